Context: an optimization exercise on an open-source flow, tuned for small area, a short achievable clock period and few clock cycles. The choices shown serve that exercise and are no tape-out recipe.
Function was checked by simulation only, so behaviour that the tests miss may differ from the original.
Order is by start time. A run may have started before the one above it ended, and the first run may already hold edits.
Some runs may be left out. An edit can pass the tests and still lose a function that they never use.

$ cat flow/config.mk
export PLATFORM = sky130hd
export DESIGN_NAME = wfe_fwd_line
export DESIGN_NICKNAME = wfe_fwd_line
export VERILOG_FILES = /design/flow/design.v
export SDC_FILE = /design/flow/constraint.sdc
export NUM_CORES = 4
export LEC_CHECK = 0
export CAP_MARGIN = 40
export CORE_MARGIN = 2
export CORE_UTILIZATION = 40
export SLEW_MARGIN = 20
$ cat flow/constraint.sdc
create_clock -name core_clock -period 52.0 [get_ports {clk}]
set_input_delay 10.4000 -clock core_clock [delete_from_list [all_inputs] [get_ports {clk}]]
set_output_delay 10.4000 -clock core_clock [all_outputs]
set_load 0.01 [all_outputs]
$ cat flow/design.v
module wfe_fround (
    input  wire               sign,
    input  wire signed [11:0] exp,
    input  wire [26:0]        sig,
    input  wire               sticky_in,
    output reg  [31:0]        result
);
    reg [11:0] sh;
    reg [53:0] wide;
    reg [26:0] m;
    reg        st;
    reg [23:0] m24;
    reg        rb;
    reg        inc;
    reg [33:0] pack;
    reg [7:0]  ef;
    always @* begin
        if (exp >= 1) begin
            sh = 12'd0;
        end else begin
            sh = 12'd1 - exp;
            if (sh > 12'd28) sh = 12'd28;
        end
        wide = {sig, 27'd0} >> sh;
        m    = wide[53:27];
        st   = sticky_in | (|wide[26:0]);
        m24 = m[26:3];
        rb  = m[2];
        st  = st | m[1] | m[0];
        inc = rb & (st | m24[0]);
        ef   = (exp >= 1) ? exp[7:0] - 8'd1 : 8'd0;
        pack = {3'd0, ef, 23'd0} + {10'd0, m24} + {33'd0, inc};
        if (exp >= 255 || pack[31:0] >= 32'h7f80_0000)
            result = {sign, 31'h7f80_0000};
        else
            result = {sign, pack[30:0]};
    end
endmodule
module wfe_fmul (
    input  wire [31:0] a,
    input  wire [31:0] b,
    output reg  [31:0] y
);
    wire        sa = a[31];
    wire        sb = b[31];
    wire [7:0]  ea = a[30:23];
    wire [7:0]  eb = b[30:23];
    wire [22:0] fa = a[22:0];
    wire [22:0] fb = b[22:0];
    wire a_nan  = (ea == 8'hff) && (fa != 0);
    wire b_nan  = (eb == 8'hff) && (fb != 0);
    wire a_inf  = (ea == 8'hff) && (fa == 0);
    wire b_inf  = (eb == 8'hff) && (fb == 0);
    wire a_zero = (ea == 8'h00) && (fa == 0);
    wire b_zero = (eb == 8'h00) && (fb == 0);
    wire s      = sa ^ sb;
    wire [23:0] ma = {ea != 0, fa};
    wire [23:0] mb = {eb != 0, fb};
    wire [8:0]  xa = (ea == 0) ? 9'd1 : {1'b0, ea};
    wire [8:0]  xb = (eb == 0) ? 9'd1 : {1'b0, eb};
    wire [47:0] p = ma * mb;
    reg [5:0] lz;
    integer   i;
    always @* begin
        lz = 6'd48;
        for (i = 0; i < 48; i = i + 1)
            if (p[i]) lz = 6'd47 - i[5:0];
    end
    wire [47:0]        pn  = p << lz;
    wire signed [11:0] ex  = $signed({3'd0, xa}) + $signed({3'd0, xb}) - 12'sd127 + 12'sd1 - $signed({6'd0, lz});
    wire [31:0]        rnd;
    wfe_fround u_round (
        .sign     (s),
        .exp      (ex),
        .sig      (pn[47:21]),
        .sticky_in(|pn[20:0]),
        .result   (rnd)
    );
    always @* begin
        if (a_nan || b_nan || (a_inf && b_zero) || (a_zero && b_inf))
            y = 32'h7fc0_0000;
        else if (a_inf || b_inf)
            y = {s, 31'h7f80_0000};
        else if (a_zero || b_zero)
            y = {s, 31'd0};
        else
            y = rnd;
    end
endmodule
module wfe_fadd (
    input  wire [31:0] a,
    input  wire [31:0] b,
    output reg  [31:0] y
);
    wire a_nan = (a[30:23] == 8'hff) && (a[22:0] != 0);
    wire b_nan = (b[30:23] == 8'hff) && (b[22:0] != 0);
    wire a_inf = (a[30:23] == 8'hff) && (a[22:0] == 0);
    wire b_inf = (b[30:23] == 8'hff) && (b[22:0] == 0);
    wire        swap = b[30:0] > a[30:0];
    wire [31:0] x    = swap ? b : a;
    wire [31:0] z    = swap ? a : b;
    wire [7:0]  ex_b = x[30:23];
    wire [7:0]  ez_b = z[30:23];
    wire [7:0]  ex   = (ex_b == 0) ? 8'd1 : ex_b;
    wire [7:0]  ez   = (ez_b == 0) ? 8'd1 : ez_b;
    wire [23:0] mx   = {ex_b != 0, x[22:0]};
    wire [23:0] mz   = {ez_b != 0, z[22:0]};
    wire [7:0]  d    = ex - ez;
    wire [53:0] zw   = {mz, 3'd0, 27'd0} >> ((d > 8'd54) ? 8'd54 : d);
    wire [26:0] za   = {zw[53:28], |zw[27:0]};
    wire [26:0] xa   = {mx, 3'd0};
    wire        sub  = x[31] ^ z[31];
    wire [27:0] sum  = sub ? ({1'b0, xa} - {1'b0, za}) : ({1'b0, xa} + {1'b0, za});
    reg [5:0] lz;
    integer   i;
    always @* begin
        lz = 6'd28;
        for (i = 0; i < 28; i = i + 1)
            if (sum[i]) lz = 6'd27 - i[5:0];
    end
    wire [27:0]        sn = sum << lz;
    wire signed [11:0] en = $signed({4'd0, ex}) + 12'sd1 - $signed({6'd0, lz});
    wire [31:0]        rnd;
    wfe_fround u_round (
        .sign     (x[31]),
        .exp      (en),
        .sig      (sn[27:1]),
        .sticky_in(sn[0]),
        .result   (rnd)
    );
    always @* begin
        if (a_nan || b_nan || (a_inf && b_inf && (a[31] != b[31])))
            y = 32'h7fc0_0000;
        else if (a_inf)
            y = a;
        else if (b_inf)
            y = b;
        else if (sum == 0)
            y = {(a[31] & b[31]), 31'd0};
        else
            y = rnd;
    end
endmodule
module wfe_fwd_line (
    input  wire        clk,
    input  wire        rst,
    input  wire        tap_we,
    input  wire        tap_hi,
    input  wire [3:0]  tap_idx,
    input  wire [31:0] tap_data,
    input  wire        start,
    input  wire [5:0]  n,
    input  wire [4:0]  lsz,
    input  wire [4:0]  hsz,
    input  wire        inv,
    output wire        busy,
    input  wire        in_valid,
    input  wire [31:0] in_data,
    output wire        in_ready,
    output reg         out_valid,
    output reg  [31:0] out_data,
    output reg         done,
    output reg         err
);
    localparam MAXN = 32;
    localparam S_IDLE  = 3'd0;
    localparam S_CHECK = 3'd1;
    localparam S_LOAD  = 3'd2;
    localparam S_CALC  = 3'd3;
    localparam S_DONE  = 3'd4;
    reg [2:0]  state;
    reg [31:0] lotap [0:15];
    reg [31:0] hitap [0:15];
    reg [31:0] xbuf  [0:MAXN-1];
    reg [5:0]  nr;       
    reg [4:0]  lr;       
    reg [4:0]  hr;       
    reg        invr;     
    reg [5:0]  cnt;      
    reg [3:0]  ti;       
    reg [31:0] acc;
    assign busy     = (state != S_IDLE);
    assign in_ready = (state == S_LOAD);
    wire        odd  = lr[0];
    wire [5:0]  llen = (nr + 6'd1) >> 1;
    wire [5:0]  hlen = nr >> 1;
    wire signed [8:0] sn   = $signed({3'd0, nr});
    wire signed [8:0] sl   = $signed({4'd0, lr});
    wire signed [8:0] sh   = $signed({4'd0, hr});
    wire signed [8:0] sll  = $signed({3'd0, llen});
    wire signed [8:0] shl  = $signed({3'd0, hlen});
    wire signed [8:0] lmin = odd ? -((sl - 9'sd1) >>> 1) : -(sl >>> 1) + 9'sd1;
    wire signed [8:0] lmax = odd ? 9'sd2 * (sll - 9'sd1) + ((sl - 9'sd1) >>> 1)
                                 : 9'sd2 * (sll - 9'sd1) + (sl >>> 1);
    wire signed [8:0] hmin = odd ? -((sh - 9'sd1) >>> 1) + 9'sd1 : -(sh >>> 1) + 9'sd1;
    wire signed [8:0] hmax = odd ? 9'sd2 * (shl - 9'sd1) + ((sh - 9'sd1) >>> 1) + 9'sd1
                                 : 9'sd2 * (shl - 9'sd1) + (sh >>> 1);
    wire signed [8:0] wlo  = odd ? -(sn - 9'sd1) : -sn;
    wire signed [8:0] whi  = odd ? 9'sd2 * sn - 9'sd2 : 9'sd2 * sn - 9'sd1;
    wire signed [8:0] mn   = (lmin < hmin) ? lmin : hmin;
    wire signed [8:0] mx   = (lmax > hmax) ? lmax : hmax;
    wire cfg_ok = (lr >= 5'd2) && (lr <= 5'd16) &&
                  (hr >= 5'd2) && (hr <= 5'd16) &&
                  (lr[0] == hr[0]) &&
                  (nr >= 6'd2) && (nr <= MAXN) &&
                  (wlo <= mn) && (mx <= whi);
    reg        is_hi;
    reg [5:0]  k;
    always @* begin
        if (!invr) begin
            is_hi = (cnt >= llen);
            k     = is_hi ? cnt - llen : cnt;
        end else begin
            is_hi = (cnt < hlen);
            k     = is_hi ? cnt : cnt - hlen;
        end
    end
    wire [4:0]  ntaps = is_hi ? hr : lr;
    wire signed [8:0] sk = $signed({3'd0, k});
    reg signed [8:0] e0;
    always @* begin
        if (odd)
            e0 = is_hi ? 9'sd2 * sk - ((sh - 9'sd1) >>> 1) + 9'sd1
                       : 9'sd2 * sk - ((sl - 9'sd1) >>> 1);
        else
            e0 = is_hi ? 9'sd2 * sk - (sh >>> 1) + 9'sd1
                       : 9'sd2 * sk - (sl >>> 1) + 9'sd1;
    end
    wire signed [8:0] ke = e0 + $signed({5'd0, ti});
    reg  signed [8:0] j;
    always @* begin
        if (ke < 0)
            j = odd ? -ke : -9'sd1 - ke;
        else if (ke > sn - 9'sd1)
            j = odd ? 9'sd2 * (sn - 9'sd1) - ke : 9'sd2 * sn - 9'sd1 - ke;
        else
            j = ke;
    end
    wire [31:0] xs   = xbuf[j[4:0]];
    wire [31:0] tlo  = lotap[ti];
    wire [31:0] thi  = hitap[ti];
    wire [31:0] tap  = is_hi ? (odd ? thi : {~thi[31], thi[30:0]}) : tlo;
    wire [31:0] prod;
    wire [31:0] sum;
    wfe_fmul u_mul (.a(xs),  .b(tap),  .y(prod));
    wfe_fadd u_add (.a(acc), .b(prod), .y(sum));
    wire [31:0] acc_next = (ti == 4'd0) ? prod : sum;
    wire        last_tap = ({1'b0, ti} == ntaps - 5'd1);
    always @(posedge clk) begin
        if (tap_we && state == S_IDLE) begin
            if (tap_hi) hitap[tap_idx] <= tap_data;
            else        lotap[tap_idx] <= tap_data;
        end
        if (state == S_LOAD && in_valid)
            xbuf[cnt[4:0]] <= in_data;
    end
    always @(posedge clk) begin
        if (rst) begin
            state     <= S_IDLE;
            out_valid <= 1'b0;
            out_data  <= 32'd0;
            done      <= 1'b0;
            err       <= 1'b0;
            nr        <= 6'd0;
            lr        <= 5'd0;
            hr        <= 5'd0;
            invr      <= 1'b0;
            cnt       <= 6'd0;
            ti        <= 4'd0;
            acc       <= 32'd0;
        end else begin
            out_valid <= 1'b0;
            done      <= 1'b0;
            case (state)
                S_IDLE: begin
                    if (start) begin
                        nr    <= n;
                        lr    <= lsz;
                        hr    <= hsz;
                        invr  <= inv;
                        err   <= 1'b0;
                        state <= S_CHECK;
                    end
                end
                S_CHECK: begin
                    cnt <= 6'd0;
                    ti  <= 4'd0;
                    if (cfg_ok) begin
                        state <= S_LOAD;
                    end else begin
                        err   <= 1'b1;
                        state <= S_DONE;
                    end
                end
                S_LOAD: begin
                    if (in_valid) begin
                        if (cnt == nr - 6'd1) begin
                            cnt   <= 6'd0;
                            state <= S_CALC;
                        end else begin
                            cnt <= cnt + 6'd1;
                        end
                    end
                end
                S_CALC: begin
                    acc <= acc_next;
                    if (last_tap) begin
                        out_valid <= 1'b1;
                        out_data  <= acc_next;
                        ti        <= 4'd0;
                        if (cnt == nr - 6'd1) begin
                            state <= S_DONE;
                        end else begin
                            cnt <= cnt + 6'd1;
                        end
                    end else begin
                        ti <= ti + 4'd1;
                    end
                end
                S_DONE: begin
                    done  <= 1'b1;
                    state <= S_IDLE;
                end
                default: state <= S_IDLE;
            endcase
        end
    end
endmodule
$ cat flow/run.sh
#!/bin/bash
# synth_recipe.tcl (not shown) runs the flow's synth.tcl, then flattens the netlist and writes it again
# the make line also repeats each setting of config.mk as NAME=value (left out here)
make -C /OpenROAD-flow-scripts/flow DESIGN_CONFIG=/design/flow/config.mk WORK_HOME=/design/flow/orfs CLKGATE_MAP_FILE= SYNTH_SCRIPT=/design/flow/synth_recipe.tcl finish
==> results.json, run 1 <==
{
  "outcome": "timing/DRC/antenna clean",
  "synth_cells": 10700,
  "routed_via_density": 6.10,
  "totalWireLength_um": 435000,
  "worst-path-buf-inv": 26,
  "crit_path_frequent_cell": "nor2_1",
  "layout_common_cells": "edfxtp_1 (2048), nor2_1 (1018), nand2_1 (939)",
  "cp_max_fo": 79,
  "grt_max_degree": 102,
  "ys_async_sr_fraction_pct": 0,
  "crit_slowest_cell": "or4b_1",
  "cts_root_buf": "clkbuf_16",
  "yosys_register_bits": 2149,
  "detail_route.iter0.violations": 10500,
  "vias": 94300,
  "clockBufferDepth": 4,
  "multi_input_area_sq_um": 62900,
  "grt_pass1_wl_um": 638000,
  "wl_met3_um": 37200,
  "postCtsHoldBufs": 0,
  "initial_core_util_pct": 40.2,
  "final_antenna_net_count": 0,
  "syn_area_sq_um": 130000,
  "nFillCells": 29000,
  "cp-start-kind": "flop",
  "grt_usage_pct": 25.8,
  "numCtsBuffers": 222,
  "critPathCaptureType": "flop",
  "fin_skew_ps": 83.9,
  "portBuffers": 127,
  "ys_seq_area_share_pct": 48.7,
  "rows": 209,
  "drc": 0,
  "htreeDepth": 4,
  "critPathArrivalTime_ps": 49330,
  "hold_path.class": "reg -> reg",
  "firstDrtPassIters": 6,
  "synth_ff_type": "edfxtp_1",
  "finalNetCount": 11900,
  "die-area_sq_um": 331000,
  "hold_slack_ps": 455,
  "cts.clk_slew.worst_paths_ps": 60,
  "m1WireLength_um": 184000,
  "tightest_slew_ps": 1030,
  "first_global_vias": 93400,
  "max_freq_mhz": 20.6,
  "wl_met2_um": 200000,
  "final.min_clock_period_ps": 48560,
  "io_pins": 128,
  "dp_hpwl_um": 293000,
  "final_common_cell": "edfxtp_1",
  "critPathTopFamily": "compound AO/OA/AOI/OAI gates",
  "dr.max_layer_used": "met5",
  "gp_congestion": 0.978,
  "crit_type": "reg -> reg",
  "routedWlPerCell_um": 28.2,
  "ys_types": 148,
  "cts_sinks": 2149,
  "drv_cap": 0,
  "setup_viol": 0,
  "rsz0062_at_grt": "no",
  "die_x_um": 575,
  "synth_edf_count": 2048,
  "period_share_pct": 93.4,
  "coreArea_sq_um": 325000,
  "slew_viol_final": 0,
  "drive_above_1_share_pct": 16.0,
  "yosys_warnings": 4,
  "relSlewSlack_pct": 31.4,
  "seqCellArea_sq_um": 63500,
  "report.final.hold_viol_count": 0,
  "cts_tree": "built",
  "antenna_found_initial": 24,
  "fin_setup_tns_ps": 0,
  "synth_area_per_cell_sq_um": 12.2,
  "clk_latency_ps": 940,
  "area_growth_pct": 13.1,
  "overflow": 0,
  "required_ps": 52770,
  "die_h_um": 575,
  "max_stage_delay_ps": 790
}
-- cell type report --
class,count,area share (%)
flip-flops and latches,2149,43.0
diodes,12,0.0203
clock buffers,263,3.92
clock inverters,142,1.02
inverters,755,1.93
multi-input cells,7227,42.6
well taps,4325,3.67
repair buffers,568,3.79
-- flip-flops by register name (all words and copies together), names as in the netlist, 3 cells and up, named ones only --
signal,count
lotap,512
hr,5
lr,5
xbuf,1024
hitap,512
out_data,32
cnt,6
nr,6
ti,4
acc,32
state,3
-- cells in the mapped netlist (78+ instances only) --
master	instances	area [sq um]
nor2_1	1087	4080
a21o_1	78	586
o211ai_1	134	1010
clkbuf_1	406	1520
dfxtp_1	101	2020
fa_1	496	9930
nand4_1	84	526
ha_1	431	5390
xor2_1	88	771
a211oi_1	82	616
nor3_1	177	886
mux4_2	574	12900
o21ai_0	307	1540
nand3_1	199	996
nand2b_1	101	632
or2_2	141	882
buf_1	100	375
mux2i_1	166	1660
and3_1	130	813
nand2_1	940	3530
a21oi_1	493	2470
a31oi_1	104	651
inv_1	740	2780
edfxtp_1	2048	61500
xnor2_1	203	1780
-- timing repair --
action | 4_1_cts | 5_1_grt
gates resized for setup | 0 | 22
setup endpoints to repair | 0 | 62
setup buffers | 0 | 17
-- worst reg2reg max path: cells and delay by family (launching register included) --
kind	cells	cell delay (ps)
AO/OA/AOI/OAI	80	17020
AND/OR/NAND/NOR	71	13940
adder cells (fa/ha/maj)	24	9430
buffers and inverters	26	4310
multiplexers	5	1880
XOR/XNOR	7	1320
flip-flops	1	500
-- logic make-up after synthesis --
family,after synthesis,share of synthesized area (%)
simple gates,3168,11.2
compound gates,2045,10.8
xor+xnor,297,2.05
buf+inv,1340,3.98
mux,784,11.6
fa+ha+maj,928,11.8
flops,2149,48.7
other cells,1,0.00287
-- final timing paths --
kind / from / end / slack (ps) / depth (start not counted)
worst max-delay path: nr[1]$_SDFFE_PP0P_ / out_data[6]$_SDFFE_PP0P_ / 3440 / 213
worst min-delay path: out_data[13]$_SDFFE_PP0P_ / out_data[13]$_SDFFE_PP0P_ / 460 / 2
worst min register to register: out_data[13]$_SDFFE_PP0P_ / out_data[13]$_SDFFE_PP0P_ / 460 / 2
worst max register to register: nr[1]$_SDFFE_PP0P_ / out_data[6]$_SDFFE_PP0P_ / 3440 / 213
-- metal layers --
metal	vias to the layer above	global-route usage [%]
met3	684	4.29
met1	48600	36.5
met4	16	7.32
li1	40500	-
met2	4485	40.9
met5	-	0
-- through the flow --
stage                     instance area, sq um  std cells  util, %  setup slack [ps]
after floorplan                         130000      10700        -              5230
after global placement                  138000      14900     42.6              1940
after detailed placement                139000      14900     42.9              1830
after CTS                               146000      15400     45.1              1570
after global routing                    148000      15400     45.5              41.7
final                                   148000      15400     45.5              3440
Testbench counts, summed over its fixed seeds: cycles 75,852.
Power of run 1 is left out: the tool's default activity adds up to more than one toggle a clock period on the data nets, which glitch-free logic cannot reach.
==> run 2, diff against run 1 <==
==> flow/design.v (replaced) <==
module wfe_fround (
    input  wire [47:0]        p,
    input  wire signed [10:0] e_in,
    input  wire               s,
    input  wire               nan,
    input  wire               inf,
    input  wire               zero,
    output reg  [31:0]        y
);
    wire        top = p[47];
    wire [23:0] m0  = top ? p[47:24] : p[46:23];
    wire        r0  = top ? p[23] : p[22];
    wire        s0  = top ? (|p[22:0]) : (|p[21:0]);
    wire signed [10:0] e = e_in + {10'd0, top};
    wire        norm = (e >= 11'sd1);
    wire        big  = (e >= 11'sd255);
    wire signed [10:0] shs = 11'sd1 - e;
    wire [4:0]  sh   = norm ? 5'd0 : ((shs > 11'sd26) ? 5'd26 : shs[4:0]);
    wire [50:0] w  = {m0, r0, 26'd0} >> sh;
    wire [23:0] m  = w[50:27];
    wire        r  = w[26];
    wire        st = s0 | (|w[25:0]);
    wire        inc = r & (st | m[0]);
    wire [7:0]  ef = norm ? e[7:0] - 8'd1 : 8'd0;
    wire [31:0] pack = {1'b0, ef, 23'd0} + {8'd0, m} + {31'd0, inc};
    always @* begin
        if (nan)
            y = 32'h7fc0_0000;
        else if (inf)
            y = {s, 31'h7f80_0000};
        else if (zero)
            y = {s, 31'd0};
        else if (big || pack[30:23] == 8'hff)
            y = {s, 31'h7f80_0000};
        else
            y = {s, pack[30:0]};
    end
endmodule
module wfe_fmul (
    input  wire [32:0]        a,
    input  wire [32:0]        b,
    output wire [47:0]        p,
    output wire signed [10:0] e,
    output wire               s,
    output wire               nan,
    output wire               inf,
    output wire               zero
);
    wire a_zero = a[31] & ~a[30];
    wire b_zero = b[31] & ~b[30];
    wire a_top  = (a[31:23] == 9'h0ff);
    wire b_top  = (b[31:23] == 9'h0ff);
    wire a_frac = |a[22:0];
    wire b_frac = |b[22:0];
    wire a_nan  = a_top & a_frac;
    wire b_nan  = b_top & b_frac;
    wire a_inf  = a_top & ~a_frac;
    wire b_inf  = b_top & ~b_frac;
    assign s    = a[32] ^ b[32];
    assign nan  = a_nan | b_nan | (a_inf & b_zero) | (a_zero & b_inf);
    assign inf  = a_inf | b_inf;
    assign zero = a_zero | b_zero;
    assign p    = {1'b1, a[22:0]} * {1'b1, b[22:0]};
    assign e    = $signed({{2{a[31]}}, a[31:23]}) + $signed({{2{b[31]}}, b[31:23]}) - 11'sd127;
endmodule
module wfe_fadd (
    input  wire [31:0] a,
    input  wire [31:0] b,
    output reg  [31:0] y
);
    wire [7:0]  ea_f = a[30:23];
    wire [7:0]  eb_f = b[30:23];
    wire        a_top = &ea_f;
    wire        b_top = &eb_f;
    wire        a_frac = |a[22:0];
    wire        b_frac = |b[22:0];
    wire        a_nan = a_top & a_frac;
    wire        b_nan = b_top & b_frac;
    wire        a_inf = a_top & ~a_frac;
    wire        b_inf = b_top & ~b_frac;
    wire        ha = |ea_f;
    wire        hb = |eb_f;
    wire [7:0]  ea = {ea_f[7:1], ea_f[0] | ~ha};
    wire [7:0]  eb = {eb_f[7:1], eb_f[0] | ~hb};
    wire [23:0] ma = {ha, a[22:0]};
    wire [23:0] mb = {hb, b[22:0]};
    wire        sub = a[31] ^ b[31];
    wire [8:0]  dab = {1'b0, ea} - {1'b0, eb};
    wire [8:0]  dba = {1'b0, eb} - {1'b0, ea};
    wire        agb = ~dab[8];
    wire [7:0]  d   = agb ? dab[7:0] : dba[7:0];
    wire [7:0]  eL  = agb ? ea : eb;
    wire [23:0] mL  = agb ? ma : mb;
    wire [23:0] mS  = agb ? mb : ma;
    wire        sL  = agb ? a[31] : b[31];
    wire [4:0]  dsh = (d > 8'd26) ? 5'd26 : d[4:0];
    wire [49:0] al  = {mS, 26'd0} >> dsh;
    wire [26:0] mSa = {al[49:24], |al[23:0]};
    wire [26:0] mLa = {mL, 3'd0};
    wire [27:0] fs  = sub ? ({1'b0, mLa} - {1'b0, mSa}) : ({1'b0, mLa} + {1'b0, mSa});
    reg  [23:0] fm;
    reg         fr, fst;
    reg  [7:0]  fe;       
    always @* begin
        if (fs[27]) begin
            fm = fs[27:4]; fr = fs[3]; fst = |fs[2:0]; fe = eL;
        end else if (fs[26] || !sub) begin
            fm = fs[26:3]; fr = fs[2]; fst = |fs[1:0]; fe = eL - 8'd1;
        end else begin
            fm = fs[25:2]; fr = fs[1]; fst = fs[0];    fe = eL - 8'd2;
        end
    end
    wire        finc  = fr & (fst | fm[0]);
    wire [31:0] fpack = {1'b0, fe, 23'd0} + {8'd0, fm} + {31'd0, finc};
    wire [24:0] dd0 = {1'b0, ma} - {1'b0, mb};
    wire [24:0] dd1 = {1'b0, mb} - {1'b0, ma};
    wire        altb = dd0[24];
    wire [24:0] df1 = {mL, 1'b0} - {1'b0, mS};
    wire        d0  = (d == 8'd0);
    wire [24:0] nv  = d0 ? {(altb ? dd1[23:0] : dd0[23:0]), 1'b0} : df1;
    wire        use_near = sub & (d0 | ((d == 8'd1) & ~df1[24]));
    wire        nsign = d0 ? (altb ? b[31] : a[31]) : sL;
    wire [24:0] lim = (eL < 8'd26) ? (25'd1 << (8'd25 - eL)) : 25'd0;
    wire [24:0] nq  = nv | lim;
    reg  [4:0]  lz;
    integer     i;
    always @* begin
        lz = 5'd24;
        for (i = 0; i < 25; i = i + 1)
            if (nq[i]) lz = 5'd24 - i[4:0];
    end
    wire [24:0] nsh = nv << lz;
    wire [7:0]  ne  = eL - {3'd0, lz} - 8'd1;
    wire [31:0] npack = {1'b0, ne, 23'd0} + {8'd0, nsh[24:1]};
    wire        nzero = (nv == 25'd0);
    always @* begin
        if (a_nan || b_nan || (a_inf && b_inf && sub))
            y = 32'h7fc0_0000;
        else if (a_inf)
            y = a;
        else if (b_inf)
            y = b;
        else if (use_near)
            y = nzero ? 32'd0 : {nsign, npack[30:0]};
        else if (fpack[30:23] == 8'hff)
            y = {sL, 31'h7f80_0000};
        else
            y = {sL, fpack[30:0]};
    end
endmodule
module wfe_fwd_line (
    input  wire        clk,
    input  wire        rst,
    input  wire        tap_we,
    input  wire        tap_hi,
    input  wire [3:0]  tap_idx,
    input  wire [31:0] tap_data,
    input  wire        start,
    input  wire [5:0]  n,
    input  wire [4:0]  lsz,
    input  wire [4:0]  hsz,
    input  wire        inv,
    output reg         busy,
    input  wire        in_valid,
    input  wire [31:0] in_data,
    output reg         in_ready,
    output wire        out_valid,
    output wire [31:0] out_data,
    output reg         done,
    output reg         err
);
    localparam M    = 4;
    localparam MAXN = 32;
    localparam S_IDLE  = 2'd0;
    localparam S_CHECK = 2'd1;
    localparam S_RUN   = 2'd2;
    localparam S_DRAIN = 2'd3;
    reg [1:0]  state;
    reg        tw_v;
    reg        tw_hi;
    reg [3:0]  tw_idx;
    reg [31:0] tw_data;
    reg        sv_v;
    reg [31:0] sv_data;
    reg [32:0] lotap [0:15];
    reg [32:0] hitap [0:15];
    reg [32:0] xbuf  [0:MAXN-1];
    wire [32:0] nrm;
    wfe_fnorm u_norm (.x(tw_v ? tw_data : sv_data), .y(nrm));
    reg [5:0]  wr_ptr;    
    reg [5:0]  taken;     
    always @(posedge clk) begin
        if (tw_v) begin
            if (tw_hi) hitap[tw_idx] <= nrm;
            else       lotap[tw_idx] <= nrm;
        end
        if (sv_v)
            xbuf[wr_ptr[4:0]] <= nrm;
    end
    always @(posedge clk) begin
        tw_hi   <= tap_hi;
        tw_idx  <= tap_idx;
        tw_data <= tap_data;
        sv_data <= in_data;
        if (rst) begin
            tw_v <= 1'b0;
            sv_v <= 1'b0;
        end else begin
            tw_v <= tap_we & ~busy;
            sv_v <= in_valid & in_ready;
        end
    end
    reg [5:0]  nr;
    reg [4:0]  lr;
    reg [4:0]  hr;
    reg        invr;
    wire        odd  = lr[0];
    wire [5:0]  llen = (nr + 6'd1) >> 1;
    wire [5:0]  hlen = nr >> 1;
    wire signed [8:0] sn   = $signed({3'd0, nr});
    wire signed [8:0] sl   = $signed({4'd0, lr});
    wire signed [8:0] sh   = $signed({4'd0, hr});
    wire signed [8:0] sll  = $signed({3'd0, llen});
    wire signed [8:0] shl  = $signed({3'd0, hlen});
    wire signed [8:0] lmin = odd ? -((sl - 9'sd1) >>> 1) : -(sl >>> 1) + 9'sd1;
    wire signed [8:0] lmax = odd ? 9'sd2 * (sll - 9'sd1) + ((sl - 9'sd1) >>> 1)
                                 : 9'sd2 * (sll - 9'sd1) + (sl >>> 1);
    wire signed [8:0] hmin = odd ? -((sh - 9'sd1) >>> 1) + 9'sd1 : -(sh >>> 1) + 9'sd1;
    wire signed [8:0] hmax = odd ? 9'sd2 * (shl - 9'sd1) + ((sh - 9'sd1) >>> 1) + 9'sd1
                                 : 9'sd2 * (shl - 9'sd1) + (sh >>> 1);
    wire signed [8:0] wlo  = odd ? -(sn - 9'sd1) : -sn;
    wire signed [8:0] whi  = odd ? 9'sd2 * sn - 9'sd2 : 9'sd2 * sn - 9'sd1;
    wire signed [8:0] mn   = (lmin < hmin) ? lmin : hmin;
    wire signed [8:0] mx   = (lmax > hmax) ? lmax : hmax;
    wire cfg_ok = (lr >= 5'd2) && (lr <= 5'd16) &&
                  (hr >= 5'd2) && (hr <= 5'd16) &&
                  (lr[0] == hr[0]) &&
                  (nr >= 6'd2) && (nr <= MAXN) &&
                  (wlo <= mn) && (mx <= whi);
    wire signed [7:0] ca = odd ? -$signed({4'd0, lr[4:1]})
                               : -$signed({4'd0, lr[4:1]}) + 8'sd1;
    wire signed [7:0] cd = odd ? -$signed({4'd0, hr[4:1]}) + 8'sd1
                               : -$signed({4'd0, hr[4:1]}) + 8'sd1;
    wire signed [7:0] rneg = odd ? 8'sd0 : -8'sd1;
    wire signed [7:0] rpos = odd ? $signed({1'b0, nr, 1'b0}) - 8'sd2
                                 : $signed({1'b0, nr, 1'b0}) - 8'sd1;
    function [5:0] refl(input signed [7:0] k, input signed [7:0] rn,
                        input signed [7:0] rp, input [5:0] nn);
        reg signed [7:0] t;
        begin
            if (k < 0)
                t = rn - k;
            else if (k > $signed({2'd0, nn}) - 8'sd1)
                t = rp - k;
            else
                t = k;
            refl = t[5:0];
        end
    endfunction
    reg        ph;        
    reg        ph2;       
    reg [5:0]  k0;        
    reg [3:0]  ti;        
    reg signed [7:0] kb;  
    reg [5:0]  jm [0:M-1];
    reg [2:0]  gcnt;      
    reg [3:0]  gap;       
    wire [4:0]  T    = ph ? hr : lr;
    wire [5:0]  hl   = ph ? hlen : llen;
    wire signed [7:0] cc = ph ? cd : ca;
    wire        lst  = ({1'b0, ti} == T - 5'd1);
    wire [5:0]  k0n  = k0 + M;
    wire        hdone = (k0n >= hl);
    wire        fin  = hdone & ph2;
    reg         avail;
    integer     q;
    always @* begin
        avail = 1'b1;
        for (q = 0; q < M; q = q + 1)
            if (q < gcnt && jm[q] >= wr_ptr) avail = 1'b0;
    end
    wire        gap_ok = (gap >= M - 1);
    wire        issue  = (state == S_RUN) && avail && (!lst || gap_ok);
    wire        nph   = hdone ? ~ph : ph;
    wire [5:0]  nk0   = hdone ? 6'd0 : k0n;
    wire [5:0]  nhl   = hdone ? (ph ? llen : hlen) : hl;
    wire signed [7:0] ncc = hdone ? (ph ? ca : cd) : cc;
    wire signed [7:0] nkb = $signed({1'b0, nk0, 1'b0}) + ncc;
    wire [5:0]  nrem  = nhl - nk0;
    wire [2:0]  ncnt  = (nrem >= M) ? M : nrem[2:0];
    wire signed [7:0] fkb  = $signed({1'b0, 7'd0}) + (invr ? cd : ca);
    wire [5:0]  fhl  = invr ? hlen : llen;
    wire [2:0]  fcnt = (fhl >= M) ? M : fhl[2:0];
    wire signed [7:0] kbn = (state == S_CHECK) ? fkb : (lst ? nkb : kb + 8'sd1);
    integer g;
    always @(posedge clk) begin
        if (state == S_CHECK || issue) begin
            kb <= kbn;
            for (g = 0; g < M; g = g + 1)
                jm[g] <= refl(kbn + 2 * g, rneg, rpos, nr);
        end
    end
    reg [32:0] xr [0:M-1];
    reg [32:0] tr;
    reg        v1, f1, l1, z1;
    reg [2:0]  c1;
    wire [32:0] tlo = lotap[ti];
    wire [32:0] thi = hitap[ti];
    integer r;
    always @(posedge clk) begin
        for (r = 0; r < M; r = r + 1)
            xr[r] <= xbuf[jm[r][4:0]];
        tr <= ph ? {thi[32] ^ ~odd, thi[31:0]} : tlo;
        f1 <= (ti == 4'd0);
        l1 <= lst;
        z1 <= fin;
        c1 <= gcnt;
    end
    wire [47:0]        mp [0:M-1];
    wire signed [10:0] me [0:M-1];
    wire [M-1:0]       ms, mnan, minf, mzero;
    reg  [47:0]        pr [0:M-1];
    reg  signed [10:0] pe [0:M-1];
    reg  [M-1:0]       ps, pnan, pinf, pzero;
    reg                v2, f2, l2, z2;
    reg  [2:0]         c2;
    wire [31:0]        rp [0:M-1];
    reg  [31:0]        qr [0:M-1];
    reg                v3, f3, l3, z3;
    reg  [2:0]         c3;
    wire [31:0]        sm [0:M-1];
    reg  [31:0]        acc [0:M-1];
    wire [31:0]        an [0:M-1];
    genvar ge;
    generate
        for (ge = 0; ge < M; ge = ge + 1) begin : eng
            wfe_fmul u_mul (.a(xr[ge]), .b(tr), .p(mp[ge]), .e(me[ge]), .s(ms[ge]),
                            .nan(mnan[ge]), .inf(minf[ge]), .zero(mzero[ge]));
            always @(posedge clk) begin
                pr[ge]    <= mp[ge];
                pe[ge]    <= me[ge];
                ps[ge]    <= ms[ge];
                pnan[ge]  <= mnan[ge];
                pinf[ge]  <= minf[ge];
                pzero[ge] <= mzero[ge];
            end
            wfe_fround u_rnd (.p(pr[ge]), .e_in(pe[ge]), .s(ps[ge]), .nan(pnan[ge]),
                              .inf(pinf[ge]), .zero(pzero[ge]), .y(rp[ge]));
            always @(posedge clk)
                qr[ge] <= rp[ge];
            wfe_fadd u_add (.a(acc[ge]), .b(qr[ge]), .y(sm[ge]));
            assign an[ge] = f3 ? qr[ge] : sm[ge];
            always @(posedge clk)
                if (v3) acc[ge] <= an[ge];
        end
    endgenerate
    always @(posedge clk) begin
        f2 <= f1; l2 <= l1; z2 <= z1; c2 <= c1;
        f3 <= f2; l3 <= l2; z3 <= z2; c3 <= c2;
    end
    reg [31:0]  ob  [0:M-1];
    reg [M-1:0] obv;
    reg [M-1:0] obl;
    wire        load = v3 & l3;
    assign out_valid = obv[0];
    assign out_data  = ob[0];
    integer o;
    always @(posedge clk) begin
        for (o = 0; o < M; o = o + 1) begin
            if (load)
                ob[o] <= an[o];
            else if (o < M - 1)
                ob[o] <= ob[o + 1];
        end
    end
    wire        last_next = load ? (z3 && c3 == 3'd1) : (obv[1] & obl[1]);
    always @(posedge clk) begin
        if (rst) begin
            state    <= S_IDLE;
            busy     <= 1'b0;
            in_ready <= 1'b0;
            done     <= 1'b0;
            err      <= 1'b0;
            v1       <= 1'b0;
            v2       <= 1'b0;
            v3       <= 1'b0;
            obv      <= {M{1'b0}};
            obl      <= {M{1'b0}};
            wr_ptr   <= 6'd0;
            taken    <= 6'd0;
            gap      <= 4'd0;
        end else begin
            v1 <= issue;
            v2 <= v1;
            v3 <= v2;
            done <= 1'b0;
            if (gap != 4'hf) gap <= gap + 4'd1;
            if (load) begin
                for (o = 0; o < M; o = o + 1) begin
                    obv[o] <= (o < c3);
                    obl[o] <= z3 && (o == c3 - 1);
                end
            end else begin
                for (o = 0; o < M - 1; o = o + 1) begin
                    obv[o] <= obv[o + 1];
                    obl[o] <= obl[o + 1];
                end
                obv[M-1] <= 1'b0;
                obl[M-1] <= 1'b0;
            end
            if (sv_v) wr_ptr <= wr_ptr + 6'd1;
            if (in_valid && in_ready) begin
                taken <= taken + 6'd1;
                if (taken == nr - 6'd1) in_ready <= 1'b0;
            end
            case (state)
                S_IDLE: begin
                    if (start && !busy) begin
                        nr    <= n;
                        lr    <= lsz;
                        hr    <= hsz;
                        invr  <= inv;
                        busy  <= 1'b1;
                        state <= S_CHECK;
                    end else if (busy && last_next) begin
                        busy <= 1'b0;
                        done <= 1'b1;
                        err  <= 1'b0;
                    end
                end
                S_CHECK: begin
                    wr_ptr <= 6'd0;
                    taken  <= 6'd0;
                    ph     <= invr;
                    ph2    <= 1'b0;
                    k0     <= 6'd0;
                    ti     <= 4'd0;
                    gcnt   <= fcnt;
                    gap    <= 4'hf;
                    if (cfg_ok) begin
                        in_ready <= 1'b1;
                        state    <= S_RUN;
                    end else begin
                        err   <= 1'b1;
                        done  <= 1'b1;
                        busy  <= 1'b0;
                        state <= S_IDLE;
                    end
                end
                S_RUN: begin
                    if (issue) begin
                        if (lst) begin
                            gap <= 4'd0;
                            ti  <= 4'd0;
                            if (fin) begin
                                state <= S_IDLE;
                            end else begin
                                if (hdone) ph2 <= 1'b1;
                                ph   <= nph;
                                k0   <= nk0;
                                gcnt <= ncnt;
                            end
                        end else begin
                            ti <= ti + 4'd1;
                        end
                    end
                end
                default: state <= S_IDLE;
            endcase
        end
    end
endmodule
module wfe_fnorm (
    input  wire [31:0] x,
    output reg  [32:0] y
);
    wire [7:0]  ex = x[30:23];
    wire [22:0] fr = x[22:0];
    reg  [4:0]  lz;
    integer     i;
    always @* begin
        lz = 5'd0;
        for (i = 0; i < 23; i = i + 1)
            if (fr[i]) lz = 5'd22 - i[4:0];
    end
    wire [22:0] fs = (fr << lz) << 1;
    always @* begin
        if (ex != 8'd0)
            y = {x[31], 1'b0, ex, fr};
        else if (fr == 23'd0)
            y = {x[31], 9'h100, 23'd0};
        else
            y = {x[31], -{4'd0, lz}, fs};
    end
endmodule
==> results.json, run 2 <==
{
  "yosys_warnings": 18,
  "worst-path-buf-inv": 7,
  "yosys_register_bits": 3102,
  "relSlewSlack_pct": 18.7,
  "fin_skew_ps": 98.8,
  "die_x_um": 849,
  "max_stage_delay_ps": 550,
  "drive_above_1_share_pct": 13.9,
  "hold_path.class": "reg -> reg",
  "totalWireLength_um": 1030000,
  "setup_viol": 0,
  "coreArea_sq_um": 712000,
  "cp_max_fo": 35,
  "layout_common_cells": "inv_1 (2972), nand2_1 (2657), edfxtp_1 (2336)",
  "initial_core_util_pct": 40.1,
  "postCtsHoldBufs": 0,
  "cts_tree": "built",
  "ys_seq_area_share_pct": 30.0,
  "final_antenna_net_count": 0,
  "drv_cap": 0,
  "die-area_sq_um": 720000,
  "synth_cells": 27000,
  "multi_input_area_sq_um": 184000,
  "grt_max_degree": 146,
  "htreeDepth": 5,
  "detail_route.iter0.violations": 26200,
  "final.min_clock_period_ps": 15050,
  "clk_latency_ps": 1020,
  "grt_usage_pct": 28.0,
  "routed_via_density": 6.08,
  "rrSetupSlack_ps": 36950,
  "antenna_found_initial": 80,
  "critPathCaptureType": "flop",
  "cts.clk_slew.worst_paths_ps": 60,
  "portBuffers": 127,
  "routedWlPerCell_um": 28.1,
  "cts_root_buf": "clkbuf_16",
  "required_ps": 52830,
  "largest_reg_flops": 1056,
  "cts_setup_buffers": 0,
  "tightest_slew_ps": 1220,
  "nFillCells": 66400,
  "synth_area_per_cell_sq_um": 10.6,
  "dp_hpwl_um": 742000,
  "grt_pass1_wl_um": 1500000,
  "synth_top_area_share_pct": 24.6,
  "die_h_um": 849,
  "rsz0062_at_grt": "no",
  "syn_area_sq_um": 285000,
  "yosysMostFrequentCell": "inv_1",
  "yosys.area.top_type": "edfxtp_1",
  "clockBufferDepth": 4,
  "ys_async_sr_fraction_pct": 0,
  "final_common_cell": "inv_1",
  "crit_type": "reg -> reg",
  "gp_congestion": 0.976,
  "cp-start-kind": "flop",
  "synth_edf_count": 2336,
  "io_pins": 128,
  "crit_slowest_cell": "or4_1",
  "cts_sinks": 3102,
  "seqCellArea_sq_um": 85600,
  "critPathTopFamily": "compound AO/OA/AOI/OAI gates",
  "ys_types": 131,
  "rows": 310,
  "finalNetCount": 30400,
  "report.final.hold_viol_count": 0,
  "outcome": "timing/DRC/antenna clean",
  "post_cts_resize_count": 0,
  "synthTopCellsByArea": "edfxtp_1 (25%), fa_1 (14%), mux4_2 (13%)",
  "critPathArrivalTime_ps": 15870,
  "overflow": 0,
  "crit_path_frequent_cell": "nor2_1",
  "first_global_vias": 221000,
  "synth_ff_type": "edfxtp_1",
  "max_freq_mhz": 66.5,
  "slew_viol_final": 0,
  "numCtsBuffers": 342,
  "vias": 223000,
  "synth.cells.most_frequent": "inv_1 (2973), nand2_1 (2663), edfxtp_1 (2336)",
  "period_share_pct": 28.9,
  "drc": 0,
  "fin_setup_tns_ps": 0,
  "area_growth_pct": 9.80,
  "firstDrtPassIters": 7
}
## run 2: layout make-up
cell class,count,area share [%]
repair buffers,904,2.82
clock buffers,435,3.00
well taps,9516,3.80
inverters,2991,3.58
multi-input cells,19400,58.7
flip-flops and latches,3102,27.3
clock inverters,191,0.682
diodes,112,0.0894
## run 2: final timing paths
kind,start,to,cells past startpoint
worst min-delay path,c2[2]$_DFF_P_,c3[2]$_DFF_P_,0
worst max-delay path,qr[1][29]$_SDFF_PP1_,ob[1][16]$_DFF_P_,55
worst max register to register,qr[1][29]$_SDFF_PP1_,ob[1][16]$_DFF_P_,55
worst min register to register,c2[2]$_DFF_P_,c3[2]$_DFF_P_,0
## run 2: per-layer routing
metal / global-route usage, % / vias to the layer above / routed length, um
li1: - / 96200 / -
met1: 37.5 / 113000 / 409000
met2: 44.0 / 11900 / 464000
met3: 5.54 / 2246 / 102000
met4: 12.6 / 32 / 55800
met5: 0 / - / 235
## run 2: cells by family after synthesis
kind of cell / synth area share [%]
other: 0.00131
buffers and inverters: 5.98
xor gates and xnor gates: 3.07
and+or+nand+nor: 12.6
muxes: 17.1
adders and majority gates: 20.6
AOI/OAI and AO/OA: 10.8
DFF: 30.0
## run 2: stage by stage
stage | instances | util [%] | area (sq um) | worst slack (ps) | hold slack, ps
final | 36700 | 44.0 | 313000 | 36950 | 327
after global routing | 36600 | 44.0 | 313000 | 35970 | 332
after CTS | 36500 | 43.9 | 312000 | 37150 | 329
after detailed placement | 35900 | 42.3 | 301000 | 37250 | 315
after global placement | 35700 | 41.9 | 299000 | 35880 | 310
after floorplan | 27000 | - | 285000 | 39400 | 310
Testbench counts for the RTL of run 2, summed over its fixed seeds: cycles 25,541.
Power of run 2 is left out for the same reason.
## Run 3: large edit since run 2, in outline
flow/design.v: 495 -> 2481 lines; modules unchanged: 1
  wfe_fround: edited, 38 -> 43 lines
  wfe_fmul: edited, 27 -> 32 lines
  wfe_booth: new, 19 lines
  wfe_mul24: new, 1879 lines, shown in part
  wfe_fadd: edited, 85 -> 98 lines
  wfe_padd: new, 30 lines
  wfe_pinc: new, 24 lines
  wfe_fwd_line: edited, 322 -> 333 lines
==> module wfe_fround as of run 3 <==
module wfe_fround (
    input  wire [26:0]        p,      
    input  wire signed [10:0] e_in,
    input  wire               s,
    input  wire               nan,
    input  wire               inf,
    input  wire               zero,
    output reg  [31:0]        y
);
    wire        top = p[26];
    wire [23:0] m0  = top ? p[26:3] : p[25:2];
    wire        r0  = top ? p[2] : p[1];
    wire        s0  = top ? (p[1] | p[0]) : p[0];
    wire signed [10:0] e0 = e_in;
    wire signed [10:0] e1 = e_in + 11'sd1;
    wire signed [10:0] e  = top ? e1 : e0;
    wire        norm = top ? (e1 >= 11'sd1) : (e0 >= 11'sd1);
    wire        ovf  = top ? (e1 >= 11'sd255) : (e0 >= 11'sd255);
    wire signed [10:0] sh0 = 11'sd1 - e0;
    wire signed [10:0] sh1 = -e0;
    wire signed [10:0] shs = top ? sh1 : sh0;
    wire [4:0]  sh   = norm ? 5'd0 : ((shs > 11'sd26) ? 5'd26 : shs[4:0]);
    wire [50:0] w  = {m0, r0, 26'd0} >> sh;
    wire [23:0] m  = w[50:27];
    wire        r  = w[26];
    wire        st = s0 | (|w[25:0]);
    wire        inc = r & (st | m[0]);
    wire [7:0]  ef = norm ? e[7:0] : 8'd0;
    wire [30:0] pack;
    wfe_pinc #(31) u_pk (.x({ef, m[22:0]}), .ci(inc), .s(pack));
    always @* begin
        if (nan)
            y = 32'h7fc0_0000;
        else if (inf)
            y = {s, 31'h7f80_0000};
        else if (zero)
            y = {s, 31'd0};
        else if (ovf || (&pack[30:23]))
            y = {s, 31'h7f80_0000};
        else
            y = {s, pack};
    end
endmodule
==> module wfe_fmul, changes in run 3 <==
@@ -3,3 +3,6 @@
     input  wire [32:0]        b,
-    output wire [47:0]        p,
+    input  wire [12:0]        b_one,
+    input  wire [12:0]        b_two,
+    input  wire [12:0]        b_neg,
+    output wire [26:0]        p,
     output wire signed [10:0] e,
@@ -24,3 +27,5 @@
     assign zero = a_zero | b_zero;
-    assign p    = {1'b1, a[22:0]} * {1'b1, b[22:0]};
+    wire [47:0] pf;
+    wfe_mul24 u_m (.a({1'b1, a[22:0]}), .one(b_one), .two(b_two), .neg(b_neg), .p(pf));
+    assign p    = {pf[47:22], |pf[21:0]};
     assign e    = $signed({{2{a[31]}}, a[31:23]}) + $signed({{2{b[31]}}, b[31:23]}) - 11'sd127;
==> module wfe_booth as of run 3 <==
module wfe_booth (
    input  wire [23:0] b,
    output wire [12:0] one,
    output wire [12:0] two,
    output wire [12:0] neg
);
    wire [26:0] bx = {2'b00, b, 1'b0};
    genvar i;
    generate
        for (i = 0; i < 13; i = i + 1) begin : dig
            wire hi = bx[2*i+2];
            wire md = bx[2*i+1];
            wire lo = bx[2*i];
            assign one[i] = md ^ lo;
            assign two[i] = (hi & ~md & ~lo) | (~hi & md & lo);
            assign neg[i] = hi & ~(md & lo);
        end
    endgenerate
endmodule
==> module wfe_mul24 as of run 3, first 46 of 1879 lines <==
module wfe_mul24 (
    input  wire [23:0] a,
    input  wire [12:0] one,
    input  wire [12:0] two,
    input  wire [12:0] neg,
    output wire [47:0] p
);
    wire pp_0_0;
    assign pp_0_0 = ((one[0] & a[0])) ^ neg[0];
    wire pp_0_1;
    assign pp_0_1 = ((one[0] & a[1]) | (two[0] & a[0])) ^ neg[0];
    wire pp_0_2;
    assign pp_0_2 = ((one[0] & a[2]) | (two[0] & a[1])) ^ neg[0];
    wire pp_0_3;
    assign pp_0_3 = ((one[0] & a[3]) | (two[0] & a[2])) ^ neg[0];
    wire pp_0_4;
    assign pp_0_4 = ((one[0] & a[4]) | (two[0] & a[3])) ^ neg[0];
    wire pp_0_5;
    assign pp_0_5 = ((one[0] & a[5]) | (two[0] & a[4])) ^ neg[0];
    wire pp_0_6;
    assign pp_0_6 = ((one[0] & a[6]) | (two[0] & a[5])) ^ neg[0];
    wire pp_0_7;
    assign pp_0_7 = ((one[0] & a[7]) | (two[0] & a[6])) ^ neg[0];
    wire pp_0_8;
    assign pp_0_8 = ((one[0] & a[8]) | (two[0] & a[7])) ^ neg[0];
    wire pp_0_9;
    assign pp_0_9 = ((one[0] & a[9]) | (two[0] & a[8])) ^ neg[0];
    wire pp_0_10;
    assign pp_0_10 = ((one[0] & a[10]) | (two[0] & a[9])) ^ neg[0];
    wire pp_0_11;
    assign pp_0_11 = ((one[0] & a[11]) | (two[0] & a[10])) ^ neg[0];
    wire pp_0_12;
    assign pp_0_12 = ((one[0] & a[12]) | (two[0] & a[11])) ^ neg[0];
    wire pp_0_13;
    assign pp_0_13 = ((one[0] & a[13]) | (two[0] & a[12])) ^ neg[0];
    wire pp_0_14;
    assign pp_0_14 = ((one[0] & a[14]) | (two[0] & a[13])) ^ neg[0];
    wire pp_0_15;
    assign pp_0_15 = ((one[0] & a[15]) | (two[0] & a[14])) ^ neg[0];
    wire pp_0_16;
    assign pp_0_16 = ((one[0] & a[16]) | (two[0] & a[15])) ^ neg[0];
    wire pp_0_17;
    assign pp_0_17 = ((one[0] & a[17]) | (two[0] & a[16])) ^ neg[0];
    wire pp_0_18;
    assign pp_0_18 = ((one[0] & a[18]) | (two[0] & a[17])) ^ neg[0];
    wire pp_0_19;
==> module wfe_fadd as of run 3 <==
module wfe_fadd (
    input  wire [31:0] a,
    input  wire [31:0] b,
    output reg  [31:0] y
);
    wire [7:0]  ea_f = a[30:23];
    wire [7:0]  eb_f = b[30:23];
    wire        a_top = &ea_f;
    wire        b_top = &eb_f;
    wire        a_frac = |a[22:0];
    wire        b_frac = |b[22:0];
    wire        a_nan = a_top & a_frac;
    wire        b_nan = b_top & b_frac;
    wire        a_inf = a_top & ~a_frac;
    wire        b_inf = b_top & ~b_frac;
    wire        ha = |ea_f;
    wire        hb = |eb_f;
    wire [7:0]  ea = {ea_f[7:1], ea_f[0] | ~ha};
    wire [7:0]  eb = {eb_f[7:1], eb_f[0] | ~hb};
    wire [23:0] ma = {ha, a[22:0]};
    wire [23:0] mb = {hb, b[22:0]};
    wire        sub = a[31] ^ b[31];
    wire [8:0]  dab, dba;
    wfe_padd #(9) u_dab (.x({1'b0, ea}), .y({1'b1, ~eb}), .ci(1'b1), .s(dab));
    wfe_padd #(9) u_dba (.x({1'b0, eb}), .y({1'b1, ~ea}), .ci(1'b1), .s(dba));
    wire        agb = ~dab[8];                   
    wire        d0  = ~dab[8] & ~dba[8];         
    wire        d1  = (dab == 9'd1) | (dba == 9'd1);
    wire [7:0]  eL  = agb ? ea : eb;
    wire [23:0] mL  = agb ? ma : mb;
    wire [23:0] mS  = agb ? mb : ma;
    wire        sL  = agb ? a[31] : b[31];
    wire [7:0]  eLp1 = eL + 8'd1;
    wire [7:0]  eLm1 = eL - 8'd1;
    wire        bigb = |dab[8:5] | (dab[4:0] > 5'd26);
    wire        biga = |dba[8:5] | (dba[4:0] > 5'd26);
    wire [4:0]  shb  = bigb ? 5'd26 : dab[4:0];
    wire [4:0]  sha  = biga ? 5'd26 : dba[4:0];
    wire [49:0] alb  = {mb, 26'd0} >> shb;
    wire [49:0] ala  = {ma, 26'd0} >> sha;
    wire [26:0] mbA  = {alb[49:24], |alb[23:0]};
    wire [26:0] maA  = {ala[49:24], |ala[23:0]};
    wire [26:0] mSa  = agb ? mbA : maA;
    wire [26:0] mLa  = {mL, 3'd0};
    wire [27:0] fs;
    wfe_padd #(28) u_fs (.x({1'b0, mLa}), .y(sub ? {1'b1, ~mSa} : {1'b0, mSa}),
                         .ci(sub), .s(fs));
    wire [23:0] m1 = fs[27:4];
    wire        i1 = fs[3] & ((|fs[2:0]) | m1[0]);
    wire [23:0] m2 = fs[26:3];
    wire        i2 = fs[2] & ((|fs[1:0]) | m2[0]);
    wire [23:0] m3 = fs[25:2];
    wire        i3 = fs[1] & (fs[0] | m3[0]);
    wire [30:0] pk1, pk2, pk3;
    wfe_pinc #(31) u_pk1 (.x({eLp1, m1[22:0]}), .ci(i1), .s(pk1));
    wfe_pinc #(31) u_pk2 (.x({eL,   m2[22:0]}), .ci(i2), .s(pk2));
    wfe_pinc #(31) u_pk3 (.x({eLm1, m3[22:0]}), .ci(i3), .s(pk3));
    wire        o1 = (&eLp1) | (&pk1[30:23]);
    wire        o2 = &pk2[30:23];
    wire [24:0] dd0, dd1, df1;
    wfe_padd #(25) u_dd0 (.x({1'b0, ma}), .y({1'b1, ~mb}), .ci(1'b1), .s(dd0));
    wfe_padd #(25) u_dd1 (.x({1'b0, mb}), .y({1'b1, ~ma}), .ci(1'b1), .s(dd1));
    wfe_padd #(25) u_df1 (.x({mL, 1'b0}), .y({1'b1, ~mS}), .ci(1'b1), .s(df1));
    wire        altb = dd0[24];
    wire [24:0] nv  = d0 ? {(altb ? dd1[23:0] : dd0[23:0]), 1'b0} : df1;
    wire        use_near = sub & (d0 | (d1 & ~df1[24]));
    wire        nsign = d0 ? (altb ? b[31] : a[31]) : sL;
    wire [24:0] lim = (eL < 8'd26) ? (25'd1 << (8'd25 - eL)) : 25'd0;
    wire [24:0] nq  = nv | lim;
    reg  [4:0]  lz;
    integer     i;
    always @* begin
        lz = 5'd24;
        for (i = 0; i < 25; i = i + 1)
            if (nq[i]) lz = 5'd24 - i[4:0];
    end
    wire [24:0] nsh = nv << lz;
    wire [7:0]  nx  = nsh[24] ? eL - {3'd0, lz} : 8'd0;
    wire        nzero = (nv == 25'd0);
    always @* begin
        if (a_nan || b_nan || (a_inf && b_inf && sub))
            y = 32'h7fc0_0000;
        else if (a_inf)
            y = a;
        else if (b_inf)
            y = b;
        else if (use_near)
            y = nzero ? 32'd0 : {nsign, nx, nsh[23:1]};
        else if (fs[27])
            y = o1 ? {sL, 31'h7f80_0000} : {sL, pk1};
        else if (fs[26])
            y = o2 ? {sL, 31'h7f80_0000} : {sL, pk2};
        else if (!sub)
            y = {sL, 8'd0, fs[25:3]};
        else
            y = {sL, pk3};
    end
endmodule
==> module wfe_padd as of run 3 <==
module wfe_padd #(parameter W = 8) (
    input  wire [W-1:0] x,
    input  wire [W-1:0] y,
    input  wire         ci,
    output wire [W-1:0] s
);
    localparam LG = (W <= 2) ? 1 : (W <= 4) ? 2 : (W <= 8) ? 3 : (W <= 16) ? 4 : (W <= 32) ? 5 : 6;
    wire [W-1:0] p0 = x ^ y;
    wire [W-1:0] g [0:LG];
    wire [W-1:0] p [0:LG];
    assign g[0] = (x & y) | {{(W-1){1'b0}}, p0[0] & ci};
    assign p[0] = p0 & {{(W-1){1'b1}}, 1'b0};
    genvar l, j;
    generate
        for (l = 0; l < LG; l = l + 1) begin : lvl
            for (j = 0; j < W; j = j + 1) begin : bt
                if (((j >> l) & 1) == 1) begin : comb
                    localparam integer K = ((j >> l) << l) - 1;
                    assign g[l+1][j] = g[l][j] | (p[l][j] & g[l][K]);
                    assign p[l+1][j] = p[l][j] & p[l][K];
                end else begin : pass
                    assign g[l+1][j] = g[l][j];
                    assign p[l+1][j] = p[l][j];
                end
            end
        end
    endgenerate
    wire [W-1:0] c = {g[LG][W-2:0], ci};
    assign s = p0 ^ c;
endmodule
==> module wfe_pinc as of run 3 <==
module wfe_pinc #(parameter W = 8) (
    input  wire [W-1:0] x,
    input  wire         ci,
    output wire [W-1:0] s
);
    localparam LG = (W <= 2) ? 1 : (W <= 4) ? 2 : (W <= 8) ? 3 : (W <= 16) ? 4 : (W <= 32) ? 5 : 6;
    wire [W-1:0] a [0:LG];    
    assign a[0] = x;
    genvar l, j;
    generate
        for (l = 0; l < LG; l = l + 1) begin : lvl
            for (j = 0; j < W; j = j + 1) begin : bt
                if (((j >> l) & 1) == 1) begin : comb
                    localparam integer K = ((j >> l) << l) - 1;
                    assign a[l+1][j] = a[l][j] & a[l][K];
                end else begin : pass
                    assign a[l+1][j] = a[l][j];
                end
            end
        end
    endgenerate
    wire [W-1:0] c = {a[LG][W-2:0] & {(W-1){ci}}, ci};
    assign s = x ^ c;
endmodule
==> module wfe_fwd_line as of run 3 <==
module wfe_fwd_line (
    input  wire        clk,
    input  wire        rst,
    input  wire        tap_we,
    input  wire        tap_hi,
    input  wire [3:0]  tap_idx,
    input  wire [31:0] tap_data,
    input  wire        start,
    input  wire [5:0]  n,
    input  wire [4:0]  lsz,
    input  wire [4:0]  hsz,
    input  wire        inv,
    output reg         busy,
    input  wire        in_valid,
    input  wire [31:0] in_data,
    output reg         in_ready,
    output wire        out_valid,
    output wire [31:0] out_data,
    output reg         done,
    output reg         err
);
    localparam M    = 4;
    localparam MAXN = 32;
    localparam NB   = (M <= 4) ? 8 : 16;
    localparam BW   = (M <= 4) ? 3 : 4;
    reg        chk;       
    reg        tw_v;
    reg        tw_hi;
    reg [3:0]  tw_idx;
    reg [31:0] tw_data;
    reg        sv_v;
    reg [31:0] sv_data;
    reg [5:0]  n_in;
    reg [4:0]  l_in;
    reg [4:0]  h_in;
    reg        i_in;
    reg [32:0] lotap [0:15];
    reg [32:0] hitap [0:15];
    reg [32:0] xbuf  [0:MAXN-1];
    wire [32:0] nrm;
    wfe_fnorm u_norm (.x(tw_v ? tw_data : sv_data), .y(nrm));
    reg [5:0]  wr_ptr;    
    always @(posedge clk) begin
        if (tw_v) begin
            if (tw_hi) hitap[tw_idx] <= nrm;
            else       lotap[tw_idx] <= nrm;
        end
        if (sv_v)
            xbuf[wr_ptr[4:0]] <= nrm;
    end
    always @(posedge clk) begin
        tw_hi   <= tap_hi;
        tw_idx  <= tap_idx;
        tw_data <= tap_data;
        sv_data <= in_data;
        n_in    <= n;
        l_in    <= lsz;
        h_in    <= hsz;
        i_in    <= inv;
    end
    wire        c_odd  = l_in[0];
    wire [5:0]  c_llen = (n_in + 6'd1) >> 1;
    wire [5:0]  c_hlen = n_in >> 1;
    wire signed [8:0] sn   = $signed({3'd0, n_in});
    wire signed [8:0] sl   = $signed({4'd0, l_in});
    wire signed [8:0] sh   = $signed({4'd0, h_in});
    wire signed [8:0] sll  = $signed({3'd0, c_llen});
    wire signed [8:0] shl  = $signed({3'd0, c_hlen});
    wire signed [8:0] lmin = c_odd ? -((sl - 9'sd1) >>> 1) : -(sl >>> 1) + 9'sd1;
    wire signed [8:0] lmax = c_odd ? 9'sd2 * (sll - 9'sd1) + ((sl - 9'sd1) >>> 1)
                                   : 9'sd2 * (sll - 9'sd1) + (sl >>> 1);
    wire signed [8:0] hmin = c_odd ? -((sh - 9'sd1) >>> 1) + 9'sd1 : -(sh >>> 1) + 9'sd1;
    wire signed [8:0] hmax = c_odd ? 9'sd2 * (shl - 9'sd1) + ((sh - 9'sd1) >>> 1) + 9'sd1
                                   : 9'sd2 * (shl - 9'sd1) + (sh >>> 1);
    wire signed [8:0] wlo  = c_odd ? -(sn - 9'sd1) : -sn;
    wire signed [8:0] whi  = c_odd ? 9'sd2 * sn - 9'sd2 : 9'sd2 * sn - 9'sd1;
    wire signed [8:0] mn   = (lmin < hmin) ? lmin : hmin;
    wire signed [8:0] mx   = (lmax > hmax) ? lmax : hmax;
    wire cfg_ok = (l_in >= 5'd2) && (l_in <= 5'd16) &&
                  (h_in >= 5'd2) && (h_in <= 5'd16) &&
                  (l_in[0] == h_in[0]) &&
                  (n_in >= 6'd2) && (n_in <= MAXN) &&
                  (wlo <= mn) && (mx <= whi);
    reg [5:0]  nr;
    reg [4:0]  lr;
    reg [4:0]  hr;
    reg        invr;
    wire        odd  = lr[0];
    wire [5:0]  llen = (nr + 6'd1) >> 1;
    wire [5:0]  hlen = nr >> 1;
    wire signed [7:0] ca = odd ? -$signed({4'd0, lr[4:1]})
                               : -$signed({4'd0, lr[4:1]}) + 8'sd1;
    wire signed [7:0] cd = -$signed({4'd0, hr[4:1]}) + 8'sd1;
    wire signed [7:0] rneg = odd ? 8'sd0 : -8'sd1;
    wire signed [7:0] rpos = odd ? $signed({1'b0, nr, 1'b0}) - 8'sd2
                                 : $signed({1'b0, nr, 1'b0}) - 8'sd1;
    function [5:0] refl(input signed [7:0] k, input signed [7:0] rn,
                        input signed [7:0] rp, input [5:0] nn);
        reg signed [7:0] t;
        begin
            if (k < 0)
                t = rn - k;
            else if (k > $signed({2'd0, nn}) - 8'sd1)
                t = rp - k;
            else
                t = k;
            refl = t[5:0];
        end
    endfunction
    reg        run;       
    reg        ph;        
    reg        ph2;       
    reg [5:0]  k0;        
    reg [3:0]  ti;        
    reg signed [7:0] kb;  
    reg [5:0]  jm [0:M-1];
    reg [2:0]  gcnt;      
    reg [3:0]  gap;       
    wire [4:0]  T    = ph ? hr : lr;
    wire [5:0]  hl   = ph ? hlen : llen;
    wire signed [7:0] cc = ph ? cd : ca;
    wire        lst  = ({1'b0, ti} == T - 5'd1);
    wire [5:0]  k0n  = k0 + M;
    wire        hdone = (k0n >= hl);
    wire        fin  = hdone & ph2;
    wire [5:0]  rd_lim = wr_ptr + {5'd0, sv_v};
    reg         avail;
    integer     q;
    always @* begin
        avail = 1'b1;
        for (q = 0; q < M; q = q + 1)
            if (jm[q] >= rd_lim) avail = 1'b0;
    end
    wire        gap_ok = (gap >= M - 1);
    wire        issue  = run && avail && (!lst || gap_ok);
    wire        nph   = hdone ? ~ph : ph;
    wire [5:0]  nk0   = hdone ? 6'd0 : k0n;
    wire [5:0]  nhl   = hdone ? (ph ? llen : hlen) : hl;
    wire signed [7:0] ncc = hdone ? (ph ? ca : cd) : cc;
    wire signed [7:0] nkb = $signed({1'b0, nk0, 1'b0}) + ncc;
    wire [5:0]  nrem  = nhl - nk0;
    wire [2:0]  ncnt  = (nrem >= M) ? M : nrem[2:0];
    wire signed [7:0] fkb  = invr ? cd : ca;
    wire [5:0]  fhl  = invr ? hlen : llen;
    wire [2:0]  fcnt = (fhl >= M) ? M : fhl[2:0];
    reg         init;     
    wire signed [7:0] kbn  = init ? fkb : (lst ? nkb : kb + 8'sd1);
    wire [2:0]  cntn = init ? fcnt : (lst ? ncnt : gcnt);
    integer g;
    always @(posedge clk) begin
        if (chk) begin
            nr   <= n_in;
            lr   <= l_in;
            hr   <= h_in;
            invr <= i_in;
        end
        if (init || issue) begin
            kb   <= kbn;
            gcnt <= cntn;
            for (g = 0; g < M; g = g + 1)
                jm[g] <= refl((g < cntn) ? kbn + 2 * g : kbn, rneg, rpos, nr);
        end
        if (init) begin
            ph  <= invr;
            ph2 <= 1'b0;
            k0  <= 6'd0;
            ti  <= 4'd0;
        end else if (issue) begin
            if (lst) begin
                ti <= 4'd0;
                if (hdone) ph2 <= 1'b1;
                ph <= nph;
                k0 <= nk0;
            end else begin
                ti <= ti + 4'd1;
            end
        end
    end
    reg [4-BW:0] ba [0:NB-1];
    integer r, b;
    always @* begin
        for (b = 0; b < NB; b = b + 1) begin
            ba[b] = 0;
            for (r = 0; r < M; r = r + 1)
                if (jm[r][BW-1:0] == b) ba[b] = ba[b] | jm[r][4:BW];
        end
    end
    wire [32:0] bk [0:NB-1];
    genvar gb;
    generate
        for (gb = 0; gb < NB; gb = gb + 1) begin : bank
            assign bk[gb] = xbuf[{ba[gb], gb[BW-1:0]}];
        end
    endgenerate
    wire [32:0] tlo = lotap[ti];
    wire [32:0] thi = hitap[ti];
    wire [32:0] tap = ph ? {thi[32] ^ ~odd, thi[31:0]} : tlo;
    wire [12:0] tb_one, tb_two, tb_neg;
    wfe_booth u_booth (.b({1'b1, tap[22:0]}), .one(tb_one), .two(tb_two), .neg(tb_neg));
    reg  [32:0] xr [0:M-1];
    reg  [32:0] tr;
    reg  [12:0] t_one, t_two, t_neg;
    reg         v1, f1, l1, z1;
    reg  [2:0]  c1;
    always @(posedge clk) begin
        for (r = 0; r < M; r = r + 1)
            xr[r] <= (jm[r] == wr_ptr) ? nrm : bk[jm[r][BW-1:0]];
        tr <= tap;
        t_one <= tb_one;
        t_two <= tb_two;
        t_neg <= tb_neg;
        f1 <= (ti == 4'd0);
        l1 <= lst;
        z1 <= fin;
        c1 <= gcnt;
    end
    wire [26:0]        mp [0:M-1];
    wire signed [10:0] me [0:M-1];
    wire [M-1:0]       ms, mnan, minf, mzero;
    reg  [26:0]        pr [0:M-1];
    reg  signed [10:0] pe [0:M-1];
    reg  [M-1:0]       ps, pnan, pinf, pzero;
    reg                v2, f2, l2, z2;
    reg  [2:0]         c2;
    wire [31:0]        rp [0:M-1];
    reg  [31:0]        qr [0:M-1];
    reg                v3, f3, l3, z3;
    reg  [2:0]         c3;
    wire [31:0]        sm [0:M-1];
    reg  [31:0]        acc [0:M-1];
    wire [31:0]        an [0:M-1];
    genvar ge;
    generate
        for (ge = 0; ge < M; ge = ge + 1) begin : eng
            wfe_fmul u_mul (.a(xr[ge]), .b(tr), .b_one(t_one), .b_two(t_two),
                            .b_neg(t_neg), .p(mp[ge]), .e(me[ge]),
                            .s(ms[ge]), .nan(mnan[ge]), .inf(minf[ge]), .zero(mzero[ge]));
            always @(posedge clk) begin
                pr[ge]    <= mp[ge];
                pe[ge]    <= me[ge];
                ps[ge]    <= ms[ge];
                pnan[ge]  <= mnan[ge];
                pinf[ge]  <= minf[ge];
                pzero[ge] <= mzero[ge];
            end
            wfe_fround u_rnd (.p(pr[ge]), .e_in(pe[ge]), .s(ps[ge]), .nan(pnan[ge]),
                              .inf(pinf[ge]), .zero(pzero[ge]), .y(rp[ge]));
            always @(posedge clk)
                qr[ge] <= rp[ge];
            wfe_fadd u_add (.a(acc[ge]), .b(qr[ge]), .y(sm[ge]));
            assign an[ge] = f3 ? qr[ge] : sm[ge];
            always @(posedge clk)
                if (v3) acc[ge] <= an[ge];
        end
    endgenerate
    always @(posedge clk) begin
        f2 <= f1; l2 <= l1; z2 <= z1; c2 <= c1;
        f3 <= f2; l3 <= l2; z3 <= z2; c3 <= c2;
    end
    reg [31:0]  ob  [0:M-1];
    reg [M-1:0] obv;
    reg [M-1:0] obl;
    wire        load = v3 & l3;
    assign out_valid = obv[0];
    assign out_data  = ob[0];
    integer o;
    always @(posedge clk) begin
        for (o = 0; o < M; o = o + 1) begin
            if (load)
                ob[o] <= an[o];
            else if (o < M - 1)
                ob[o] <= ob[o + 1];
        end
    end
    wire        last_next = load ? (z3 && c3 == 3'd1) : (obv[1] & obl[1]);
    wire        last_in = sv_v ? (wr_ptr == nr - 6'd2) : (wr_ptr == nr - 6'd1);
    wire        bad     = chk & ~cfg_ok;
    wire        fin_out = ~chk & busy & last_next;
    always @(posedge clk) begin
        chk      <= ~rst & start & ~busy;
        busy     <= ~rst & ((start & ~busy) | (busy & ~bad & ~fin_out));
        in_ready <= ~rst & ((chk & cfg_ok) | (in_ready & ~(in_valid & last_in)));
        tw_v     <= ~rst & tap_we & ~busy;
        sv_v     <= ~rst & in_valid & in_ready;
        done     <= ~rst & (bad | fin_out);
        err      <= ~rst & bad;
    end
    always @(posedge clk) begin
        if (rst) begin
            run      <= 1'b0;
            init     <= 1'b0;
            v1       <= 1'b0;
            v2       <= 1'b0;
            v3       <= 1'b0;
            obv      <= {M{1'b0}};
            obl      <= {M{1'b0}};
            wr_ptr   <= 6'd0;
            gap      <= 4'd0;
        end else begin
            v1 <= issue;
            v2 <= v1;
            v3 <= v2;
            init <= chk & cfg_ok;
            if (chk)
                gap <= 4'hf;
            else if (issue && lst)
                gap <= 4'd0;
            else if (gap != 4'hf)
                gap <= gap + 4'd1;
            if (load) begin
                for (o = 0; o < M; o = o + 1) begin
                    obv[o] <= (o < c3);
                    obl[o] <= z3 && (o == c3 - 1);
                end
            end else begin
                for (o = 0; o < M - 1; o = o + 1) begin
                    obv[o] <= obv[o + 1];
                    obl[o] <= obl[o + 1];
                end
                obv[M-1] <= 1'b0;
                obl[M-1] <= 1'b0;
            end
            if (chk)
                wr_ptr <= 6'd0;
            else if (sv_v)
                wr_ptr <= wr_ptr + 6'd1;
            if (chk && cfg_ok)
                run <= 1'b1;
            else if (issue && lst && fin)
                run <= 1'b0;
        end
    end
endmodule
--- a/flow/config.mk
+++ b/flow/config.mk
@@ -7,2 +7,3 @@
 export LEC_CHECK = 0
+export ABC_AREA = 1
 export CAP_MARGIN = 40
==> results.json, run 3 <==
{
  "outcome": "timing/DRC/antenna clean",
  "yosys_warnings": 25,
  "ys_seq_area_share_pct": 33.6,
  "cts_tree": "built",
  "synth_compound_area_share_pct": 15.7,
  "max_stage_delay_ps": 630,
  "gp_congestion": 1.03,
  "rsz0062_at_grt": "no",
  "drc": 0,
  "crit_slowest_cell": "clkdlybuf4s50_1",
  "utilization_pct": 43.9,
  "rows": 291,
  "portBuffers": 127,
  "routedWlPerCell_um": 26.9,
  "cts_setup_buffers": 0,
  "setup_ws_ps": 39390,
  "clk_latency_ps": 1050,
  "critPathCaptureType": "output pin",
  "cts_sinks": 3064,
  "required_ps": 41600,
  "synth.cells.most_frequent": "nand2_1 (6381), inv_1 (3465), o21ai_0 (2654)",
  "yosysMostFrequentCell": "nand2_1",
  "final_antenna_net_count": 0,
  "yosys.area.top_type": "edfxtp_1",
  "grt_pass1_wl_um": 1540000,
  "die-area_sq_um": 635000,
  "rrSetupSlack_ps": 39510,
  "postCtsHoldBufs": 0,
  "firstDrtPassIters": 16,
  "synth_area_per_cell_sq_um": 7.96,
  "hold_slack_ps": 322,
  "final.min_clock_period_ps": 12610,
  "numCtsBuffers": 335,
  "ys_async_sr_fraction_pct": 0,
  "synth_comb_area_leader": "simple AND/OR/NAND/NOR gates",
  "max_freq_mhz": 79.3,
  "yosys_register_bits": 3064,
  "finalNetCount": 33500,
  "dp_hpwl_um": 771000,
  "final_common_cell": "nand2_1",
  "htreeDepth": 5,
  "cts.clk_slew.worst_paths_ps": 70,
  "grt_usage_pct": 32.4,
  "first_global_vias": 221000,
  "largest_reg_flops": 1056,
  "synth_cells": 31600,
  "crit_type": "reg -> out",
  "timing.rr.start": "qr[3][27]$_SDFF_PP1_",
  "worst-path-buf-inv": 1,
  "hold_depth": 0,
  "grt_max_degree": 224,
  "synth_ff_type": "edfxtp_1",
  "synth_top_area_share_pct": 27.8,
  "synth_edf_count": 2325,
  "vias": 236000,
  "die_h_um": 797,
  "coreArea_sq_um": 627000,
  "synth_fa_ha_area_share_pct": 14.4,
  "overflow": 0,
  "cp_max_fo": 2,
  "routed_via_density": 5.93,
  "period_share_pct": 24.2,
  "layout_common_cells": "nand2_1 (6374), inv_1 (3426), o21ai_0 (2630)",
  "synthSimpleGateAreaFrac_pct": 20.9,
  "min_from": "z2$_DFF_P_",
  "ys_types": 102,
  "hold_path.class": "reg -> reg",
  "synthTopCellsByArea": "edfxtp_1 (28%), nand2_1 (9.5%), fa_1 (8.8%)",
  "cp-start-kind": "flop",
  "min_to": "z3$_DFF_P_",
  "detail_route.iter0.violations": 30500,
  "fin_setup_tns_ps": 0,
  "drive_above_1_share_pct": 7.00,
  "synth.area.mux_share_pct": 0.391,
  "tightest_slew_ps": 1130,
  "drv_cap": 0,
  "slew_viol_final": 0,
  "antenna_found_initial": 71,
  "cts_root_buf": "clkbuf_16",
  "post_cts_resize_count": 0,
  "rr_endpoint": "ob[3][3]$_DFFE_PP_",
  "clockBufferDepth": 4,
  "critPathTopFamily": "buffers and inverters",
  "fin_skew_ps": 138,
  "worstPathCellList": "clkdlybuf4s50_1",
  "report.final.hold_viol_count": 0,
  "syn_area_sq_um": 252000,
  "io_pins": 128,
  "totalWireLength_um": 1070000,
  "place_ws_ps": 39790,
  "area_growth_pct": 9.40,
  "relSlewSlack_pct": 24.6,
  "setup_viol": 0,
  "die_x_um": 797,
  "synthXorXnorAreaFrac_pct": 6.65,
  "reg2regPathDepth": 49,
  "critPathArrivalTime_ps": 2210,
  "initial_core_util_pct": 40.1
}
-- run 3: cell types whose count changed in the layout (fill, tap and decap cells not counted), sizes merged, moves of 866 or more --
| cell | change |
|---|---|
| o22ai | +1377 |
| xor2 | +1416 |
| o21ai | +1897 |
| nor2 | +1153 |
| nand2 | +3840 |
| nand3 | +1378 |
| fa | -866 |
| mux4 | -1685 |
| and2 | -1057 |
-- run 3: how the worst max path moves through the flow --
stage | startpoint | endpoint | slack [ps] | cells after the start
CTS | ob[0][27]$_DFF_P_ | out_data[27] | 39380 | 1
detailed placement | rst | in_ready$_DFF_P_ | 39790 | 4
finish | ob[0][27]$_DFF_P_ | out_data[27] | 39390 | 1
global placement | rst | busy$_DFF_P_ | 39810 | 4
floorplan | rst | obv[0]$_SDFF_PP0_ | 40850 | 4
global route | qr[3][27]$_SDFF_PP1_ | ob[3][12]$_DFFE_PP_ | 38790 | 53
-- run 3: logic make-up after synthesis --
group	after synthesis
flip-flops	3064
multiplexers	97
adder cells (fa/ha/maj)	2226
XOR/XNOR	1906
AND/OR/NAND/NOR	12200
other	1
buffers and inverters	5416
AO/OA/AOI/OAI	6691
-- run 3: layer usage --
metal / vias to the layer above / global-route usage, % / wire length (um)
li1: 106000 / - / -
met1: 114000 / 42.6 / 428000
met2: 13300 / 49.2 / 458000
met3: 2786 / 7.35 / 114000
met4: 32 / 18.1 / 73300
met5: - / 0 / 275
-- run 3: cell type report --
class	instances	area, sq um
clock buffer	445	9180
timing repair buffer	932	8090
inverter	3694	14000
clock inverter	172	1760
antenna	76	190
multi-input combinational	23100	147000
tap	8350	10400
fill	62500	352000
sequential	3064	84700
-- run 3: metrics by stage --
step / cells / instance area, sq um
floorplan: 31600 / 252000
global placement: 39000 / 262000
detailed placement: 39100 / 264000
CTS: 39800 / 275000
global route: 39800 / 275000
finish: 39900 / 275000
Testbench counts for the RTL of run 3, summed over its fixed seeds: cycles 25,157.
Power of run 3 is left out for the same reason.
==> run 4, diff against run 3 <==
==> flow/flow/run.sh (new file) <==
#!/bin/bash
# Own layout flow: the standard layout (standard.sh, every ORFS step
# unchanged), except that the buffers the flow puts on the input and output
# ports are sky130_fd_sc_hd__buf_4 rather than the default buffer cell.
# The whole flow's output goes to standard_flow.log; ORFS keeps each step's
# own log under orfs/logs.
set -euo pipefail
export BUFFER_PORTS_ARGS="-buffer_cell sky130_fd_sc_hd__buf_4"
bash standard.sh > standard_flow.log 2>&1
==> flow/standard.sh (new file) <==
#!/bin/bash
# synth_recipe.tcl (not shown) runs the flow's synth.tcl, then flattens the netlist and writes it again
# the make line also repeats each setting of config.mk as NAME=value (left out here)
make -C /OpenROAD-flow-scripts/flow DESIGN_CONFIG=/design/flow/config.mk WORK_HOME=/design/flow/orfs CLKGATE_MAP_FILE= SYNTH_SCRIPT=/design/flow/synth_recipe.tcl "${@:-finish}"
removed: flow/run.sh
==> results.json, run 4 <==
{
  "crit_slowest_cell": "dfxtp_1",
  "dp_hpwl_um": 771000,
  "yosys.area.top_type": "edfxtp_1",
  "area_growth_pct": 9.24,
  "largest_reg_flops": 1056,
  "antenna_found_initial": 64,
  "postLayoutCellArea_sq_um": 275000,
  "setup_viol": 0,
  "vias": 236000,
  "syn_area_sq_um": 252000,
  "synth_area_per_cell_sq_um": 7.96,
  "overflow": 0,
  "critPathCaptureType": "output pin",
  "initial_core_util_pct": 40.1,
  "grt_usage_pct": 32.5,
  "ys_types": 102,
  "yosysMostFrequentCell": "nand2_1",
  "fin_skew_ps": 151,
  "required_ps": 41600,
  "coreArea_sq_um": 627000,
  "grt_pass1_wl_um": 1540000,
  "clk_latency_ps": 1070,
  "cp_max_fo": 1,
  "rsz0062_at_grt": "no",
  "yosys_warnings": 25,
  "tightest_slew_ps": 1120,
  "max_freq_mhz": 81.9,
  "cts_sinks": 3064,
  "synthTopCellsByArea": "edfxtp_1 (28%), nand2_1 (9.5%), fa_1 (8.8%)",
  "cts.clk_slew.worst_paths_ps": 60,
  "grt_max_degree": 181,
  "yosys_register_bits": 3064,
  "first_global_vias": 222000,
  "cts_setup_buffers": 0,
  "ys_seq_area_share_pct": 33.6,
  "report.final.hold_viol_count": 0,
  "drc": 0,
  "post_dp_cell_area_sq_um": 263000,
  "hold_path.class": "reg -> reg",
  "period_share_pct": 23.5,
  "routedWlPerCell_um": 27.0,
  "post_cts_resize_count": 0,
  "drv_cap": 0,
  "drive_above_1_share_pct": 7.38,
  "crit_type": "reg -> out",
  "finalNetCount": 33500,
  "relSlewSlack_pct": 25.3,
  "synth_cells": 31600,
  "postCtsHoldBufs": 0,
  "ys_async_sr_fraction_pct": 0,
  "critPathTopFamily": "flip-flops",
  "fin_setup_tns_ps": 0,
  "numCtsBuffers": 335,
  "outcome": "timing/DRC/antenna clean",
  "gp_congestion": 1.04,
  "die_h_um": 797,
  "synth.cells.most_frequent": "nand2_1 (6381), inv_1 (3465), o21ai_0 (2654)",
  "slew_viol_final": 0,
  "cp-start-kind": "flop",
  "totalWireLength_um": 1070000,
  "layout_common_cells": "nand2_1 (6374), inv_1 (3426), o21ai_0 (2634)",
  "max_stage_delay_ps": 600,
  "critPathArrivalTime_ps": 1810,
  "die_x_um": 797,
  "firstDrtPassIters": 10,
  "clockBufferDepth": 4,
  "rows": 291,
  "final_common_cell": "nand2_1",
  "die-area_sq_um": 635000,
  "synth_top_area_share_pct": 27.8,
  "worstPathCellList": "buf_4",
  "io_pins": 128,
  "nFillCells": 62600,
  "final.min_clock_period_ps": 12210,
  "worst-path-buf-inv": 1,
  "final_antenna_net_count": 0,
  "portBuffers": 127,
  "hold_slack_ps": 323,
  "synth_ff_type": "edfxtp_1",
  "routed_via_density": 5.93,
  "synth_edf_count": 2325,
  "htreeDepth": 5,
  "detail_route.iter0.violations": 29800,
  "cts_tree": "built",
  "cts_root_buf": "clkbuf_16"
}
[run 4: cell counts after synthesis]
No cell type changed its count.
[run 4: layer usage]
layer  wire length [um]  GRT usage (%)
met1             428000           42.7
met2             457000           49.1
met3             114000           7.48
met4              74800           18.6
met5                218              0
[run 4: final timing paths]
path                        startpoint            endpoint  slack [ps]  cells past startpoint
setup / recovery     ob[0][27]$_DFF_P_        out_data[27]       39790                      1
hold / removal              z1$_DFF_P_          z2$_DFF_P_         320                      0
setup reg to reg  qr[3][27]$_SDFF_PP1_  ob[3][6]$_DFFE_PP_       40140                     55
hold reg to reg             z1$_DFF_P_          z2$_DFF_P_         320                      0
[run 4: stage by stage]
stage	utilization, %	setup WS [ps]	instances
detailed placement	41.9	40460	39100
CTS	43.7	39770	39700
floorplan	-	40850	31600
global placement	41.7	40060	39000
global route	43.8	39030	39800
finish	43.8	39790	39800
[run 4: logic make-up after synthesis]
logic type      Yosys count  share of synthesized area, %
simple gates          12200                          20.9
compound gates         6691                          15.7
buf+inv                5416                          8.41
flops                  3064                          33.6
fa+ha+maj              2226                          14.4
xor+xnor               1906                          6.65
mux                      97                         0.391
other cells               1                       0.00149
[run 4: cell type report]
type,instances,area [sq um],share of cell area [%]
Sequential cell,3064,84700,30.8
Antenna cell,50,125,0.0455
Multi-Input combinational cell,23100,147000,53.5
Clock buffer,434,9140,3.32
Tap cell,8350,10400,3.80
Timing Repair Buffer,903,7600,2.77
Clock inverter,186,1980,0.719
Inverter,3694,14000,5.08
Power of run 4 is left out for the same reason.
==> run 5, diff against run 4 <==
--- a/flow/design.v
+++ b/flow/design.v
@@ -1998,5 +1998,4 @@
     wfe_padd #(9) u_dba (.x({1'b0, eb}), .y({1'b1, ~ea}), .ci(1'b1), .s(dba));
-    wire        agb = ~dab[8];                   
-    wire        d0  = ~dab[8] & ~dba[8];         
-    wire        d1  = (dab == 9'd1) | (dba == 9'd1);
+    wire        agb = ~dab[8];
+    wire [7:0]  d   = agb ? dab[7:0] : dba[7:0];
     wire [7:0]  eL  = agb ? ea : eb;
@@ -2005,14 +2004,11 @@
     wire        sL  = agb ? a[31] : b[31];
+    wire        d0  = agb ? (dba[8] == 1'b0) : 1'b0;    
+    wire        d1  = (d == 8'd1);
     wire [7:0]  eLp1 = eL + 8'd1;
     wire [7:0]  eLm1 = eL - 8'd1;
-    wire        bigb = |dab[8:5] | (dab[4:0] > 5'd26);
-    wire        biga = |dba[8:5] | (dba[4:0] > 5'd26);
-    wire [4:0]  shb  = bigb ? 5'd26 : dab[4:0];
-    wire [4:0]  sha  = biga ? 5'd26 : dba[4:0];
-    wire [49:0] alb  = {mb, 26'd0} >> shb;
-    wire [49:0] ala  = {ma, 26'd0} >> sha;
-    wire [26:0] mbA  = {alb[49:24], |alb[23:0]};
-    wire [26:0] maA  = {ala[49:24], |ala[23:0]};
-    wire [26:0] mSa  = agb ? mbA : maA;
-    wire [26:0] mLa  = {mL, 3'd0};
+    wire        big = |d[7:5] | (d[4:0] > 5'd26);
+    wire [4:0]  dsh = big ? 5'd26 : d[4:0];
+    wire [49:0] al  = {mS, 26'd0} >> dsh;
+    wire [26:0] mSa = {al[49:24], |al[23:0]};
+    wire [26:0] mLa = {mL, 3'd0};
     wire [27:0] fs;
@@ -2020,14 +2016,19 @@
                          .ci(sub), .s(fs));
-    wire [23:0] m1 = fs[27:4];
-    wire        i1 = fs[3] & ((|fs[2:0]) | m1[0]);
-    wire [23:0] m2 = fs[26:3];
-    wire        i2 = fs[2] & ((|fs[1:0]) | m2[0]);
-    wire [23:0] m3 = fs[25:2];
-    wire        i3 = fs[1] & (fs[0] | m3[0]);
-    wire [30:0] pk1, pk2, pk3;
-    wfe_pinc #(31) u_pk1 (.x({eLp1, m1[22:0]}), .ci(i1), .s(pk1));
-    wfe_pinc #(31) u_pk2 (.x({eL,   m2[22:0]}), .ci(i2), .s(pk2));
-    wfe_pinc #(31) u_pk3 (.x({eLm1, m3[22:0]}), .ci(i3), .s(pk3));
-    wire        o1 = (&eLp1) | (&pk1[30:23]);
-    wire        o2 = &pk2[30:23];
+    reg  [23:0] fm;
+    reg         fr, fst;
+    reg  [7:0]  fx;
+    always @* begin
+        if (fs[27]) begin
+            fm = fs[27:4]; fr = fs[3]; fst = |fs[2:0]; fx = eLp1;
+        end else if (fs[26]) begin
+            fm = fs[26:3]; fr = fs[2]; fst = |fs[1:0]; fx = eL;
+        end else if (!sub) begin
+            fm = fs[26:3]; fr = fs[2]; fst = |fs[1:0]; fx = 8'd0;
+        end else begin
+            fm = fs[25:2]; fr = fs[1]; fst = fs[0];    fx = eLm1;
+        end
+    end
+    wire        finc  = fr & (fst | fm[0]);
+    wire [30:0] fpack;
+    wfe_pinc #(31) u_fpk (.x({fx, fm[22:0]}), .ci(finc), .s(fpack));
     wire [24:0] dd0, dd1, df1;
@@ -2061,10 +2062,6 @@
             y = nzero ? 32'd0 : {nsign, nx, nsh[23:1]};
-        else if (fs[27])
-            y = o1 ? {sL, 31'h7f80_0000} : {sL, pk1};
-        else if (fs[26])
-            y = o2 ? {sL, 31'h7f80_0000} : {sL, pk2};
-        else if (!sub)
-            y = {sL, 8'd0, fs[25:3]};
+        else if ((&fx) || (&fpack[30:23]))
+            y = {sL, 31'h7f80_0000};
         else
-            y = {sL, pk3};
+            y = {sL, fpack};
     end
==> results.json, run 5 <==
{
  "outcome": "timing/DRC/antenna clean",
  "synth.cells.most_frequent": "nand2_1 (6035), inv_1 (3344), nor2_1 (2366)",
  "dp_hpwl_um": 692000,
  "largest_reg_flops": 1056,
  "antenna_found_initial": 69,
  "report.final.hold_viol_count": 0,
  "critPathCaptureType": "output pin",
  "synth_edf_count": 2325,
  "firstDrtPassIters": 9,
  "gp_congestion": 1.03,
  "portBuffers": 127,
  "rr_endpoint": "acc[1][25]$_DFFE_PP_",
  "rrSetupSlack_ps": 39850,
  "rsz0062_at_grt": "no",
  "hold_path.class": "reg -> reg",
  "die-area_sq_um": 610000,
  "final_antenna_net_count": 0,
  "critPathTopFamily": "flip-flops",
  "tightest_slew_ps": 1160,
  "worst-path-buf-inv": 1,
  "fin_setup_tns_ps": 0,
  "layout_common_cells": "nand2_1 (6029), inv_1 (3302), o21ai_0 (2349)",
  "final.min_clock_period_ps": 12280,
  "cp_max_fo": 2,
  "ys_async_sr_fraction_pct": 0,
  "cts_sinks": 3064,
  "drv_cap": 0,
  "totalWireLength_um": 974000,
  "overflow": 0,
  "fin_skew_ps": 166,
  "first_global_vias": 205000,
  "rows": 285,
  "clk_latency_ps": 1090,
  "ys_types": 90,
  "period_share_pct": 23.6,
  "numCtsBuffers": 338,
  "yosys_register_bits": 3064,
  "critPathArrivalTime_ps": 1880,
  "nFillCells": 59500,
  "synth_cells": 29700,
  "cp-start-kind": "flop",
  "crit_type": "reg -> out",
  "die_h_um": 781,
  "synth_top_area_share_pct": 28.9,
  "timing.rr.start": "qr[1][27]$_SDFF_PP1_",
  "ys_seq_area_share_pct": 35.1,
  "yosys_warnings": 25,
  "postCtsHoldBufs": 0,
  "min_from": "l1$_DFF_P_",
  "clockBufferDepth": 4,
  "area_growth_pct": 9.61,
  "crit_slowest_cell": "dfxtp_1",
  "grt_max_degree": 158,
  "seqCellArea_sq_um": 84700,
  "synth_ff_type": "edfxtp_1",
  "reg2regPathDepth": 60,
  "relSlewSlack_pct": 21.8,
  "post_cts_resize_count": 0,
  "io_pins": 128,
  "max_stage_delay_ps": 660,
  "cts_tree": "built",
  "slew_viol_final": 0,
  "yosys.area.top_type": "edfxtp_1",
  "syn_area_sq_um": 241000,
  "routedWlPerCell_um": 25.9,
  "drc": 0,
  "finalNetCount": 31500,
  "htreeDepth": 5,
  "grt_usage_pct": 30.6,
  "synthTopCellsByArea": "edfxtp_1 (29%), nand2_1 (9.4%), fa_1 (9.2%)",
  "initial_core_util_pct": 40.1,
  "min_to": "l2$_DFF_P_",
  "yosysMostFrequentCell": "nand2_1",
  "worstPathCellList": "buf_4",
  "setup_viol": 0,
  "required_ps": 41600,
  "die_x_um": 781,
  "multi_input_area_sq_um": 138000,
  "synth_area_per_cell_sq_um": 8.14,
  "cts_root_buf": "clkbuf_16",
  "hold_depth": 0,
  "final_common_cell": "nand2_1",
  "cts.clk_slew.worst_paths_ps": 60,
  "cts_setup_buffers": 0,
  "vias": 219000,
  "detail_route.iter0.violations": 27700,
  "max_freq_mhz": 81.4,
  "grt_pass1_wl_um": 1400000,
  "routed_via_density": 5.83,
  "coreArea_sq_um": 602000,
  "drive_above_1_share_pct": 6.97
}
-- run 5: cell types whose count changed after synthesis, moves of 56 or more --
cell / change
o21ai_1: -69
inv_1: -121
a21oi_1: -92
o21ai_0: -290
nand4_1: -130
nand3_1: -310
nand2_1: -346
nor2_1: -157
inv_2: -56
-- run 5: cells by family after synthesis --
kind of cell,after synthesis,synth area share [%]
xor+xnor,1886,6.85
compound gates,6132,15.1
buf+inv,5144,8.21
fa+ha+maj,2229,15.0
simple gates,11100,19.3
flops,3064,35.1
mux,131,0.550
other cells,1,0.00155
-- run 5: worst reg2reg max path: cells and delay by family, from the launching register on --
family	cells	cell delay, ps
buffers and inverters	9	1390
adders and majority gates	3	900
DFF	1	360
AOI/OAI and AO/OA	8	1570
xor gates and xnor gates	1	110
and+or+nand+nor	39	7520
-- run 5: cell type report --
type,instances,area share [%]
Clock inverter,187,0.753
Clock buffer,428,3.44
Timing Repair Buffer,848,2.80
Inverter,3492,4.99
Antenna cell,33,0.0312
Multi-Input combinational cell,21400,52.2
Sequential cell,3064,32.0
Tap cell,8036,3.80
-- run 5: through the flow --
step                      area (sq um)  util (%)  hold slack [ps]  worst slack (ps)  cells
after global routing            264000      44.0              330             38780  37500
after floorplan                 241000         -              310             40830  29700
final                           265000      44.0              317             39720  37500
after global placement          251000      41.7              312             39990  36700
after detailed placement        253000      42.0              312             40100  36800
after CTS                       264000      43.8              319             39710  37400
-- run 5: layer usage --
metal	part of all wire (%)	track usage (%)
met1	40	40.8
met4	6.7	16.4
met3	11	7.66
met5	0.022	0
met2	42	45.7
-- run 5: how the worst max path moves through the flow --
stage,start,endpoint,depth (start not counted)
after global routing,qr[1][27]$_SDFF_PP1_,acc[1][25]$_DFFE_PP_,61
after global placement,qr[1][27]$_SDFF_PP1_,acc[1][23]$_DFFE_PP_,62
final,ob[0][16]$_DFF_P_,out_data[16],1
after floorplan,in_valid,in_ready$_DFF_P_,5
after detailed placement,qr[1][27]$_SDFF_PP1_,acc[1][23]$_DFFE_PP_,61
after CTS,obv[0]$_SDFF_PP0_,out_valid,1
Testbench counts for the RTL of run 5, summed over its fixed seeds: cycles 25,157.
Power of run 5 is left out for the same reason.

-- separate check: timing with driven ports --
How much do the figures lean on ideal ports? The routed layouts below were timed once more, with nothing changed but the port constraints.
Step 1 sets driving cells, clkbuf_16 on the clock port and buf_2 on the other inputs (assumed; they add their load-dependent delay and slew).
Step 2 moves the port delays by t, midway between the first and last clock arrival at a register: inputs arrive t later, outputs are due t later. That takes back most of the time a late clock gives input paths.
Slacks: ideal / step 1 / step 2; pairs: ideal / step 1.
run	shift t [ns]	slack for setup (ns)	hold slack, ns	worst setup path after step 2
run 1	0.976	3.439 / 3.439 / 3.439	0.455 / 0.455 / 0.455	register to register
run 2	1.110	36.953 / 36.953 / 36.953	0.327 / 0.327 / 0.327	register to register
run 3	1.103	39.391 / 39.270 / 39.513	0.322 / 0.322 / 0.322	register to register
run 4	1.123	39.794 / 39.662 / 40.139	0.323 / 0.323 / 0.323	register to register
run 5	1.127	39.717 / 39.576 / 39.847	0.317 / 0.317 / 0.317	register to register
After both steps every run listed still meets setup and hold.
